Background: an optimization exercise with open tools, aiming at small area, a short achievable clock period and few clock cycles. Do not read the settings as production practice.
Where RTL was checked, it was by simulation tests only, not by an equivalence proof against the original.
Order is by start time. A run may have started before the one above it ended, and the first run may already hold edits.
The series may have gaps, and a smaller design here may also do less where the tests do not look.
Function not checked in runs 2 and 5: the RTL went through the layout flow alone.

[flow/config.mk]
export PLATFORM = sky130hd
export DESIGN_NAME = ppe_top
export DESIGN_NICKNAME = ppe_top
export VERILOG_FILES = /design/flow/design.v
export SDC_FILE = /design/flow/constraint.sdc
export NUM_CORES = 4
export LEC_CHECK = 0
export CAP_MARGIN = 20
export CORE_MARGIN = 2
export CORE_UTILIZATION = 40
export SLEW_MARGIN = 20
[flow/constraint.sdc]
create_clock -name core_clock -period 13.0 [get_ports {clk}]
set_input_delay 2.6000 -clock core_clock [delete_from_list [all_inputs] [get_ports {clk}]]
set_output_delay 2.6000 -clock core_clock [all_outputs]
set_load 0.01 [all_outputs]
[flow/design.v]
module ppe_top (
    input  wire        clk,
    input  wire        rst,
    input  wire        reg_we,
    input  wire [3:0]  reg_waddr,
    input  wire [31:0] reg_wdata,
    input  wire [3:0]  reg_raddr,
    output reg  [31:0] reg_rdata,
    output wire        src_req,
    output wire [32:0] src_addr,
    input  wire        src_ack,
    input  wire [15:0] src_data,
    output wire        dst_we,
    output wire [31:0] dst_addr,
    output wire [31:0] dst_wdata,
    input  wire        dst_ack
);
    localparam [3:0] A_CMD = 4'd0, A_STATUS = 4'd1, A_RESULT = 4'd2, A_ERR_INFO = 4'd3,
                     A_WIDTH = 4'd4, A_HEIGHT = 4'd5, A_STRIDE = 4'd6, A_DST_LEN = 4'd7,
                     A_CFG = 4'd8;
    localparam [3:0] E_NONE = 4'd0, E_UNSUPPORTED = 4'd1, E_GEOMETRY = 4'd2,
                     E_BUFFER = 4'd3, E_ILLEGAL = 4'd4;
    localparam [2:0] S_IDLE = 3'd0, S_CHECK = 3'd1, S_DECIDE = 3'd2,
                     S_FETCH = 3'd3, S_EMIT = 3'd4;
    reg [31:0] cmd, width, height, stride, dst_len, result, err_info;
    reg        busy, done;
    reg [3:0]  err;
    reg [2:0]  state;
    wire [31:0] status = {24'd0, err, 2'b00, done, busy};
    always @(*) begin
        case (reg_raddr)
            A_CMD:      reg_rdata = cmd;
            A_STATUS:   reg_rdata = status;
            A_RESULT:   reg_rdata = result;
            A_ERR_INFO: reg_rdata = err_info;
            A_WIDTH:    reg_rdata = width;
            A_HEIGHT:   reg_rdata = height;
            A_STRIDE:   reg_rdata = stride;
            A_DST_LEN:  reg_rdata = dst_len;
            A_CFG:      reg_rdata = 32'd1;    
            default:    reg_rdata = 32'd0;
        endcase
    end
    wire host_wr = reg_we && !busy;
    wire launch  = host_wr && (reg_waddr == A_CMD);
    wire [3:0]  op  = cmd[31:28];
    wire [3:0]  dep = cmd[27:24];
    wire [7:0]  fmt = cmd[7:0];
    wire [15:0] val = cmd[15:0];
    wire [2:0]  f   = fmt[2:0];
    wire fmt_known = (fmt >= 8'd1) && (fmt <= 8'd7);
    reg [3:0] f_depth;        
    reg [3:0] f_gpix;         
    reg [3:0] f_gwords;       
    always @(*) begin
        case (f)
            3'd1, 3'd2: begin f_depth = 4'd8;  f_gpix = 4'd1; f_gwords = 4'd1; end
            3'd3:       begin f_depth = 4'd8;  f_gpix = 4'd2; f_gwords = 4'd1; end
            3'd4, 3'd5: begin f_depth = 4'd10; f_gpix = 4'd1; f_gwords = 4'd1; end
            default:    begin f_depth = 4'd12; f_gpix = 4'd8; f_gwords = 4'd9; end
        endcase
    end
    function [11:0] clamp;
        input [15:0] s;
        input [3:0]  d;
        begin
            case (d)
                4'd8:    clamp = (s > 16'd255)  ? 12'd255  : s[11:0];
                4'd10:   clamp = (s > 16'd1023) ? 12'd1023 : s[11:0];
                default: clamp = (s > 16'd4095) ? 12'd4095 : s[11:0];
            endcase
        end
    endfunction
    wire [30:0] w = width[30:0];
    wire [30:0] h = height[30:0];
    wire w_bad = width[31]  || (width  == 32'd0);
    wire h_bad = height[31] || (height == 32'd0);
    wire [31:0] w32  = {1'b0, w};
    wire [31:0] wp1  = w32 + 32'd1;
    wire [31:0] wp7  = w32 + 32'd7;
    wire [31:0] wp63 = w32 + 32'd63;
    reg [33:0] fs_c;         
    reg [31:0] slots_c;      
    reg        misalign_c;   
    always @(*) begin
        case (f)
            3'd3: begin
                fs_c       = {1'b0, wp1[31:1], 2'b00};
                slots_c    = {wp1[31:1], 1'b0};
                misalign_c = (stride[1:0] != 2'b00);
            end
            3'd4: begin
                fs_c       = {wp63[31:6], 8'd0};
                slots_c    = {wp63[31:6], 6'd0};
                misalign_c = (stride[7:0] != 8'd0);
            end
            3'd6, 3'd7: begin
                fs_c       = {5'd0, wp7[31:3]} * 34'd36;
                slots_c    = {wp7[31:3], 3'd0};
                misalign_c = ((stride % 32'd36) != 32'd0);
            end
            default: begin
                fs_c       = {1'b0, w, 2'b00};
                slots_c    = w32;
                misalign_c = (stride[1:0] != 2'b00);
            end
        endcase
    end
    reg [33:0] fs_r;
    reg [31:0] slots_r;
    reg        misalign_r;
    reg [62:0] need_r;       
    reg [30:0] y;            
    reg [31:0] x;            
    reg [1:0]  chan;         
    reg [2:0]  k;            
    reg [3:0]  wi;           
    reg [32:0] src_idx;      
    reg [31:0] row_base;     
    reg [31:0] dst_ptr;      
    reg [35:0] pix [0:7];    
    wire slot_valid = (x < {1'b0, w});
    assign src_req  = (state == S_FETCH) && slot_valid;
    assign src_addr = src_idx;
    wire [287:0] grp = {pix[7], pix[6], pix[5], pix[4], pix[3], pix[2], pix[1], pix[0]};
    wire [31:0]  grp_word = grp[wi*32 +: 32];
    wire [11:0] a0 = pix[0][11:0];
    wire [11:0] b0 = pix[0][23:12];
    wire [11:0] c0 = pix[0][35:24];
    wire [11:0] a1 = pix[1][11:0];
    function [31:0] bswap;
        input [31:0] v;
        bswap = {v[7:0], v[15:8], v[23:16], v[31:24]};
    endfunction
    reg [31:0] word;
    always @(*) begin
        case (f)
            3'd1:    word = {8'hFF, a0[7:0], b0[7:0], c0[7:0]};
            3'd2:    word = {8'hFF, c0[7:0], b0[7:0], a0[7:0]};
            3'd3:    word = {a1[7:0], c0[7:0], a0[7:0], b0[7:0]};
            3'd4:    word = bswap({2'b00, a0[9:0], b0[9:0], c0[9:0]});
            3'd5:    word = {2'b00, c0[9:0], a0[9:0], b0[9:0]};
            3'd6:    word = bswap(grp_word);
            default: word = grp_word;
        endcase
    end
    assign dst_we    = (state == S_EMIT);
    assign dst_addr  = dst_ptr;
    assign dst_wdata = word;
    task finish;
        input [3:0]  e;
        input [31:0] res;
        input [31:0] info;
        begin
            err      <= e;
            result   <= res;
            err_info <= info;
            done     <= 1'b1;
            busy     <= 1'b0;
            state    <= S_IDLE;
        end
    endtask
    integer i;
    always @(posedge clk) begin
        if (rst) begin
            cmd      <= 32'd0;
            width    <= 32'd0;
            height   <= 32'd0;
            stride   <= 32'd0;
            dst_len  <= 32'd0;
            result   <= 32'd0;
            err_info <= 32'd0;
            busy     <= 1'b0;
            done     <= 1'b0;
            err      <= 4'd0;
            state    <= S_IDLE;
        end else begin
            if (host_wr) begin
                case (reg_waddr)
                    A_CMD:     cmd     <= reg_wdata;
                    A_WIDTH:   width   <= reg_wdata;
                    A_HEIGHT:  height  <= reg_wdata;
                    A_STRIDE:  stride  <= reg_wdata;
                    A_DST_LEN: dst_len <= reg_wdata;
                    default: ;
                endcase
            end
            if (launch) begin
                busy  <= 1'b1;
                done  <= 1'b0;
                err   <= 4'd0;
                state <= S_CHECK;
            end
            case (state)
                S_CHECK: begin
                    fs_r       <= fs_c;
                    slots_r    <= slots_c;
                    misalign_r <= misalign_c;
                    need_r     <= h * stride;
                    state      <= S_DECIDE;
                end
                S_DECIDE: begin
                    if (op == 4'd1) begin
                        if (cmd[23:16] != 8'd0 || !(dep == 4'd8 || dep == 4'd10 || dep == 4'd12))
                            finish(E_ILLEGAL, 32'd0, cmd);
                        else
                            finish(E_NONE, {20'd0, clamp(val, dep)}, 32'd0);
                    end else if (op == 4'd2 || op == 4'd3) begin
                        if (cmd[27:8] != 20'd0)
                            finish(E_ILLEGAL, 32'd0, cmd);
                        else if (!fmt_known)
                            finish(E_UNSUPPORTED, 32'd0, {24'd0, fmt});
                        else if (w_bad)
                            finish(E_GEOMETRY, 32'd0, 32'd1);
                        else if (op == 4'd3 && h_bad)
                            finish(E_GEOMETRY, 32'd0, 32'd2);
                        else if (fs_r[33:32] != 2'b00)
                            finish(E_GEOMETRY, 32'd0, 32'd3);
                        else if (op == 4'd2)
                            finish(E_NONE, fs_r[31:0], 32'd0);
                        else if ({2'b00, stride} < fs_r)
                            finish(E_GEOMETRY, 32'd0, 32'd4);
                        else if (misalign_r)
                            finish(E_GEOMETRY, 32'd0, 32'd5);
                        else if (need_r > {31'd0, dst_len})
                            finish(E_BUFFER, 32'd0,
                                   (need_r[62:32] != 31'd0) ? 32'hFFFFFFFF : need_r[31:0]);
                        else begin
                            y        <= 31'd0;
                            x        <= 32'd0;
                            chan     <= 2'd0;
                            k        <= 3'd0;
                            src_idx  <= 33'd0;
                            row_base <= 32'd0;
                            dst_ptr  <= 32'd0;
                            state    <= S_FETCH;
                        end
                    end else begin
                        finish(E_ILLEGAL, 32'd0, cmd);
                    end
                end
                S_FETCH: begin
                    if (!slot_valid || src_ack) begin
                        if (!slot_valid) begin
                            pix[k] <= 36'd0;
                        end else begin
                            case (chan)
                                2'd0:    pix[k][11:0]  <= clamp(src_data, f_depth);
                                2'd1:    pix[k][23:12] <= clamp(src_data, f_depth);
                                default: pix[k][35:24] <= clamp(src_data, f_depth);
                            endcase
                            src_idx <= src_idx + 33'd1;
                        end
                        if (slot_valid && chan != 2'd2) begin
                            chan <= chan + 2'd1;
                        end else begin
                            chan <= 2'd0;
                            x    <= x + 32'd1;
                            if ({1'b0, k} == f_gpix - 4'd1) begin
                                k     <= 3'd0;
                                wi    <= 4'd0;
                                state <= S_EMIT;
                            end else begin
                                k <= k + 3'd1;
                            end
                        end
                    end
                end
                S_EMIT: begin
                    if (dst_ack) begin
                        dst_ptr <= dst_ptr + 32'd4;
                        if (wi == f_gwords - 4'd1) begin
                            state <= S_FETCH;
                            if (x == slots_r) begin
                                x <= 32'd0;
                                if (y + 31'd1 == h) begin
                                    finish(E_NONE, fs_r[31:0], 32'd0);
                                end else begin
                                    y        <= y + 31'd1;
                                    row_base <= row_base + stride;
                                    dst_ptr  <= row_base + stride;
                                end
                            end
                        end else begin
                            wi <= wi + 4'd1;
                        end
                    end
                end
                default: ;
            endcase
        end
    end
endmodule
[flow/run.sh]
#!/bin/bash
# synth_recipe.tcl (not shown) runs the flow's synth.tcl, then flattens the netlist and writes it again
# the make line also repeats each setting of config.mk as NAME=value (left out here)
make -C /OpenROAD-flow-scripts/flow DESIGN_CONFIG=/design/flow/config.mk WORK_HOME=/design/flow/orfs CLKGATE_MAP_FILE= SYNTH_SCRIPT=/design/flow/synth_recipe.tcl finish
==> results of run 1 <==
-- layout make-up --
| cell class | instances | area share [%] |
|---|---|---|
| repair buffers | 533 | 5.10 |
| clock buffers | 122 | 2.86 |
| flip-flops and latches | 818 | 24.9 |
| well taps | 2640 | 3.69 |
| multi-input cells | 6202 | 58.0 |
| inverters | 1123 | 4.72 |
| clock inverters | 56 | 0.687 |
| diodes | 8 | 0.0224 |
-- critical path, delay by kind of cell (launching register included) --
family                    cells  cell delay, ps
xor gates and xnor gates      2             270
AOI/OAI and AO/OA            23            5510
muxes                         1             300
DFF                           1             340
and+or+nand+nor              17            4380
buffers and inverters         8            1400
-- routing by layer --
metal  GRT usage [%]  vias up
met5               0        -
met1            38.8    33200
met2            43.0     3045
li1                -    29100
met4            9.90       22
met3            4.87      536
-- stage by stage --
step | worst slack (ps) | util [%] | TNS [ps]
finish | 513 | 45.2 | 0
global route | -70.1 | 45.2 | -70.1
CTS | 2.01 | 44.8 | 0
detailed placement | -272 | 43.2 | -272
global placement | -160 | 43.2 | -160
floorplan | 947 | - | 0
-- cell families after synthesis --
| group | share of synthesized area [%] |
|---|---|
| fa+ha+maj | 28.8 |
| xor+xnor | 4.17 |
| flops | 27.9 |
| mux | 2.61 |
| compound gates | 12.1 |
| simple gates | 16.3 |
| buf+inv | 8.18 |
-- final timing paths --
path | startpoint | endpoint | slack, ps | cells after the start
hold / removal | err[3] | err[3] | 440 | 2
setup reg to reg | stride[28] | misalign_r | 510 | 51
setup / recovery | stride[28] | misalign_r | 510 | 51
hold reg to reg | err[3] | err[3] | 440 | 2
-- cells in the final DEF, fill, tap and decap left out, types with 18 or more instances in the layout --
cell,count
or3_1,31
o211ai_1,42
xnor2_1,245
a21oi_1,491
clkbuf_1,21
mux2i_1,49
xor2_1,132
buf_4,334
nor2_1,495
clkbuf_16,97
a21o_1,50
mux4_2,64
and2_1,216
inv_1,1112
a22oi_1,93
o31ai_1,18
o21bai_1,76
nor3_1,89
ha_1,447
o21a_1,34
a31oi_1,42
nor2_2,26
nor4_1,53
a221oi_1,29
dfxtp_2,49
clkdlybuf4s50_1,190
nand2_1,1504
nand2b_1,45
a22o_1,24
nor2b_1,38
edfxtp_1,585
dfxtp_1,178
o22ai_1,54
a211oi_1,45
and3_1,45
o21ai_0,216
fa_1,868
nand3_1,169
nand4_1,80
-- repair_timing --
item | 4_1_cts | 5_1_grt
setup buffers | 0 | 22
gates cloned | 0 | 1
pin swaps | 0 | 34
resized for setup | 7 | 119
endpoints found under the setup margin | 1 | 7
==> flow_metrics.tcl, run 1 <==
set metrics [dict create \
    relSlewSlack_pct 19.3 \
    numPlacedInstances 11300 \
    width_of_the_chip_um 451 \
    routabilityCongestion 1.00 \
    dp_hpwl_um 211000 \
    fin_area_um2 89500 \
    dieHeight_um 451 \
    clock_sink_count 818 \
    finalSetupViolCount 0 \
    biggestRegsByFlops "pix: 288 flops, need_r: 63 flops, src_idx: 33 flops" \
    cts_max_level 3 \
    drv_cap 0 \
    synth.top_cell.area_share_pct 22.0 \
    cts-buffers-inserted 95 \
    yosys_register_bits 818 \
    floorplan.rows 163 \
    grt_pass1_vias 66400 \
    rsz0062_at_grt "yes" \
    critical-path-top-cell-by-count "buf_4" \
    clkTransAtPathRegs_ps 70 \
    mappedNetlistArea_um2 79800 \
    avgSynthCellArea_um2 9.18 \
    synthesis.instances 8690 \
    routed.top_layer "met5" \
    multi_input_combinational_cell_area_um2 51900 \
    fin_crit_sh_pct 96.1 \
    slowest_delay_ps 490 \
    placed_cell_area_um2 85400 \
    largest_register "pix" \
    worst-slew-pin-transition_ps 1200 \
    synth.distinct_cells 129 \
    clockBufferDepth 3 \
    number_of_warnings_issued_by_yosys 1 \
    maxClockFrequency_mhz 80.1 \
    critical_path.slowest_cell "or4_1" \
    clock_tree.root_cell "clkbuf_16" \
    route.detailed.wl_per_inst_um 24.5 \
    dieArea_um2 203000 \
    tritoncts "built" \
    final-instance-count-excl-fill 11500 \
    antenna_found_initial 18 \
    worstSetupStartpointType "flip-flop" \
    skew_ps 63.2 \
    detail_route.vias_per_cell 5.73 \
    largest_net_degree_at_the_start_of_global_routing 146 \
    crit_path_end_kind "flip-flop" \
    final_antenna_net_count 0 \
    dr.pass1.iters 8 \
    core_area_um2 198000 \
    hold_buffers 0 \
    filler_cells 19100 \
    synth-seq-area-share_pct 27.9 \
    ys_async_sr_fraction_pct 0 \
    timing.critical_path.required_ps 13430 \
    num_vias 65900 \
    detailedRoute.firstIterationViolations 6956 \
    dr_wl_met3_um 25100 \
    timing.final.hold_violations 0 \
    global_route_wire_length_before_repair_um 429000 \
    drive_gt1_share_pct 9.41 \
    worstHoldPathType "reg2reg" \
    drv_slew 0 \
    detail_route.wirelength.met1_um 118000 \
    routed_wl_um 282000 \
    syn_to_final_growth_pct 12.1 \
    port-buffer-count 191 \
    wl_met2_um 128000 \
    final_net_count 10200 \
    timing.setup.critical_path_class "reg2reg" \
    num_io_pins 192 \
    netlist_top_cells_count "1509 x nand2_1, 1114 x inv_1, 868 x fa_1" \
    outcome "complete, no violations" \
    grt_overflow 0 \
    drt_drc_violations_left 0 \
    synth_top_area_cell "edfxtp_1" \
    synth-edff-count 585 \
    dominantRegCellSynth "edfxtp_1" \
    track_usage_pct 27.7 \
    worst-endpoint-arrival_ps 12920 \
    largest_register_ffs 288 \
    clk_latency_ps 740 \
    floorplan.initialDensity_pct 40.3 \
    syn_nets 10100 \
    synth.most_common_cell "nand2_1" \
    fin_hold_ws_ps 439 \
    synth_top_cells_by_area "edfxtp_1 22%, fa_1 22%, nand2_1 7.1%, ha_1 7.0%, dfxtp_1 5.8%" \
    path_max_fanout 11 \
    layout.area.seq_um2 22300 \
    period_minus_slack_ps 12490 \
]
Testbench counts, summed over its fixed seeds: cycles 58,558.
Power of run 1 is not shown: the default activity estimate is doubtful for this run.
==> run 2: changes to the inputs <==
==> flow/design.v (replaced) <==
module ppe_top (
    input  wire        clk,
    input  wire        rst,
    input  wire        reg_we,
    input  wire [3:0]  reg_waddr,
    input  wire [31:0] reg_wdata,
    input  wire [3:0]  reg_raddr,
    output reg  [31:0] reg_rdata,
    output wire        src_req,
    output wire [32:0] src_addr,
    input  wire        src_ack,
    input  wire [15:0] src_data,
    output wire        dst_we,
    output wire [31:0] dst_addr,
    output wire [31:0] dst_wdata,
    input  wire        dst_ack
);
    localparam [3:0] A_CMD = 4'd0, A_STATUS = 4'd1, A_RESULT = 4'd2, A_ERR_INFO = 4'd3,
                     A_WIDTH = 4'd4, A_HEIGHT = 4'd5, A_STRIDE = 4'd6, A_DST_LEN = 4'd7,
                     A_CFG = 4'd8;
    localparam [3:0] E_NONE = 4'd0, E_UNSUPPORTED = 4'd1, E_GEOMETRY = 4'd2,
                     E_BUFFER = 4'd3, E_ILLEGAL = 4'd4;
    reg [31:0] cmd, width, height, stride, dst_len;
    reg [31:0] rv;           
    reg        done;
    reg [3:0]  err;
    reg        chk;          
    reg        run;          
    wire busy = chk | run;
    wire [31:0] status = {24'd0, err, 2'b00, done, busy};
    wire        ok     = (err == 4'd0);
    always @(*) begin
        case (reg_raddr)
            A_CMD:      reg_rdata = cmd;
            A_STATUS:   reg_rdata = status;
            A_RESULT:   reg_rdata = ok ? rv : 32'd0;
            A_ERR_INFO: reg_rdata = ok ? 32'd0 : rv;
            A_WIDTH:    reg_rdata = width;
            A_HEIGHT:   reg_rdata = height;
            A_STRIDE:   reg_rdata = stride;
            A_DST_LEN:  reg_rdata = dst_len;
            A_CFG:      reg_rdata = 32'd1;    
            default:    reg_rdata = 32'd0;
        endcase
    end
    wire host_wr = reg_we && !busy;
    wire launch  = host_wr && (reg_waddr == A_CMD);
    wire [3:0]  op  = cmd[31:28];
    wire [3:0]  dep = cmd[27:24];
    wire [7:0]  fmt = cmd[7:0];
    wire [15:0] val = cmd[15:0];
    wire [2:0]  f   = fmt[2:0];
    wire fmt_known = (fmt[7:3] == 5'd0) && (f != 3'd0);
    wire f_rgb8 = (f == 3'd1) || (f == 3'd2);
    wire f_yuv8 = (f == 3'd3);
    wire f_r210 = (f == 3'd4);
    wire f_r12  = (f == 3'd6) || (f == 3'd7);
    wire d8     = (f == 3'd1) || (f == 3'd2) || (f == 3'd3);
    wire d10    = (f == 3'd4) || (f == 3'd5);
    function [11:0] clamp;
        input [15:0] s;
        input [3:0]  d;
        begin
            case (d)
                4'd8:    clamp = (s > 16'd255)  ? 12'd255  : s[11:0];
                4'd10:   clamp = (s > 16'd1023) ? 12'd1023 : s[11:0];
                default: clamp = (s > 16'd4095) ? 12'd4095 : s[11:0];
            endcase
        end
    endfunction
    function [31:0] bswap;
        input [31:0] v;
        bswap = {v[7:0], v[15:8], v[23:16], v[31:24]};
    endfunction
    wire [30:0] w = width[30:0];
    wire [30:0] h = height[30:0];
    wire w_bad = width[31]  || (w == 31'd0);
    wire h_bad = height[31] || (h == 31'd0);
    wire [30:0] g2  = {1'b0, w[30:1]} + {30'd0, w[0]};         
    wire [25:0] g64 = {1'b0, w[30:6]} + {25'd0, (w[5:0] != 6'd0)};    
    wire [28:0] g8  = {1'b0, w[30:3]} + {28'd0, (w[2:0] != 3'd0)};    
    wire [8:0] m9a = {3'd0, stride[7:2]} + {3'd0, stride[13:8]} + {3'd0, stride[19:14]}
                   + {3'd0, stride[25:20]} + {3'd0, stride[31:26]};
    wire [6:0] m9b = {4'd0, m9a[8:6]} + {1'b0, m9a[5:0]};
    wire st_mod9 = (m9b == 7'd0) || (m9b == 7'd9) || (m9b == 7'd18) || (m9b == 7'd27) ||
                   (m9b == 7'd36) || (m9b == 7'd45) || (m9b == 7'd54) || (m9b == 7'd63);
    reg [33:0] fs;           
    reg        misalign;     
    always @(*) begin
        if (f_yuv8) begin
            fs       = {1'b0, g2, 2'b00};
            misalign = (stride[1:0] != 2'b00);
        end else if (f_r210) begin
            fs       = {g64, 8'd0};
            misalign = (stride[7:0] != 8'd0);
        end else if (f_r12) begin
            fs       = {g8, 5'd0} + {3'd0, g8, 2'd0};    
            misalign = (stride[1:0] != 2'b00) || !st_mod9;
        end else begin
            fs       = {1'b0, w, 2'b00};
            misalign = (stride[1:0] != 2'b00);
        end
    end
    wire [33:0] diff   = {2'b00, stride} - fs;      
    wire        st_lt  = diff[33];
    wire        fs_ovf = (fs[33:32] != 2'b00);
    wire [31:0] gap    = diff[31:0];
    reg [4:0] mi;            
    reg       ovf;           
    reg [4:0] h_msb;
    integer i;
    always @(*) begin
        h_msb = 5'd0;
        for (i = 0; i < 31; i = i + 1)
            if (h[i]) h_msb = i[4:0];
    end
    wire [4:0]  mi_m1  = mi - 5'd1;
    wire        h_bit  = h[mi_m1];
    wire [33:0] acc_n  = {1'b0, rv, 1'b0} + (h_bit ? {2'b00, stride} : 34'd0);
    wire        ovf_n  = ovf || (acc_n[33:32] != 2'b00);
    wire        m_done = (mi == 5'd0);
    wire [31:0] need   = m_done ? rv : acc_n[31:0];
    wire        need_o = m_done ? ovf : ovf_n;
    wire        too_small = need_o || (need > dst_len);
    reg [32:0] src_idx;      
    reg [31:0] dst_ptr;      
    reg [30:0] xr;           
    reg [1:0]  c;            
    reg [5:0]  q;            
    reg        pad;          
    reg        nr;           
    reg [31:0] S;            
    wire last_px = (xr == 31'd1);
    wire        sat = (src_data[15:12] != 4'd0) ||
                      (!f_r12 && (src_data[11:10] != 2'd0)) ||
                      (d8 && (src_data[9:8] != 2'd0));
    wire [11:0] v   = src_data[11:0] | {12{sat}};
    wire [2:0]  p   = q[2:0];            
    function is_emit12;
        input [4:0] qq;
        case (qq)
            5'd2, 5'd5, 5'd7, 5'd10, 5'd13, 5'd15, 5'd18, 5'd21, 5'd23: is_emit12 = 1'b1;
            default: is_emit12 = 1'b0;
        endcase
    endfunction
    function [4:0] next_emit12;
        input [4:0] qq;
        begin
            if (qq <= 5'd2)       next_emit12 = 5'd2;
            else if (qq <= 5'd5)  next_emit12 = 5'd5;
            else if (qq <= 5'd7)  next_emit12 = 5'd7;
            else if (qq <= 5'd10) next_emit12 = 5'd10;
            else if (qq <= 5'd13) next_emit12 = 5'd13;
            else if (qq <= 5'd15) next_emit12 = 5'd15;
            else if (qq <= 5'd18) next_emit12 = 5'd18;
            else if (qq <= 5'd21) next_emit12 = 5'd21;
            else                  next_emit12 = 5'd23;
        end
    endfunction
    wire pix_end = (f_yuv8 && q[0]) ? 1'b1 : (c == 2'd2);
    reg  emit_r;
    always @(*) begin
        if (f_yuv8)     emit_r = q[0] || ((c == 2'd2) && last_px);
        else if (f_r12) emit_r = is_emit12(q[4:0]);
        else            emit_r = (c == 2'd2);
    end
    wire row_vend = last_px && pix_end;
    reg [31:0] placed, lefto;
    always @(*) begin
        placed = 32'd0;
        lefto  = 32'd0;
        case (f)
            3'd1: case (c)                       
                2'd0:    placed = {8'd0, v[7:0], 16'd0};
                2'd1:    placed = {16'd0, v[7:0], 8'd0};
                default: placed = {24'd0, v[7:0]};
            endcase
            3'd2: case (c)                       
                2'd0:    placed = {24'd0, v[7:0]};
                2'd1:    placed = {16'd0, v[7:0], 8'd0};
                default: placed = {8'd0, v[7:0], 16'd0};
            endcase
            3'd3: if (q[0])                      
                      placed = {v[7:0], 24'd0};
                  else case (c)
                      2'd0:    placed = {16'd0, v[7:0], 8'd0};
                      2'd1:    placed = {24'd0, v[7:0]};
                      default: placed = {8'd0, v[7:0], 16'd0};
                  endcase
            3'd4: case (c)                       
                2'd0:    placed = bswap({2'b00, v[9:0], 20'd0});
                2'd1:    placed = bswap({12'd0, v[9:0], 10'd0});
                default: placed = bswap({22'd0, v[9:0]});
            endcase
            3'd5: case (c)                       
                2'd0:    placed = {12'd0, v[9:0], 10'd0};
                2'd1:    placed = {22'd0, v[9:0]};
                default: placed = {2'b00, v[9:0], 20'd0};
            endcase
            default: begin                       
                case (p)
                    3'd0: placed = {20'd0, v};
                    3'd1: placed = {8'd0, v, 12'd0};
                    3'd2: begin placed = {v[7:0], 24'd0}; lefto = {28'd0, v[11:8]}; end
                    3'd3: placed = {16'd0, v, 4'd0};
                    3'd4: placed = {4'd0, v, 16'd0};
                    3'd5: begin placed = {v[3:0], 28'd0}; lefto = {24'd0, v[11:4]}; end
                    3'd6: placed = {12'd0, v, 8'd0};
                    default: placed = {v, 20'd0};
                endcase
                if (f == 3'd6) begin
                    placed = bswap(placed);
                    lefto  = bswap(lefto);
                end
            end
        endcase
    end
    assign src_req   = run && !pad;
    assign src_addr  = src_idx;
    assign dst_we    = run && (pad || (emit_r && src_ack));
    assign dst_addr  = dst_ptr;
    assign dst_wdata = S | (pad ? 32'd0 : placed) | (f_rgb8 ? 32'hFF00_0000 : 32'd0);
    wire rd_adv  = !pad && src_ack && (!emit_r || dst_ack);
    wire pad_adv = pad && dst_ack;
    task finish;
        input [3:0]  e;
        input [31:0] res;
        begin
            err  <= e;
            rv   <= res;
            done <= 1'b1;
            chk  <= 1'b0;
            run  <= 1'b0;
        end
    endtask
    reg row_done;
    always @(*) begin
        row_done = 1'b0;
        if (rd_adv && row_vend) begin
            if (f_r210)     row_done = (q == 6'd63);
            else if (f_r12) row_done = (q[4:0] == 5'd23);
            else            row_done = 1'b1;
        end else if (pad_adv) begin
            if (f_r210)     row_done = (q == 6'd63);
            else            row_done = (next_emit12(q[4:0]) == 5'd23);
        end
    end
    always @(posedge clk) begin
        if (rst) begin
            cmd      <= 32'd0;
            width    <= 32'd0;
            height   <= 32'd0;
            stride   <= 32'd0;
            dst_len  <= 32'd0;
            rv       <= 32'd0;
            done     <= 1'b0;
            err      <= 4'd0;
            chk      <= 1'b0;
            run      <= 1'b0;
        end else begin
            if (host_wr) begin
                case (reg_waddr)
                    A_CMD:     cmd     <= reg_wdata;
                    A_WIDTH:   width   <= reg_wdata;
                    A_HEIGHT:  height  <= reg_wdata;
                    A_STRIDE:  stride  <= reg_wdata;
                    A_DST_LEN: dst_len <= reg_wdata;
                    default: ;
                endcase
            end
            if (launch) begin
                chk  <= 1'b1;
                done <= 1'b0;
                err  <= 4'd0;
                rv   <= stride;          
                ovf  <= 1'b0;
                mi   <= h_msb;
            end
            if (chk) begin
                if (op == 4'd1) begin
                    if (cmd[23:16] != 8'd0 || !(dep == 4'd8 || dep == 4'd10 || dep == 4'd12))
                        finish(E_ILLEGAL, cmd);
                    else
                        finish(E_NONE, {20'd0, clamp(val, dep)});
                end else if (op == 4'd2 || op == 4'd3) begin
                    if (cmd[27:8] != 20'd0)
                        finish(E_ILLEGAL, cmd);
                    else if (!fmt_known)
                        finish(E_UNSUPPORTED, {24'd0, fmt});
                    else if (w_bad)
                        finish(E_GEOMETRY, 32'd1);
                    else if (op == 4'd3 && h_bad)
                        finish(E_GEOMETRY, 32'd2);
                    else if (fs_ovf)
                        finish(E_GEOMETRY, 32'd3);
                    else if (op == 4'd2)
                        finish(E_NONE, fs[31:0]);
                    else if (st_lt)
                        finish(E_GEOMETRY, 32'd4);
                    else if (misalign)
                        finish(E_GEOMETRY, 32'd5);
                    else if (mi > 5'd1) begin
                        rv  <= acc_n[31:0];
                        ovf <= ovf_n;
                        mi  <= mi_m1;
                    end else if (too_small)
                        finish(E_BUFFER, need_o ? 32'hFFFF_FFFF : need);
                    else begin
                        chk     <= 1'b0;
                        run     <= 1'b1;
                        rv      <= {1'b0, h} - 32'd1;    
                        src_idx <= 33'd0;
                        dst_ptr <= 32'd0;
                        xr      <= w;
                        c       <= 2'd0;
                        q       <= 6'd0;
                        pad     <= 1'b0;
                        nr      <= 1'b0;
                        S       <= 32'd0;
                    end
                end else begin
                    finish(E_ILLEGAL, cmd);
                end
            end
            if (run) begin
                if (rd_adv) begin
                    S       <= emit_r ? lefto : (S | placed);
                    src_idx <= src_idx + ((f_yuv8 && q[0]) ? 33'd3 : 33'd1);
                    if (nr) begin
                        dst_ptr <= dst_ptr + gap;
                        nr      <= 1'b0;
                    end else if (emit_r)
                        dst_ptr <= dst_ptr + 32'd4;
                    c <= pix_end ? 2'd0 : c + 2'd1;
                    if (f_r12)
                        q <= (q[4:0] == 5'd23) ? 6'd0 : q + 6'd1;
                    else if (pix_end)
                        q <= q + 6'd1;
                    if (pix_end)
                        xr <= xr - 31'd1;
                    if (row_vend && !row_done)
                        pad <= 1'b1;
                end
                if (pad_adv) begin
                    S       <= 32'd0;
                    dst_ptr <= dst_ptr + 32'd4;
                    if (f_r210)
                        q <= q + 6'd1;
                    else
                        q <= {1'b0, next_emit12(q[4:0])} + 6'd1;
                end
                if (row_done) begin
                    if (rv == 32'd0)
                        finish(E_NONE, fs[31:0]);
                    else begin
                        rv  <= rv - 32'd1;
                        xr  <= w;
                        c   <= 2'd0;
                        q   <= 6'd0;
                        pad <= 1'b0;
                        nr  <= 1'b1;
                    end
                end
            end
        end
    end
endmodule
==> run 2 against run 1 <==
Largest cell class unchanged. First-iteration DRC count shrank 31%. Design area shrank 56%. Non-clock buffer count shrank 221. Die area shrank 56%. Via count shrank 40%. Worst setup slack gained 1400 ps. Still clean. Count of clock-buffer cells in the layout shrank 64. Routed wire length shrank 41%.
==> flow_metrics.tcl, run 2 <==
set metrics [dict create \
    outcome "complete, no violations" \
    drive_gt1_share_pct 6.84 \
    cp-startpoint "mi[0]" \
    netlist_top_cells_count "780 x nand2_1, 508 x a21oi_1, 399 x nor2_1" \
    floorplan.rows 108 \
    skew_ps 48.0 \
    avgSynthCellArea_um2 7.20 \
    synth-seq-area-share_pct 23.8 \
    num_vias 39700 \
    grt_overflow 0 \
    final_antenna_net_count 0 \
    syn_nets 5133 \
    timing.reg2reg.worst_path_depth 31 \
    synth-edff-count 144 \
    worst-endpoint-arrival_ps 11460 \
    dr_wl_met3_um 15900 \
    timing.critical_path.depth 31 \
    fin_crit_sh_pct 85.5 \
    finalWorstSetupSlack_ps 1880 \
    dieHeight_um 300 \
    cp_num_buf_inv 4 \
    core_area_um2 86800 \
    synthesis.instances 4859 \
    synth.most_common_cell "nand2_1" \
    width_of_the_chip_um 300 \
    synth.distinct_cells 106 \
    timing.final.hold_violations 0 \
    drv_cap 0 \
    reg2reg_setup_slack_ps 1880 \
    largest_register "src_idx" \
    largest_register_ffs 33 \
    synth_top_cells_by_area "edfxtp_1 12%, dfxtp_1 11%, nand2_1 8.4%, a21oi_1 7.3%, ha_1 6.8%" \
    reg2reg_from "mi[0]" \
    synth_top_area_cell "edfxtp_1" \
    synth.top_cell.area_share_pct 12.4 \
    global_route_wire_length_before_repair_um 244000 \
    mappedNetlistArea_um2 35000 \
    post_cts_repair_resize_count 0 \
    detail_route.vias_per_cell 6.54 \
    routed_wl_um 167000 \
    port-buffer-count 191 \
    finalCoreUtilization_pct 45.7 \
    layout.area.seq_um2 8330 \
    timing.setup.critical_path_class "reg2reg" \
    finalSetupViolCount 0 \
    dieArea_um2 89800 \
    routabilityCongestion 1.04 \
    ys_async_sr_fraction_pct 0 \
    drv_slew 0 \
    largest_net_degree_at_the_start_of_global_routing 103 \
    r2r_end "xr[27]" \
    rsz0062_at_grt "no" \
    dp_hpwl_um 123000 \
    num_io_pins 192 \
    postCtsSetupBuffers 0 \
    wl_met2_um 74700 \
    cts_max_level 2 \
    final-instance-count-excl-fill 6073 \
    clock_sink_count 344 \
    critical_path.slowest_cell "and4_1" \
    hold_buffers 0 \
    floorplan.initialDensity_pct 40.3 \
    sum_of_negative_setup_slack_ps 0 \
    drt_drc_violations_left 0 \
    period_minus_slack_ps 11120 \
    final_net_count 5151 \
    timing.critical_path.required_ps 13340 \
    worstSetupStartpointType "flip-flop" \
    multi_input_combinational_cell_area_um2 24800 \
    critPathCapture "xr[27]" \
    clkTransAtPathRegs_ps 60 \
    grt_pass1_vias 36500 \
    maxClockFrequency_mhz 90.0 \
    detailedRoute.firstIterationViolations 4819 \
    detail_route.wirelength.met1_um 65000 \
    pre_cts_ws_ps 2080 \
    relSlewSlack_pct 4.79 \
    clockBufferDepth 3 \
    crit_path_end_kind "flip-flop" \
    slowest_delay_ps 860 \
    clock_tree.root_cell "clkbuf_16" \
    clk_latency_ps 640 \
    antenna_found_initial 6 \
    route.detailed.wl_per_inst_um 27.5 \
    worst-slew-pin-transition_ps 1410 \
    mostFrequentLayoutCell "nand2_1" \
    layout_common_cells "776 x nand2_1, 507 x a21oi_1, 394 x nor2_1" \
    routed.top_layer "met5" \
    hold_path_depth 2 \
    path_max_fanout 23 \
    critical-path-top-cell-by-count "o21ai_0" \
    dr.pass1.iters 8 \
    tritoncts "built" \
    syn_to_final_growth_pct 13.3 \
    cts-buffers-inserted 46 \
    timing.critical_path.max_delay_family "compound AO/OA/AOI/OAI gates" \
    filler_cells 8890 \
    number_of_warnings_issued_by_yosys 1 \
    yosys_register_bits 344 \
    track_usage_pct 35.6 \
    numPlacedInstances 5984 \
    dominantRegCellSynth "dfxtp_1" \
    worstHoldPathType "reg2reg" \
]
run 2: cell count changes after synthesis, moves of 57 or more:
cell | before | now
and2_1 | 216 | 30
clkbuf_1 | 442 | 287
edfxtp_1 | 585 | 144
fa_1 | 868 | 23
ha_1 | 448 | 190
inv_1 | 1114 | 174
nand2_1 | 1509 | 780
nor2_1 | 523 | 399
o21ai_1 | 8 | 65
xnor2_1 | 246 | 140
run 2: cell families (layout without fill, tap and decap cells):
group | after synthesis | after routing | share of synthesized area (%)
AOI/OAI and AO/OA | 1657 | 1657 | 30.4
muxes | 35 | 35 | 1.37
other | 0 | 4 | 0
buffers and inverters | 519 | 574 | 5.72
DFF | 344 | 344 | 23.8
adders and majority gates | 213 | 213 | 8.11
xor gates and xnor gates | 252 | 252 | 6.37
and+or+nand+nor | 1839 | 1839 | 24.3
run 2: per-layer routing:
metal	global-route usage, %	up-vias
met4	20.7	4
met3	5.64	539
li1	-	17900
met5	0	-
met1	45.6	18800
met2	56.8	2509
run 2: stage by stage:
step	area (µm²)	hold slack [ps]
floorplan	35000	444
global placement	38000	443
detailed placement	38000	460
CTS	39600	468
global route	39600	499
finish	39600	470
run 2: worst min path at each step:
stage	from	to
2_1_floorplan	height[31]	height[31]
3_3_place_gp	width[11]	width[11]
3_5_place_dp	width[11]	width[11]
4_1_cts	width[11]	width[11]
5_1_grt	dst_len[8]	dst_len[8]
6_report	width[11]	width[11]
run 2: layout make-up:
cell class | instances | share of cell area [%]
multi-input cells | 3996 | 62.5
flip-flops and latches | 344 | 21.0
repair buffers | 312 | 7.12
well taps | 1155 | 3.65
clock buffers | 58 | 3.20
inverters | 177 | 1.69
clock inverters | 27 | 0.796
diodes | 4 | 0.0253
run 2: tightest hold or removal path, cell delays in order (launching register included):
cell and delay, ps:
dfxtp_1 320, nand2_1 50, a21oi_1 50
Power of run 2 is not shown: the default activity estimate is doubtful for this run.
==> run 3: changes to the inputs <==
--- a/flow/design.v
+++ b/flow/design.v
@@ -78,5 +78,2 @@
     wire h_bad = height[31] || (h == 31'd0);
-    wire [30:0] g2  = {1'b0, w[30:1]} + {30'd0, w[0]};         
-    wire [25:0] g64 = {1'b0, w[30:6]} + {25'd0, (w[5:0] != 6'd0)};    
-    wire [28:0] g8  = {1'b0, w[30:3]} + {28'd0, (w[2:0] != 3'd0)};    
     wire [8:0] m9a = {3'd0, stride[7:2]} + {3'd0, stride[13:8]} + {3'd0, stride[19:14]}
@@ -86,23 +83,20 @@
                    (m9b == 7'd36) || (m9b == 7'd45) || (m9b == 7'd54) || (m9b == 7'd63);
-    reg [33:0] fs;           
-    reg        misalign;     
-    always @(*) begin
-        if (f_yuv8) begin
-            fs       = {1'b0, g2, 2'b00};
-            misalign = (stride[1:0] != 2'b00);
-        end else if (f_r210) begin
-            fs       = {g64, 8'd0};
-            misalign = (stride[7:0] != 8'd0);
-        end else if (f_r12) begin
-            fs       = {g8, 5'd0} + {3'd0, g8, 2'd0};    
-            misalign = (stride[1:0] != 2'b00) || !st_mod9;
-        end else begin
-            fs       = {1'b0, w, 2'b00};
-            misalign = (stride[1:0] != 2'b00);
-        end
-    end
-    wire [33:0] diff   = {2'b00, stride} - fs;      
+    wire nz1 = w[0];
+    wire nz3 = (w[2:0] != 3'd0);
+    wire nz6 = (w[5:0] != 6'd0);
+    wire [33:0] fa_ = f_yuv8 ? {2'd0, w[30:1], 2'b00}
+                    : f_r210 ? {1'b0, w[30:6], 8'd0}
+                    : f_r12  ? {1'b0, w[30:3], 5'd0}
+                    :          {1'b0, w, 2'b00};
+    wire [33:0] fb_ = f_r12 ? {4'd0, w[30:3], 2'b00} : 34'd0;
+    wire [33:0] fc_ = (f_yuv8 && nz1) ? 34'd4
+                    : (f_r210 && nz6) ? 34'd256
+                    : (f_r12 && nz3)  ? 34'd36 : 34'd0;
+    wire [33:0] fs  = fa_ + fb_ + fc_;
+    wire misalign = (stride[1:0] != 2'b00) ||
+                    (f_r210 && (stride[7:2] != 6'd0)) ||
+                    (f_r12 && !st_mod9);
+    wire [33:0] diff   = {2'b00, stride} - fa_ - fb_ - fc_;      
     wire        st_lt  = diff[33];
     wire        fs_ovf = (fs[33:32] != 2'b00);
-    wire [31:0] gap    = diff[31:0];
     reg [4:0] mi;            
@@ -121,5 +115,3 @@
     wire        m_done = (mi == 5'd0);
-    wire [31:0] need   = m_done ? rv : acc_n[31:0];
-    wire        need_o = m_done ? ovf : ovf_n;
-    wire        too_small = need_o || (need > dst_len);
+    wire        too_small = ovf || (rv > dst_len);
     reg [32:0] src_idx;      
@@ -127,2 +119,4 @@
     reg [30:0] xr;           
+    reg        lt_r, mis_r;  
+    reg        chk2;         
     reg [1:0]  c;            
@@ -136,3 +130,2 @@
                       (d8 && (src_data[9:8] != 2'd0));
-    wire [11:0] v   = src_data[11:0] | {12{sat}};
     wire [2:0]  p   = q[2:0];            
@@ -167,52 +160,64 @@
     wire row_vend = last_px && pix_end;
-    reg [31:0] placed, lefto;
-    always @(*) begin
-        placed = 32'd0;
-        lefto  = 32'd0;
-        case (f)
-            3'd1: case (c)                       
-                2'd0:    placed = {8'd0, v[7:0], 16'd0};
-                2'd1:    placed = {16'd0, v[7:0], 8'd0};
-                default: placed = {24'd0, v[7:0]};
-            endcase
-            3'd2: case (c)                       
-                2'd0:    placed = {24'd0, v[7:0]};
-                2'd1:    placed = {16'd0, v[7:0], 8'd0};
-                default: placed = {8'd0, v[7:0], 16'd0};
-            endcase
-            3'd3: if (q[0])                      
-                      placed = {v[7:0], 24'd0};
-                  else case (c)
-                      2'd0:    placed = {16'd0, v[7:0], 8'd0};
-                      2'd1:    placed = {24'd0, v[7:0]};
-                      default: placed = {8'd0, v[7:0], 16'd0};
-                  endcase
-            3'd4: case (c)                       
-                2'd0:    placed = bswap({2'b00, v[9:0], 20'd0});
-                2'd1:    placed = bswap({12'd0, v[9:0], 10'd0});
-                default: placed = bswap({22'd0, v[9:0]});
-            endcase
-            3'd5: case (c)                       
-                2'd0:    placed = {12'd0, v[9:0], 10'd0};
-                2'd1:    placed = {22'd0, v[9:0]};
-                default: placed = {2'b00, v[9:0], 20'd0};
-            endcase
-            default: begin                       
-                case (p)
-                    3'd0: placed = {20'd0, v};
-                    3'd1: placed = {8'd0, v, 12'd0};
-                    3'd2: begin placed = {v[7:0], 24'd0}; lefto = {28'd0, v[11:8]}; end
-                    3'd3: placed = {16'd0, v, 4'd0};
-                    3'd4: placed = {4'd0, v, 16'd0};
-                    3'd5: begin placed = {v[3:0], 28'd0}; lefto = {24'd0, v[11:4]}; end
-                    3'd6: placed = {12'd0, v, 8'd0};
-                    default: placed = {v, 20'd0};
+    function [63:0] place;
+        input [2:0]  ff;
+        input [1:0]  cc;
+        input        odd;        
+        input [2:0]  pp;         
+        input [11:0] v;
+        reg   [31:0] pl, lo;
+        begin
+            pl = 32'd0;
+            lo = 32'd0;
+            case (ff)
+                3'd1: case (cc)                      
+                    2'd0:    pl = {8'd0, v[7:0], 16'd0};
+                    2'd1:    pl = {16'd0, v[7:0], 8'd0};
+                    default: pl = {24'd0, v[7:0]};
+                endcase
+                3'd2: case (cc)                      
+                    2'd0:    pl = {24'd0, v[7:0]};
+                    2'd1:    pl = {16'd0, v[7:0], 8'd0};
+                    default: pl = {8'd0, v[7:0], 16'd0};
                 endcase
-                if (f == 3'd6) begin
-                    placed = bswap(placed);
-                    lefto  = bswap(lefto);
+                3'd3: if (odd)                       
+                          pl = {v[7:0], 24'd0};
+                      else case (cc)
+                          2'd0:    pl = {16'd0, v[7:0], 8'd0};
+                          2'd1:    pl = {24'd0, v[7:0]};
+                          default: pl = {8'd0, v[7:0], 16'd0};
+                      endcase
+                3'd4: case (cc)                      
+                    2'd0:    pl = bswap({2'b00, v[9:0], 20'd0});
+                    2'd1:    pl = bswap({12'd0, v[9:0], 10'd0});
+                    default: pl = bswap({22'd0, v[9:0]});
+                endcase
+                3'd5: case (cc)                      
+                    2'd0:    pl = {12'd0, v[9:0], 10'd0};
+                    2'd1:    pl = {22'd0, v[9:0]};
+                    default: pl = {2'b00, v[9:0], 20'd0};
+                endcase
+                default: begin                       
+                    case (pp)
+                        3'd0: pl = {20'd0, v};
+                        3'd1: pl = {8'd0, v, 12'd0};
+                        3'd2: begin pl = {v[7:0], 24'd0}; lo = {28'd0, v[11:8]}; end
+                        3'd3: pl = {16'd0, v, 4'd0};
+                        3'd4: pl = {4'd0, v, 16'd0};
+                        3'd5: begin pl = {v[3:0], 28'd0}; lo = {24'd0, v[11:4]}; end
+                        3'd6: pl = {12'd0, v, 8'd0};
+                        default: pl = {v, 20'd0};
+                    endcase
+                    if (ff == 3'd6) begin
+                        pl = bswap(pl);
+                        lo = bswap(lo);
+                    end
                 end
-            end
-        endcase
-    end
+            endcase
+            place = {pl, lo};
+        end
+    endfunction
+    wire [63:0] pl_raw  = place(f, c, q[0], p, src_data[11:0]);
+    wire [63:0] pl_ones = place(f, c, q[0], p, 12'hFFF);
+    wire [31:0] placed  = pl_raw[63:32] | (sat ? pl_ones[63:32] : 32'd0);
+    wire [31:0] lefto   = pl_raw[31:0]  | (sat ? pl_ones[31:0]  : 32'd0);
     assign src_req   = run && !pad;
@@ -222,2 +227,5 @@
     assign dst_wdata = S | (pad ? 32'd0 : placed) | (f_rgb8 ? 32'hFF00_0000 : 32'd0);
+    wire [31:0] ptr_next = dst_ptr + (nr ? stride : 32'd4)
+                         - (nr ? fa_[31:0] : 32'd0) - (nr ? fb_[31:0] : 32'd0)
+                         - (nr ? fc_[31:0] : 32'd0);
     wire rd_adv  = !pad && src_ack && (!emit_r || dst_ack);
@@ -277,4 +285,21 @@
                 mi   <= h_msb;
+                chk2 <= 1'b0;
             end
             if (chk) begin
+                src_idx <= 33'd0;
+                dst_ptr <= 32'd0;
+                xr      <= w;
+                lt_r    <= st_lt;
+                mis_r   <= misalign;
+                chk2    <= 1'b1;
+                c       <= 2'd0;
+                q       <= 6'd0;
+                pad     <= 1'b0;
+                nr      <= 1'b0;
+                S       <= 32'd0;
+                if (!m_done) begin
+                    rv  <= acc_n[31:0];
+                    ovf <= ovf_n;
+                    mi  <= mi_m1;
+                end
                 if (op == 4'd1) begin
@@ -297,24 +322,16 @@
                         finish(E_NONE, fs[31:0]);
-                    else if (st_lt)
+                    else if (!chk2)
+                        ;
+                    else if (lt_r)
                         finish(E_GEOMETRY, 32'd4);
-                    else if (misalign)
+                    else if (mis_r)
                         finish(E_GEOMETRY, 32'd5);
-                    else if (mi > 5'd1) begin
-                        rv  <= acc_n[31:0];
-                        ovf <= ovf_n;
-                        mi  <= mi_m1;
-                    end else if (too_small)
-                        finish(E_BUFFER, need_o ? 32'hFFFF_FFFF : need);
+                    else if (!m_done)
+                        ;
+                    else if (too_small)
+                        finish(E_BUFFER, ovf ? 32'hFFFF_FFFF : rv);
                     else begin
-                        chk     <= 1'b0;
-                        run     <= 1'b1;
-                        rv      <= {1'b0, h} - 32'd1;    
-                        src_idx <= 33'd0;
-                        dst_ptr <= 32'd0;
-                        xr      <= w;
-                        c       <= 2'd0;
-                        q       <= 6'd0;
-                        pad     <= 1'b0;
-                        nr      <= 1'b0;
-                        S       <= 32'd0;
+                        chk <= 1'b0;
+                        run <= 1'b1;
+                        rv  <= {1'b0, h};        
                     end
@@ -328,7 +345,5 @@
                     src_idx <= src_idx + ((f_yuv8 && q[0]) ? 33'd3 : 33'd1);
-                    if (nr) begin
-                        dst_ptr <= dst_ptr + gap;
-                        nr      <= 1'b0;
-                    end else if (emit_r)
-                        dst_ptr <= dst_ptr + 32'd4;
+                    if (nr || emit_r)
+                        dst_ptr <= ptr_next;
+                    nr <= 1'b0;
                     c <= pix_end ? 2'd0 : c + 2'd1;
@@ -352,3 +367,3 @@
                 if (row_done) begin
-                    if (rv == 32'd0)
+                    if (rv == 32'd1)
                         finish(E_NONE, fs[31:0]);
==> run 3 against run 2 <==
Still clean. Global-route usage decreased by 1.6 points. Synthesized area increased by 4.6%. Count of clock-buffer cells in the layout increased by 2. Final cell count increased by 1.3%. Routed wire length decreased by 0.66%. Synthesized cell count increased by 0.95%. Via count decreased by 0.88%. Worst setup slack improved by 2600 ps. Flip-flop and latch count increased by 3. Clock skew decreased by 11 ps. Largest cell class unchanged.
==> flow_metrics.tcl, run 3 <==
set metrics [dict create \
    outcome "complete, no violations" \
    synth-seq-area-share_pct 23.0 \
    reg2reg_from "mi[0]" \
    rsz0062_at_grt "no" \
    clock_sink_count 347 \
    simple_gate_fraction_of_synth_area_pct 22.2 \
    floorplan.rows 110 \
    final-instance-count-excl-fill 6149 \
    yosys-mux-area-fraction_pct 2.45 \
    synth.most_common_cell "nand2_1" \
    worstSetupStartpointType "primary input" \
    relSlewSlack_pct 14.8 \
    yosys_register_bits 347 \
    timing.final.hold_violations 0 \
    finalSetupViolCount 0 \
    number_of_warnings_issued_by_yosys 1 \
    dieArea_um2 93900 \
    timing.reg2reg.worst_path_depth 22 \
    synth_comb_area_leader "compound AO/OA/AOI/OAI gates" \
    fin_crit_sh_pct 65.2 \
    detail_route.vias_per_cell 6.41 \
    sum_of_negative_setup_slack_ps 0 \
    synth_compound_area_share_pct 26.7 \
    largest_register_ffs 33 \
    cp-startpoint "src_data[3]" \
    netlist_top_cells_count "751 x nand2_1, 455 x a21oi_1, 361 x inv_1" \
    synth_top_area_cell "edfxtp_1" \
    global_route_wire_length_before_repair_um 242000 \
    layout_common_cells "751 x nand2_1, 455 x a21oi_1, 360 x inv_1" \
    worst-endpoint-arrival_ps 5880 \
    timing.critical_path.required_ps 10400 \
    clockBufferDepth 3 \
    synthAdderAreaFrac_pct 15.1 \
    postCtsSetupBuffers 0 \
    dp_hpwl_um 121000 \
    crit_path_end_kind "primary output" \
    clk_latency_ps 640 \
    r2r_end "rv[29]" \
    maxClockFrequency_mhz 118 \
    track_usage_pct 34.0 \
    avgSynthCellArea_um2 7.46 \
    num_io_pins 192 \
    skew_ps 37.0 \
    dieHeight_um 306 \
    path_max_fanout 20 \
    drt_drc_violations_left 0 \
    routabilityCongestion 1.08 \
    critical_path.slowest_cell "a2111oi_0" \
    synth.distinct_cells 87 \
    clock_tree.root_cell "clkbuf_16" \
    drive_gt1_share_pct 6.24 \
    tritoncts "built" \
    cts_max_level 2 \
    dominantRegCellSynth "dfxtp_1" \
    timing.setup.critical_path_class "in2out" \
    grt_pass1_vias 36200 \
    largest_net_degree_at_the_start_of_global_routing 96 \
    hold_buffers 0 \
    detailedRoute.firstIterationViolations 5815 \
    synth-edff-count 147 \
    syn_nets 5338 \
    final_net_count 5367 \
    slowest_delay_ps 900 \
    routed_wl_um 166000 \
    post_cts_repair_resize_count 0 \
    period_minus_slack_ps 8480 \
    mappedNetlistArea_um2 36600 \
    drv_slew 0 \
    drv_cap 0 \
    final_antenna_net_count 0 \
    cp_cell_sequence "clkdlybuf4s50_1 > a222oi_1 > a211oi_1 > a2111oi_0 > o21bai_1 > clkdlybuf4s50_1" \
    num_vias 39400 \
    reg2reg_setup_slack_ps 5880 \
    worst-slew-pin-transition_ps 1270 \
    route.detailed.wl_per_inst_um 26.9 \
    antenna_found_initial 10 \
    critical-path-top-cell-by-count "clkdlybuf4s50_1" \
    ys_async_sr_fraction_pct 0 \
    core_area_um2 90300 \
    synth.top_cell.area_share_pct 12.1 \
    mostFrequentLayoutCell "nand2_1" \
    numPlacedInstances 6063 \
    port-buffer-count 191 \
    worstHoldPathType "reg2reg" \
    grt_overflow 0 \
    synthesis.instances 4905 \
    largest_register "src_idx" \
    dr.pass1.iters 10 \
    floorplan.initialDensity_pct 40.5 \
    clkTransAtPathRegs_ps 60 \
    critPathCapture "dst_wdata[19]" \
    cts-buffers-inserted 45 \
    syn_to_final_growth_pct 13.2 \
    width_of_the_chip_um 306 \
    post_synth_xor_area_fraction_pct 3.16 \
    synth_top_cells_by_area "edfxtp_1 12%, dfxtp_1 11%, ha_1 8.9%, nand2_1 7.7%, a21oi_1 6.2%" \
]
==> run 3: cell count changes after synthesis, moves of 67 or more <==
cell | before | now
fa_1 | 23 | 112
and2_1 | 30 | 109
o21ai_0 | 276 | 343
o22ai_1 | 106 | 39
nor2_1 | 399 | 280
ha_1 | 190 | 260
inv_1 | 174 | 361
==> run 3: final cells by class <==
| class | count | area (µm²) |
|---|---|---|
| inverter | 362 | 1360 |
| fill | 9144 | 48900 |
| antenna | 3 | 7.51 |
| multi-input combinational | 3841 | 25600 |
| sequential | 347 | 8430 |
| clock inverter | 23 | 258 |
| timing repair buffer | 337 | 3010 |
| clock buffer | 60 | 1300 |
| tap | 1176 | 1470 |
==> run 3: kinds of logic after synthesis <==
kind of cell               count (synthesis)
and+or+nand+nor                         1744
AOI/OAI and AO/OA                       1513
DFF                                      347
buffers and inverters                    717
muxes                                     79
adders and majority gates                373
xor gates and xnor gates                 132
==> run 3: worst min-delay path by stage <==
stage / startpoint / endpoint / slack [ps] / cells after the start
after floorplan: chk / chk2 / 410 / 0
after global placement: width[21] / width[21] / 440 / 2
after detailed placement: width[28] / width[28] / 450 / 2
after CTS: width[28] / width[28] / 460 / 2
after global routing: width[28] / width[28] / 490 / 2
final: width[28] / width[28] / 450 / 2
==> run 3: worst max-delay path: cells and delay by family <==
kind                   cells  cell delay, ps
AOI/OAI and AO/OA          4            1830
buffers and inverters      2            1430
==> run 3: metal layers <==
layer	vias up	share of wire (%)	global-route usage, %
met5	-	0.063	0
met4	16	7.2	21.1
met3	574	11	8.58
met2	2489	43	51.6
met1	18600	39	43.2
li1	17700	-	-
==> run 3: per-stage QoR <==
| step | hold slack, ps | cell area [µm²] | util (%) | setup slack, ps |
|---|---|---|---|---|
| after floorplan | 406 | 36600 | - | 6230 |
| after global placement | 443 | 39800 | 44.1 | 4630 |
| after detailed placement | 448 | 39800 | 44.1 | 4610 |
| after CTS | 457 | 41400 | 45.9 | 4600 |
| after global routing | 487 | 41400 | 45.9 | 4380 |
| final | 455 | 41400 | 45.9 | 4520 |
Testbench counts for the RTL of run 3, summed over its fixed seeds: cycles 41,519.
Power of run 3 is not shown: the default activity estimate is doubtful for this run.
==> run 4: changes to the inputs <==
--- a/flow/design.v
+++ b/flow/design.v
@@ -28,3 +28,4 @@
     reg        run;          
-    wire busy = chk | run;
+    reg        vv;           
+    wire busy = chk | run | vv;
     wire [31:0] status = {24'd0, err, 2'b00, done, busy};
@@ -126,2 +127,10 @@
     reg [31:0] S;            
+    reg [11:0] V;            
+    reg        v_emit;       
+    reg        v_pad;        
+    reg        v_nr;         
+    reg        v_last;       
+    reg [1:0]  v_c;
+    reg        v_odd;
+    reg [2:0]  v_p;
     wire last_px = (xr == 31'd1);
@@ -189,5 +198,5 @@
                 3'd4: case (cc)                      
-                    2'd0:    pl = bswap({2'b00, v[9:0], 20'd0});
-                    2'd1:    pl = bswap({12'd0, v[9:0], 10'd0});
-                    default: pl = bswap({22'd0, v[9:0]});
+                    2'd0:    pl = {2'b00, v[9:0], 20'd0};
+                    2'd1:    pl = {12'd0, v[9:0], 10'd0};
+                    default: pl = {22'd0, v[9:0]};
                 endcase
@@ -209,6 +218,2 @@
                     endcase
-                    if (ff == 3'd6) begin
-                        pl = bswap(pl);
-                        lo = bswap(lo);
-                    end
                 end
@@ -218,16 +223,19 @@
     endfunction
-    wire [63:0] pl_raw  = place(f, c, q[0], p, src_data[11:0]);
-    wire [63:0] pl_ones = place(f, c, q[0], p, 12'hFFF);
-    wire [31:0] placed  = pl_raw[63:32] | (sat ? pl_ones[63:32] : 32'd0);
-    wire [31:0] lefto   = pl_raw[31:0]  | (sat ? pl_ones[31:0]  : 32'd0);
+    wire [63:0] pl      = place(f, v_c, v_odd, v_p, V);
+    wire [31:0] placed  = pl[63:32];
+    wire [31:0] lefto   = pl[31:0];
     assign src_req   = run && !pad;
     assign src_addr  = src_idx;
-    assign dst_we    = run && (pad || (emit_r && src_ack));
+    assign dst_we    = vv && v_emit;
     assign dst_addr  = dst_ptr;
-    assign dst_wdata = S | (pad ? 32'd0 : placed) | (f_rgb8 ? 32'hFF00_0000 : 32'd0);
-    wire [31:0] ptr_next = dst_ptr + (nr ? stride : 32'd4)
-                         - (nr ? fa_[31:0] : 32'd0) - (nr ? fb_[31:0] : 32'd0)
-                         - (nr ? fc_[31:0] : 32'd0);
-    wire rd_adv  = !pad && src_ack && (!emit_r || dst_ack);
-    wire pad_adv = pad && dst_ack;
+    wire [31:0] word  = S | (v_pad ? 32'd0 : placed) | (f_rgb8 ? 32'hFF00_0000 : 32'd0);
+    wire        f_big = f_r210 || (f == 3'd6);
+    assign dst_wdata = f_big ? bswap(word) : word;
+    wire [31:0] ptr_next = dst_ptr + (v_nr ? stride : 32'd4)
+                         - (v_nr ? fa_[31:0] : 32'd0) - (v_nr ? fb_[31:0] : 32'd0)
+                         - (v_nr ? fc_[31:0] : 32'd0);
+    wire v_adv   = vv && !(v_emit && !dst_ack);
+    wire v_free  = !vv || v_adv;
+    wire rd_adv  = run && !pad && src_ack && v_free;
+    wire pad_adv = run && pad && v_free;
     task finish;
@@ -267,2 +275,3 @@
             run      <= 1'b0;
+            vv       <= 1'b0;
         end else begin
@@ -341,8 +350,24 @@
             end
+            if (v_adv) begin
+                S <= v_emit ? (v_pad ? 32'd0 : lefto) : (S | placed);
+                if (v_nr || v_emit)
+                    dst_ptr <= ptr_next;
+                if (v_last)
+                    finish(E_NONE, fs[31:0]);
+            end
+            if (v_free)
+                vv <= rd_adv || pad_adv;
+            if (rd_adv || pad_adv) begin
+                V      <= src_data[11:0] | {12{sat}};
+                v_emit <= pad || emit_r;
+                v_pad  <= pad;
+                v_nr   <= nr;
+                v_last <= row_done && (rv == 32'd1);
+                v_c    <= c;
+                v_odd  <= q[0];
+                v_p    <= p;
+            end
             if (run) begin
                 if (rd_adv) begin
-                    S       <= emit_r ? lefto : (S | placed);
                     src_idx <= src_idx + ((f_yuv8 && q[0]) ? 33'd3 : 33'd1);
-                    if (nr || emit_r)
-                        dst_ptr <= ptr_next;
                     nr <= 1'b0;
@@ -359,4 +384,2 @@
                 if (pad_adv) begin
-                    S       <= 32'd0;
-                    dst_ptr <= dst_ptr + 32'd4;
                     if (f_r210)
@@ -368,3 +391,3 @@
                     if (rv == 32'd1)
-                        finish(E_NONE, fs[31:0]);
+                        run <= 1'b0;
                     else begin
==> flow/flow/run.sh (new file) <==
#!/bin/bash
# The standard layout (standard.sh: the standard synthesis, floorplan, power
# grid, placement, CTS and routing, unchanged) with two settings of the timing
# repair: each port's buffer is a buf_4 rather than the resizer's default pick,
# and repair_timing aims for extra setup slack. The SDC and clock period are
# the standard flow's. ORFS writes each step's full log under orfs/logs; make's own output
# goes to standard.log here.
set -euo pipefail
export BUFFER_PORTS_ARGS="-buffer_cell sky130_fd_sc_hd__buf_4"
export SETUP_SLACK_MARGIN=6.5
bash standard.sh finish > standard.log 2>&1
==> flow/standard.sh (new file) <==
#!/bin/bash
# synth_recipe.tcl (not shown) runs the flow's synth.tcl, then flattens the netlist and writes it again
# the make line also repeats each setting of config.mk as NAME=value (left out here)
make -C /OpenROAD-flow-scripts/flow DESIGN_CONFIG=/design/flow/config.mk WORK_HOME=/design/flow/orfs CLKGATE_MAP_FILE= SYNTH_SCRIPT=/design/flow/synth_recipe.tcl "${@:-finish}"
removed: flow/run.sh
==> run 4 against run 3 <==
Register-to-register slack gained 980 ps. Highest routed layer unchanged. Hold slack gained 4.2 ps. Synthesized area shrank 4.4%. Worst setup slack gained 1900 ps. Critical path depth grew 2. Core utilization grew 0.56 points. Critical path type unchanged. Die area shrank 4.4%. Via count shrank 6.7%. Still clean. Maximum frequency grew 28%. Sequential share of layout area grew 2.2 points. Global-route usage shrank 0.44 points. Clock skew grew 13 ps.
==> flow_metrics.tcl, run 4 <==
set metrics [dict create \
    synth-seq-area-share_pct 25.9 \
    layout_common_cells "746 x nand2_1, 431 x a21oi_1, 335 x inv_1" \
    drv_slew 0 \
    fin_crit_sh_pct 50.8 \
    skew_ps 50.4 \
    worstSetupStartpointType "primary input" \
    final_net_count 5067 \
    placed_cell_area_um2 37600 \
    synth_top_cells_by_area "edfxtp_1 14%, dfxtp_1 12%, ha_1 9.1%, nand2_1 8.1%, fa_1 6.4%" \
    period_minus_slack_ps 6600 \
    worst-slew-pin-transition_ps 1110 \
    largest_register "src_idx" \
    detailedRoute.firstIterationViolations 4563 \
    final_antenna_net_count 0 \
    cts_max_level 2 \
    clockBufferDepth 3 \
    maxClockFrequency_mhz 152 \
    largest_net_degree_at_the_start_of_global_routing 140 \
    finalCoreUtilization_pct 46.4 \
    filler_cells 8722 \
    num_vias 36800 \
    pre_cts_ws_ps 6050 \
    finalWorstSetupSlack_ps 6400 \
    drv_cap 0 \
    routabilityCongestion 1.00 \
    hold_buffers 0 \
    outcome "complete, no violations" \
    width_of_the_chip_um 300 \
    synth_top_area_cell "edfxtp_1" \
    finalSetupViolCount 0 \
    number_of_warnings_issued_by_yosys 1 \
    crit_path_end_kind "primary output" \
    worstHoldPathType "reg2reg" \
    avgSynthCellArea_um2 7.69 \
    synthesis.instances 4547 \
    worst-endpoint-arrival_ps 4000 \
    path_max_fanout 6 \
    synth.top_cell.area_share_pct 14.4 \
    dieHeight_um 300 \
    timing.critical_path.required_ps 10400 \
    port-buffer-count 191 \
    mappedNetlistArea_um2 35000 \
    clock_tree.root_cell "clkbuf_16" \
    syn_to_final_growth_pct 15.2 \
    num_io_pins 192 \
    clk_latency_ps 650 \
    timing.setup.critical_path_class "in2out" \
    relSlewSlack_pct 25.4 \
    sum_of_negative_setup_slack_ps 0 \
    track_usage_pct 33.5 \
    dp_hpwl_um 113000 \
    mostFrequentLayoutCell "nand2_1" \
    tritoncts "built" \
    dieArea_um2 89800 \
    fin_area_um2 40300 \
    rsz0062_at_grt "yes" \
    drt_drc_violations_left 0 \
    route.detailed.wl_per_inst_um 27.2 \
    detail_route.vias_per_cell 6.29 \
    timing.final.hold_violations 0 \
    drive_gt1_share_pct 11.8 \
    netlist_top_cells_count "750 x nand2_1, 435 x a21oi_1, 337 x inv_1" \
    syn_nets 4973 \
    floorplan.initialDensity_pct 40.3 \
    synth.most_common_cell "nand2_1" \
    floorplan.rows 108 \
    core_area_um2 86800 \
    dr.pass1.iters 9 \
    routed_wl_um 159000 \
    clock_sink_count 369 \
    yosys_register_bits 369 \
    grt_overflow 0 \
    grt_pass1_vias 33700 \
    ys_async_sr_fraction_pct 0 \
    synth-edff-count 168 \
    dominantRegCellSynth "dfxtp_1" \
    antenna_found_initial 6 \
    global_route_wire_length_before_repair_um 226000 \
    synth.distinct_cells 99 \
    cts-buffers-inserted 49 \
    largest_register_ffs 33 \
    clkTransAtPathRegs_ps 50 \
]
-- run 4: changes by cell type after synthesis, moves of 27 or more --
cell,change
o21ai_0,-83
clkbuf_1,-70
and2_1,-38
a22o_1,-31
nor3_1,-29
a222oi_1,-27
-- run 4: area by class of cell --
type	count	area [µm²]	area share, %
multi-input cells	3548	23700	58.9
flip-flops and latches	369	9070	22.5
repair buffers	336	3040	7.54
clock buffers	66	1480	3.68
well taps	1155	1450	3.59
inverters	337	1270	3.15
clock inverters	24	224	0.556
diodes	6	15.0	0.0373
-- run 4: logic make-up after synthesis --
| family | count (synthesis) | synth area share [%] |
|---|---|---|
| AO/OA/AOI/OAI | 1289 | 23.6 |
| XOR/XNOR | 119 | 2.98 |
| adder cells (fa/ha/maj) | 365 | 15.5 |
| buffers and inverters | 631 | 7.09 |
| flip-flops | 369 | 25.9 |
| multiplexers | 61 | 2.14 |
| AND/OR/NAND/NOR | 1713 | 22.8 |
-- run 4: worst paths after layout --
kind / endpoint / cells past startpoint / from / slack (ps)
max: reg_rdata[10] / 8 / reg_raddr[2] / 6400
min: v_nr / 0 / nr / 460
max reg2reg: dst_ptr[28] / 19 / cmd[1] / 6860
min reg2reg: v_nr / 0 / nr / 460
-- run 4: per-layer routing --
metal  share of wire (%)  wire length (µm)  global-route usage (%)
met1                  38             60900                    42.5
met2                  43             68800                    52.2
met3                  11             17100                    6.93
met4                 7.6             12100                    20.8
met5               0.014                23                       0
-- run 4: repair_timing --
action / CTS / global route
setup buffers: 13 / 18
hold endpoints to repair: 0 / 0
pin swaps: 9 / 16
gates cloned: 2 / 7
endpoints found under the setup margin: 32 / 64
resized for setup: 29 / 65
-- run 4: per-stage QoR --
step	hold slack (ps)	instances
floorplan	424	4547
global placement	440	5703
detailed placement	445	5703
CTS	457	5808
global route	466	5835
finish	459	5841
-- run 4: worst max-delay path, stage by stage --
cell and delay (ps):
buf_12 110, buf_6 110, nor4_4 360, clkbuf_16 260, buf_12 160, a222oi_1 80
nand3_2 180, buf_6 130
Testbench counts for the RTL of run 4, summed over its fixed seeds: cycles 41,631.
Power of run 4 is not shown: the default activity estimate is doubtful for this run.
==> run 5: changes to the inputs <==
--- a/flow/design.v
+++ b/flow/design.v
@@ -54,8 +54,5 @@
     wire fmt_known = (fmt[7:3] == 5'd0) && (f != 3'd0);
-    wire f_rgb8 = (f == 3'd1) || (f == 3'd2);
-    wire f_yuv8 = (f == 3'd3);
-    wire f_r210 = (f == 3'd4);
-    wire f_r12  = (f == 3'd6) || (f == 3'd7);
-    wire d8     = (f == 3'd1) || (f == 3'd2) || (f == 3'd3);
-    wire d10    = (f == 3'd4) || (f == 3'd5);
+    reg f_rgb8, f_yuv8, f_r210, f_r12, f_big;
+    wire [2:0] wf = reg_wdata[2:0];
+    wire d8 = f_rgb8 || f_yuv8;
     function [11:0] clamp;
@@ -79,7 +76,17 @@
     wire h_bad = height[31] || (h == 31'd0);
-    wire [8:0] m9a = {3'd0, stride[7:2]} + {3'd0, stride[13:8]} + {3'd0, stride[19:14]}
-                   + {3'd0, stride[25:20]} + {3'd0, stride[31:26]};
-    wire [6:0] m9b = {4'd0, m9a[8:6]} + {1'b0, m9a[5:0]};
-    wire st_mod9 = (m9b == 7'd0) || (m9b == 7'd9) || (m9b == 7'd18) || (m9b == 7'd27) ||
-                   (m9b == 7'd36) || (m9b == 7'd45) || (m9b == 7'd54) || (m9b == 7'd63);
+    function [11:0] csa63;           
+        input [5:0] a, b, c;
+        reg   [5:0] cy;
+        begin
+            cy    = (a & b) | (a & c) | (b & c);
+            csa63 = {cy[4:0], cy[5], a ^ b ^ c};
+        end
+    endfunction
+    wire [11:0] m1 = csa63(stride[7:2], stride[13:8], stride[19:14]);
+    wire [11:0] m2 = csa63(m1[5:0], m1[11:6], stride[25:20]);
+    wire [11:0] m3 = csa63(m2[5:0], m2[11:6], stride[31:26]);
+    wire [6:0]  m4 = {1'b0, m3[5:0]} + {1'b0, m3[11:6]};
+    wire [5:0]  m5 = m4[5:0] + {5'd0, m4[6]};
+    wire st_mod9 = (m5 == 6'd0) || (m5 == 6'd9) || (m5 == 6'd18) || (m5 == 6'd27) ||
+                   (m5 == 6'd36) || (m5 == 6'd45) || (m5 == 6'd54) || (m5 == 6'd63);
     wire nz1 = w[0];
@@ -99,3 +106,3 @@
                     (f_r12 && !st_mod9);
-    wire [33:0] diff   = {2'b00, stride} - fa_ - fb_ - fc_;      
+    wire [33:0] diff   = {2'b00, stride} - fs;                   
     wire        st_lt  = diff[33];
@@ -103,2 +110,3 @@
     reg [4:0] mi;            
+    reg       m_done;        
     reg       ovf;           
@@ -112,7 +120,11 @@
     wire [4:0]  mi_m1  = mi - 5'd1;
-    wire        h_bit  = h[mi_m1];
-    wire [33:0] acc_n  = {1'b0, rv, 1'b0} + (h_bit ? {2'b00, stride} : 34'd0);
+    wire        h_bit  = h[mi];
+    wire        add1   = m_done || run;
+    wire [33:0] add_a  = add1 ? {2'b00, rv} : {1'b0, rv, 1'b0};
+    wire [33:0] add_b  = run    ? {34{1'b1}}
+                       : m_done ? {2'b11, ~dst_len}
+                       : (h_bit ? {2'b00, stride} : 34'd0);
+    wire [33:0] acc_n  = add_a + add_b;
     wire        ovf_n  = ovf || (acc_n[33:32] != 2'b00);
-    wire        m_done = (mi == 5'd0);
-    wire        too_small = ovf || (rv > dst_len);
+    wire        too_small = ovf || !acc_n[33];
     reg [32:0] src_idx;      
@@ -121,2 +133,3 @@
     reg        lt_r, mis_r;  
+    reg [31:0] gap_r;        
     reg        chk2;         
@@ -231,7 +244,4 @@
     wire [31:0] word  = S | (v_pad ? 32'd0 : placed) | (f_rgb8 ? 32'hFF00_0000 : 32'd0);
-    wire        f_big = f_r210 || (f == 3'd6);
     assign dst_wdata = f_big ? bswap(word) : word;
-    wire [31:0] ptr_next = dst_ptr + (v_nr ? stride : 32'd4)
-                         - (v_nr ? fa_[31:0] : 32'd0) - (v_nr ? fb_[31:0] : 32'd0)
-                         - (v_nr ? fc_[31:0] : 32'd0);
+    wire [31:0] ptr_next = dst_ptr + (v_nr ? gap_r : 32'd4);
     wire v_adv   = vv && !(v_emit && !dst_ack);
@@ -266,2 +276,7 @@
             cmd      <= 32'd0;
+            f_rgb8   <= 1'b0;
+            f_yuv8   <= 1'b0;
+            f_r210   <= 1'b0;
+            f_r12    <= 1'b0;
+            f_big    <= 1'b0;
             width    <= 32'd0;
@@ -288,2 +303,7 @@
             if (launch) begin
+                f_rgb8 <= (wf == 3'd1) || (wf == 3'd2);
+                f_yuv8 <= (wf == 3'd3);
+                f_r210 <= (wf == 3'd4);
+                f_r12  <= (wf == 3'd6) || (wf == 3'd7);
+                f_big  <= (wf == 3'd4) || (wf == 3'd6);    
                 chk  <= 1'b1;
@@ -293,3 +313,4 @@
                 ovf  <= 1'b0;
-                mi   <= h_msb;
+                mi   <= h_msb - 5'd1;
+                m_done <= (h_msb == 5'd0);
                 chk2 <= 1'b0;
@@ -301,2 +322,3 @@
                 lt_r    <= st_lt;
+                gap_r   <= diff[31:0];
                 mis_r   <= misalign;
@@ -312,2 +334,3 @@
                     mi  <= mi_m1;
+                    if (mi == 5'd0) m_done <= 1'b1;
                 end
@@ -393,3 +416,3 @@
                     else begin
-                        rv  <= rv - 32'd1;
+                        rv  <= acc_n[31:0];      
                         xr  <= w;
==> flow/flow/run.sh (replaced) <==
#!/bin/bash
# The standard layout (standard.sh: the standard synthesis, floorplan, power
# grid, placement, CTS and routing, unchanged) with two settings of the timing
# repair: each port's buffer is a buf_2 rather than the resizer's default pick
# (the repair upsizes the ones on critical paths), and repair_timing aims for
# extra setup slack. The SDC and clock period are the standard flow's. ORFS writes each
# step's full log under orfs/logs; make's own output goes to standard.log here.
set -euo pipefail
export BUFFER_PORTS_ARGS="-buffer_cell sky130_fd_sc_hd__buf_2"
export SETUP_SLACK_MARGIN=6.6
bash standard.sh finish > standard.log 2>&1
--- a/flow/config.mk
+++ b/flow/config.mk
@@ -10,2 +10,3 @@
 export CORE_UTILIZATION = 40
+export CTS_BUF_LIST = sky130_fd_sc_hd__clkbuf_4
 export SLEW_MARGIN = 20
==> run 5 against run 4 <==
Synthesized area decreased by 5.8%. Die area decreased by 5.7%. First-iteration DRC count decreased by 10%. Hold slack about the same. Maximum frequency increased by 1.3%. Sequential share of layout area increased by 4.7 points. Global-route usage decreased by 1.2 points. Register-to-register slack got worse by 80 ps. Count of clock-buffer cells in the layout increased by 102.
==> flow_metrics.tcl, run 5 <==
set metrics [dict create \
    number_of_warnings_issued_by_yosys 1 \
    fin_crit_sh_pct 50.1 \
    filler_cells 8211 \
    yosys_register_bits 407 \
    worst-slew-pin-transition_ps 1220 \
    finalWorstSetupSlack_ps 6490 \
    skew_ps 88.5 \
    critical-path-top-cell-by-count "buf_12" \
    mostFrequentLayoutCell "nand2_1" \
    finalSetupViolCount 0 \
    yosys-mux-area-fraction_pct 4.79 \
    largest_register_ffs 33 \
    routed_wl_um 145000 \
    clock_tree.root_cell "clkbuf_4" \
    mappedNetlistArea_um2 32900 \
    maxClockFrequency_mhz 154 \
    synth.distinct_cells 104 \
    detailedRoute.firstIterationViolations 4095 \
    synth-edff-count 201 \
    outcome "complete, no violations" \
    track_usage_pct 32.3 \
    worstSetupStartpointType "primary input" \
    timing.critical_path.required_ps 10400 \
    clock_sink_count 407 \
    dp_hpwl_um 100000 \
    synth_top_area_cell "edfxtp_1" \
    synthAdderAreaFrac_pct 8.00 \
    clockBufferDepth 3 \
    largest_register "src_idx" \
    final_antenna_net_count 0 \
    port-buffer-count 191 \
    finalCoreUtilization_pct 45.7 \
    synth.top_cell.area_share_pct 18.3 \
    drive_gt1_share_pct 15.5 \
    cp_cell_sequence "buf_12 > xnor2_4 > nor4b_4 > buf_6 > buf_12 > clkbuf_16 > nand2_2 > nand4_1 > buf_2" \
    floorplan.initialDensity_pct 40.2 \
    clkTransAtPathRegs_ps 70 \
    worst-endpoint-arrival_ps 3910 \
    cts-buffers-inserted 120 \
    largest_net_degree_at_the_start_of_global_routing 89 \
    num_vias 35000 \
    final_net_count 4570 \
    drt_drc_violations_left 0 \
    drv_slew 0 \
    path_max_fanout 8 \
    sum_of_negative_setup_slack_ps 0 \
    post_synth_xor_area_fraction_pct 3.09 \
    grt_overflow 0 \
    critical_path.slowest_cell "nor4b_4" \
    syn_nets 4407 \
    core_area_um2 81800 \
    dr.pass1.iters 8 \
    dieArea_um2 84600 \
    period_minus_slack_ps 6510 \
    crit_path_end_kind "primary output" \
    synthesis.instances 4151 \
    worstHoldPathType "reg2reg" \
    synth_compound_area_share_pct 25.2 \
    synth.most_common_cell "nand2_1" \
    layout_common_cells "642 x nand2_1, 385 x a21oi_1, 332 x nor2_1" \
    hold_buffers 0 \
    netlist_top_cells_count "662 x nand2_1, 387 x a21oi_1, 341 x nor2_1" \
    antenna_found_initial 12 \
    synth_top_cells_by_area "edfxtp_1 18%, dfxtp_1 13%, nand2_1 7.5%, ha_1 6.4%, a21oi_1 5.9%" \
    timing.setup.critical_path_class "in2out" \
    pre_cts_ws_ps 6190 \
    synth_comb_area_leader "compound AO/OA/AOI/OAI gates" \
    dieHeight_um 291 \
    global_route_wire_length_before_repair_um 209000 \
    floorplan.rows 105 \
    grt_pass1_vias 32200 \
    slowest_delay_ps 240 \
    simple_gate_fraction_of_synth_area_pct 23.5 \
    tritoncts "built" \
    cts_max_level 3 \
    syn_to_final_growth_pct 13.5 \
    ys_async_sr_fraction_pct 0 \
    width_of_the_chip_um 291 \
    route.detailed.wl_per_inst_um 26.3 \
    detail_route.vias_per_cell 6.37 \
    timing.final.hold_violations 0 \
    rsz0062_at_grt "yes" \
    fin_hold_ws_ps 459 \
    avgSynthCellArea_um2 7.93 \
    routabilityCongestion 1.06 \
    clk_latency_ps 1030 \
    synth-seq-area-share_pct 30.9 \
    num_io_pins 192 \
    relSlewSlack_pct 18.0 \
    drv_cap 0 \
    dominantRegCellSynth "dfxtp_1" \
]
## run 5: layer usage
layer | up-vias | routed length, µm | track usage [%]
met3 | 534 | 15800 | 8.31
met1 | 16600 | 56200 | 40.8
li1 | 15800 | - | -
met5 | - | 42 | 0
met4 | 6 | 10400 | 21.5
met2 | 2096 | 62200 | 48.8
## run 5: worst max-delay path: cells and delay by family
kind / cells / cell delay, ps
buf+inv: 5 / 760
simple gates: 3 / 400
xor+xnor: 1 / 120
## run 5: path summary, 6_finish.rpt
| check | start | endpoint | slack (ps) | cells past startpoint |
|---|---|---|---|---|
| worst max-delay path | reg_raddr[0] | reg_rdata[9] | 6490 | 9 |
| worst min-delay path | nr | v_nr | 460 | 0 |
| worst max register to register | width[0] | lt_r | 6780 | 21 |
| worst min register to register | nr | v_nr | 460 | 0 |
## run 5: final cells by class
class | count | area [µm²] | share of cell area, %
diodes | 7 | 17.5 | 0.0469
clock buffers | 168 | 1260 | 3.37
clock inverters | 59 | 280 | 0.750
inverters | 126 | 475 | 1.27
multi-input cells | 3354 | 21700 | 57.9
flip-flops and latches | 407 | 10200 | 27.2
well taps | 1070 | 1340 | 3.58
repair buffers | 305 | 2180 | 5.83
## run 5: cells by family after synthesis
logic type	Yosys count
simple gates	1647
compound gates	1253
flops	407
buf+inv	390
fa+ha+maj	195
mux	143
xor+xnor	116
## run 5: repair_timing
action / in CTS / in global routing
pin swaps: 7 / 42
endpoints found under the setup margin: 54 / 74
gates cloned: 4 / 5
setup buffers: 9 / 11
resized for setup: 51 / 59
## run 5: metrics by stage
stage / cells / instance area (µm²)
3_5_place_dp: 5233 / 34900
4_1_cts: 5473 / 36900
5_1_grt: 5494 / 37400
3_3_place_gp: 5233 / 34900
2_1_floorplan: 4151 / 32900
6_report: 5496 / 37400
Power of run 5 is not shown: the default activity estimate is doubtful for this run.
==> run 6: changes to the inputs <==
--- a/flow/design.v
+++ b/flow/design.v
@@ -133,3 +133,2 @@
     reg        lt_r, mis_r;  
-    reg [31:0] gap_r;        
     reg        chk2;         
@@ -138,3 +137,3 @@
     reg        pad;          
-    reg        nr;           
+    reg        nr, nr2;      
     reg [31:0] S;            
@@ -143,3 +142,3 @@
     reg        v_pad;        
-    reg        v_nr;         
+    reg        v_nr, v_nr2;  
     reg        v_last;       
@@ -245,3 +244,4 @@
     assign dst_wdata = f_big ? bswap(word) : word;
-    wire [31:0] ptr_next = dst_ptr + (v_nr ? gap_r : 32'd4);
+    wire [31:0] ptr_next = dst_ptr + (v_nr ? stride : v_nr2 ? ~fs[31:0] : 32'd4)
+                                   + {31'd0, v_nr2};
     wire v_adv   = vv && !(v_emit && !dst_ack);
@@ -322,3 +322,2 @@
                 lt_r    <= st_lt;
-                gap_r   <= diff[31:0];
                 mis_r   <= misalign;
@@ -329,2 +328,3 @@
                 nr      <= 1'b0;
+                nr2     <= 1'b0;
                 S       <= 32'd0;
@@ -375,3 +375,3 @@
                 S <= v_emit ? (v_pad ? 32'd0 : lefto) : (S | placed);
-                if (v_nr || v_emit)
+                if (v_nr || v_nr2 || v_emit)
                     dst_ptr <= ptr_next;
@@ -387,2 +387,3 @@
                 v_nr   <= nr;
+                v_nr2  <= nr2;
                 v_last <= row_done && (rv == 32'd1);
@@ -395,3 +396,4 @@
                     src_idx <= src_idx + ((f_yuv8 && q[0]) ? 33'd3 : 33'd1);
-                    nr <= 1'b0;
+                    nr  <= 1'b0;
+                    nr2 <= nr;
                     c <= pix_end ? 2'd0 : c + 2'd1;
--- a/flow/config.mk
+++ b/flow/config.mk
@@ -10,3 +10,2 @@
 export CORE_UTILIZATION = 40
-export CTS_BUF_LIST = sky130_fd_sc_hd__clkbuf_4
 export SLEW_MARGIN = 20
==> run 6 against run 5 <==
Die area shrank 2.9%. Critical path type unchanged. Sequential share of layout area shrank 2.0 points. Routed wire length grew 2.6%. Hold slack improved by 24 ps. Synthesized area down 3.0%. Global-route usage up 2.3 points. Via count is 1.0% lower. Flip-flop and latch count down 30. Clock skew is 65 ps lower. Design area down 1.3%. Still clean. First-iteration DRC count increased by 22%. Synthesized cell count fell by 0.17%. Largest cell class unchanged.
==> flow_metrics.tcl, run 6 <==
set metrics [dict create \
    placed_cell_area_um2 34000 \
    core_area_um2 79000 \
    sum_of_negative_setup_slack_ps 0 \
    clkTransAtPathRegs_ps 60 \
    largest_register "src_idx" \
    holdCritStartpoint "f_big" \
    timing.critical_path.required_ps 10400 \
    tritoncts "built" \
    antenna_found_initial 13 \
    yosys_register_bits 377 \
    dp_hpwl_um 105000 \
    relSlewSlack_pct 25.6 \
    clock_sink_count 377 \
    synthesis.instances 4144 \
    skew_ps 23.2 \
    ys_async_sr_fraction_pct 0 \
    dominantRegCellSynth "dfxtp_1" \
    route.detailed.wl_per_inst_um 27.8 \
    worst-slew-pin-transition_ps 1110 \
    path_max_fanout 6 \
    timing.setup.critical_path_class "in2out" \
    final_net_count 4504 \
    layout.area.seq_um2 9280 \
    clockBufferDepth 3 \
    final_antenna_net_count 0 \
    filler_cells 7822 \
    number_of_warnings_issued_by_yosys 1 \
    drt_drc_violations_left 0 \
    reg2reg_from "width[0]" \
    hold_buffers 0 \
    dieHeight_um 287 \
    floorplan.rows 103 \
    cts_max_level 2 \
    layout_common_cells "787 x nand2_1, 390 x a21oi_1, 262 x nor2_1" \
    routabilityCongestion 1.06 \
    largest_net_degree_at_the_start_of_global_routing 162 \
    synth-seq-area-share_pct 29.0 \
    netlist_top_cells_count "792 x nand2_1, 399 x a21oi_1, 274 x nor2_1" \
    routed_wl_um 148000 \
    rsz0062_at_grt "yes" \
    detail_route.vias_per_cell 6.49 \
    global_route_wire_length_before_repair_um 213000 \
    pre_cts_ws_ps 5650 \
    grt_overflow 0 \
    finalSetupViolCount 0 \
    finalWorstSetupSlack_ps 6300 \
    width_of_the_chip_um 287 \
    drive_gt1_share_pct 14.6 \
    maxClockFrequency_mhz 149 \
    fin_area_um2 36900 \
    synth.distinct_cells 98 \
    syn_nets 4400 \
    synth_top_cells_by_area "edfxtp_1 16%, dfxtp_1 13%, nand2_1 9.3%, ha_1 6.6%, a21oi_1 6.2%" \
    cts-buffers-inserted 48 \
    grt_pass1_vias 31200 \
    avgSynthCellArea_um2 7.71 \
    crit_path_end_kind "primary output" \
    fin_crit_sh_pct 51.6 \
    worst-endpoint-arrival_ps 4100 \
    cp_cell_sequence "buf_12 > buf_12 > nor2_4 > buf_6 > a22o_1 > a222oi_1 > nand2_2 > buf_6" \
    num_io_pins 192 \
    multi_input_combinational_cell_area_um2 21600 \
    mostFrequentLayoutCell "nand2_1" \
    clk_latency_ps 620 \
    synth_top_area_cell "edfxtp_1" \
    mappedNetlistArea_um2 32000 \
    floorplan.initialDensity_pct 40.5 \
    timing.final.hold_violations 0 \
    num_vias 34700 \
    drv_cap 0 \
    largest_register_ffs 33 \
    detailedRoute.firstIterationViolations 5002 \
    outcome "complete, no violations" \
    worstSetupStartpointType "primary input" \
    clock_tree.root_cell "clkbuf_16" \
    cp-startpoint "reg_raddr[0]" \
    period_minus_slack_ps 6700 \
    syn_to_final_growth_pct 15.4 \
    dieArea_um2 82200 \
    drv_slew 0 \
    synth.top_cell.area_share_pct 16.1 \
    synth.most_common_cell "nand2_1" \
    synth-edff-count 171 \
    slowest_delay_ps 370 \
    track_usage_pct 34.6 \
    port-buffer-count 191 \
    dr.pass1.iters 7 \
    worstHoldPathType "reg2reg" \
    critical_path.slowest_cell "a222oi_1" \
]
-- run 6: changes by cell type in the layout (fill, tap and decap cells not counted), moves of 34 or more --
cell,previous run,this run
a22oi_1,80,45
o21ai_0,225,260
a22o_1,13,47
and2_1,84,42
clkinv_1,41,1
clkbuf_16,5,53
clkbuf_4,169,0
nand2_1,642,787
nor2_1,332,262
-- run 6: critical path, delay by kind of cell --
kind / cells / cell delay, ps
AOI/OAI and AO/OA: 2 / 600
buffers and inverters: 4 / 610
and+or+nand+nor: 2 / 270
-- run 6: path summary, 6_finish.rpt --
kind	endpoint	slack (ps)	depth (start not counted)
hold reg to reg	f_big	480	2
setup reg to reg	dst_ptr[28]	6590	22
hold / removal	f_big	480	2
setup / recovery	reg_rdata[2]	6300	8
-- run 6: cell families (layout without fill, tap and decap cells) --
family | Yosys count | after routing | share of synthesized area, %
adder cells (fa/ha/maj) | 195 | 195 | 8.27
AO/OA/AOI/OAI | 1287 | 1287 | 26.1
buffers and inverters | 417 | 560 | 5.14
AND/OR/NAND/NOR | 1606 | 1606 | 22.8
other | 0 | 8 | 0
flip-flops | 377 | 377 | 29.0
multiplexers | 164 | 164 | 5.98
XOR/XNOR | 98 | 98 | 2.71
-- run 6: layer usage --
metal / GRT usage [%] / share of wire (%)
met5: 0 / 0.038
met4: 23.5 / 8.2
met3: 9.90 / 12
met2: 51.3 / 42
met1: 43.6 / 38
-- run 6: area by class of cell --
class                      count  area share [%]
sequential                   377            25.2
clock buffer                  66            3.86
antenna                        8          0.0543
tap                         1050            3.56
inverter                     133            1.37
multi-input combinational   3350            58.6
timing repair buffer         338            6.65
clock inverter                23           0.766
-- run 6: per-stage QoR --
step | cells | utilization [%] | hold WS (ps)
global route | 5338 | 46.7 | 503
CTS | 5323 | 46.1 | 476
global placement | 5205 | 43.1 | 459
floorplan | 4144 | - | 419
finish | 5345 | 46.7 | 482
detailed placement | 5205 | 43.1 | 465
-- run 6: what timing repair did --
item	4_1_cts	5_1_grt
hold endpoints to repair	0	0
pin swaps	14	26
gates resized for setup	91	54
setup buffers	20	12
setup endpoints to repair	65	63
gates cloned	9	1
Testbench counts for the RTL of run 6, summed over its fixed seeds: cycles 41,631.
Power of run 6 is not shown: the default activity estimate is doubtful for this run.
==> run 7: changes to the inputs <==
--- a/flow/design.v
+++ b/flow/design.v
@@ -109,21 +109,10 @@
     wire        fs_ovf = (fs[33:32] != 2'b00);
-    reg [4:0] mi;            
-    reg       m_done;        
     reg       ovf;           
-    reg [4:0] h_msb;
-    integer i;
-    always @(*) begin
-        h_msb = 5'd0;
-        for (i = 0; i < 31; i = i + 1)
-            if (h[i]) h_msb = i[4:0];
-    end
-    wire [4:0]  mi_m1  = mi - 5'd1;
-    wire        h_bit  = h[mi];
-    wire        add1   = m_done || run;
-    wire [33:0] add_a  = add1 ? {2'b00, rv} : {1'b0, rv, 1'b0};
+    reg       big;           
+    wire        m_done = (xr == 31'd0);
     wire [33:0] add_b  = run    ? {34{1'b1}}
                        : m_done ? {2'b11, ~dst_len}
-                       : (h_bit ? {2'b00, stride} : 34'd0);
-    wire [33:0] acc_n  = add_a + add_b;
-    wire        ovf_n  = ovf || (acc_n[33:32] != 2'b00);
+                       : (xr[0] ? {2'b00, dst_ptr} : 34'd0);
+    wire [33:0] acc_n  = {2'b00, rv} + add_b;
+    wire        ovf_n  = ovf || acc_n[32] || (xr[0] && big);
     wire        too_small = ovf || !acc_n[33];
@@ -138,3 +127,3 @@
     reg        nr, nr2;      
-    reg [31:0] S;            
+    reg [29:0] S;            
     reg [11:0] V;            
@@ -242,3 +231,3 @@
     assign dst_addr  = dst_ptr;
-    wire [31:0] word  = S | (v_pad ? 32'd0 : placed) | (f_rgb8 ? 32'hFF00_0000 : 32'd0);
+    wire [31:0] word  = {2'b00, S} | (v_pad ? 32'd0 : placed) | (f_rgb8 ? 32'hFF00_0000 : 32'd0);
     assign dst_wdata = f_big ? bswap(word) : word;
@@ -311,7 +300,8 @@
                 err  <= 4'd0;
-                rv   <= stride;          
-                ovf  <= 1'b0;
-                mi   <= h_msb - 5'd1;
-                m_done <= (h_msb == 5'd0);
-                chk2 <= 1'b0;
+                rv      <= 32'd0;
+                ovf     <= 1'b0;
+                big     <= 1'b0;
+                xr      <= h;
+                dst_ptr <= stride;
+                chk2    <= 1'b0;
             end
@@ -319,4 +309,2 @@
                 src_idx <= 33'd0;
-                dst_ptr <= 32'd0;
-                xr      <= w;
                 lt_r    <= st_lt;
@@ -329,8 +317,9 @@
                 nr2     <= 1'b0;
-                S       <= 32'd0;
+                S       <= 30'd0;
                 if (!m_done) begin
-                    rv  <= acc_n[31:0];
-                    ovf <= ovf_n;
-                    mi  <= mi_m1;
-                    if (mi == 5'd0) m_done <= 1'b1;
+                    rv      <= acc_n[31:0];
+                    ovf     <= ovf_n;
+                    big     <= big || dst_ptr[31];
+                    xr      <= {1'b0, xr[30:1]};
+                    dst_ptr <= {dst_ptr[30:0], 1'b0};
                 end
@@ -368,2 +357,4 @@
                         rv  <= {1'b0, h};        
+                        xr  <= w;
+                        dst_ptr <= 32'd0;
                     end
@@ -374,3 +365,3 @@
             if (v_adv) begin
-                S <= v_emit ? (v_pad ? 32'd0 : lefto) : (S | placed);
+                S <= v_emit ? (v_pad ? 30'd0 : lefto[29:0]) : (S | placed[29:0]);
                 if (v_nr || v_nr2 || v_emit)
--- a/flow/config.mk
+++ b/flow/config.mk
@@ -10,2 +10,4 @@
 export CORE_UTILIZATION = 40
+export CTS_CLUSTER_DIAMETER = 100
+export CTS_CLUSTER_SIZE = 20
 export SLEW_MARGIN = 20
==> run 7 against run 6 <==
Register-to-register slack gained 90 ps. Flip-flop and latch count is 7 lower. Clock skew up 4.8 ps. Worst setup slack got worse by 420 ps. Synthesized cell count decreased by 3.4%. Critical path depth rose by 1. Hold slack got worse by 6.8 ps. Die area fell by 2.9%. Sequential share of layout area up 0.82 points. First-iteration DRC count grew 1.7%. Critical endpoint is now reg_rdata[8].
==> flow_metrics.tcl, run 7 <==
set metrics [dict create \
    drv_slew 0 \
    routabilityCongestion 1.04 \
    routed_wl_um 144000 \
    detailedRoute.firstIterationViolations 5087 \
    maxClockFrequency_mhz 140 \
    width_of_the_chip_um 282 \
    port-buffer-count 191 \
    synthesis.instances 4004 \
    critical-path-top-cell-by-count "buf_12" \
    dp_hpwl_um 103000 \
    synth-edff-count 164 \
    finalCoreUtilization_pct 45.3 \
    global_route_wire_length_before_repair_um 208000 \
    routed.top_layer "met5" \
    crit_path_end_kind "primary output" \
    timing.final.hold_violations 0 \
    final_antenna_net_count 0 \
    dieArea_um2 79800 \
    drive_gt1_share_pct 14.5 \
    syn_to_final_growth_pct 12.6 \
    synth.distinct_cells 109 \
    detail_route.wirelength.met1_um 58000 \
    dr.pass1.iters 8 \
    sum_of_negative_setup_slack_ps 0 \
    outcome "complete, no violations" \
    num_vias 33500 \
    clock_sink_count 370 \
    path_max_fanout 5 \
    worstHoldPathType "reg2reg" \
    ys_async_sr_fraction_pct 0 \
    avgSynthCellArea_um2 7.75 \
    grt_overflow 0 \
    filler_cells 7858 \
    drt_drc_violations_left 0 \
    finalSetupViolCount 0 \
    timing.reg2reg.worst_path_depth 24 \
    timing.critical_path.required_ps 10400 \
    dr_wl_met3_um 15000 \
    core_area_um2 77100 \
    synth_top_cells_by_area "edfxtp_1 16%, dfxtp_1 13%, nand2_1 9.5%, a21oi_1 7.1%, ha_1 6.7%" \
    largest_net_degree_at_the_start_of_global_routing 99 \
    finalWorstSetupSlack_ps 5880 \
    cts_max_level 1 \
    worst-endpoint-arrival_ps 4520 \
    layout_common_cells "783 x nand2_1, 430 x a21oi_1, 275 x nor2_1" \
    clock_tree.root_cell "clkbuf_16" \
    clockBufferDepth 3 \
    reg2reg_setup_slack_ps 6680 \
    worst-slew-pin-transition_ps 1120 \
    rsz0062_at_grt "yes" \
    critical_path.slowest_cell "a222oi_1" \
    mappedNetlistArea_um2 31000 \
    insertedDiodeCount 0 \
    dominantRegCellSynth "dfxtp_1" \
    hold_path_depth 2 \
    largest_register "src_idx" \
    numPlacedInstances 5040 \
    drv_cap 0 \
    mostFrequentLayoutCell "nand2_1" \
    fin_crit_sh_pct 54.8 \
    floorplan.rows 102 \
    cp_cell_sequence "buf_8 > nand2b_4 > nor3_4 > buf_12 > buf_12 > buf_4 > a222oi_1 > nand3_1 > buf_2" \
    cts-buffers-inserted 31 \
    timing.setup.critical_path_class "in2out" \
    number_of_warnings_issued_by_yosys 1 \
    tritoncts "built" \
    antenna_found_initial 1 \
    wl_met2_um 61700 \
    largest_register_ffs 33 \
    floorplan.initialDensity_pct 40.2 \
    syn_nets 4257 \
    grt_pass1_vias 30100 \
    final-instance-count-excl-fill 5150 \
    netlist_top_cells_count "784 x nand2_1, 438 x a21oi_1, 284 x nor2_1" \
    track_usage_pct 34.8 \
    route.detailed.wl_per_inst_um 28.0 \
    num_io_pins 192 \
    synth_top_area_cell "edfxtp_1" \
    detail_route.vias_per_cell 6.51 \
    worstSetupStartpointType "primary input" \
    relSlewSlack_pct 25.0 \
    clkTransAtPathRegs_ps 90 \
    synth-seq-area-share_pct 29.2 \
    final_net_count 4340 \
    skew_ps 28.0 \
    pre_cts_ws_ps 5560 \
    period_minus_slack_ps 7120 \
    slowest_delay_ps 730 \
    synth.most_common_cell "nand2_1" \
    clk_latency_ps 660 \
    yosys_register_bits 370 \
    dieHeight_um 282 \
    synth.top_cell.area_share_pct 15.9 \
]
run 7: cell count changes after synthesis, sizes merged, moves of 32 or more:
cell | previous run | this run
a311o | 1 | 33
o21ai | 274 | 226
a21oi | 399 | 442
inv | 132 | 68
mux2i | 102 | 43
a221oi | 36 | 78
run 7: what timing repair did:
action                     in CTS  in global routing
setup buffers                  35                 14
gates resized for setup        60                 52
hold buffers                    0                  0
pin swaps                      41                 37
setup endpoints to repair     115                118
cloned                          3                  1
hold endpoints to repair        0                  0
run 7: through the flow:
stage / cell area [µm²] / hold slack [ps]
finish: 34900 / 475
global route: 34900 / 491
CTS: 34500 / 473
detailed placement: 32900 / 453
global placement: 32900 / 449
floorplan: 31000 / 406
run 7: metal layers:
layer,vias up,track usage (%)
met2,2052,52.8
met1,16100,46.9
met5,-,0
met3,398,6.46
met4,2,18.9
li1,15000,-
run 7: path summary, 6_finish.rpt:
kind,from,endpoint
max,reg_raddr[3],reg_rdata[8]
max reg2reg,width[0],dst_ptr[30]
min,dst_len[24],dst_len[24]
min reg2reg,dst_len[24],dst_len[24]
run 7: kinds of logic (layout without fill, tap and decap cells):
family	Yosys count	after routing	share of synthesized area (%)
fa+ha+maj	192	192	8.40
flops	370	370	29.2
buf+inv	353	457	4.53
mux	73	73	2.48
simple gates	1592	1594	23.3
compound gates	1298	1298	28.5
xor+xnor	126	126	3.56
run 7: cell type report:
class	instances	area, µm²	area share, %
tap	1040	1300	3.73
timing repair buffer	332	2180	6.25
sequential	370	9070	26.0
clock buffer	33	787	2.25
clock inverter	23	275	0.788
inverter	69	262	0.749
multi-input combinational	3283	21000	60.3
run 7: critical path: cells and delay by family:
family / cells / cell delay, ps
AO/OA/AOI/OAI: 1 / 730
buffers and inverters: 5 / 700
AND/OR/NAND/NOR: 3 / 470
Testbench counts for the RTL of run 7, summed over its fixed seeds: cycles 41,720.
Power of run 7 is not shown: the default activity estimate is doubtful for this run.
==> run 8: changes to the inputs <==
--- a/flow/config.mk
+++ b/flow/config.mk
@@ -10,4 +10,4 @@
 export CORE_UTILIZATION = 40
-export CTS_CLUSTER_DIAMETER = 100
-export CTS_CLUSTER_SIZE = 20
+export CTS_CLUSTER_DIAMETER = 80
+export CTS_CLUSTER_SIZE = 16
 export SLEW_MARGIN = 20
==> run 8 against run 7 <==
Sequential share of layout area is 0.35 points lower. Critical endpoint is now reg_rdata[10]. Design area rose by 1.4%. Core utilization increased by 0.63 points.
==> flow_metrics.tcl, run 8 <==
set metrics [dict create \
    clk_latency_ps 610 \
    cts_max_level 2 \
    timing.critical_path.required_ps 10400 \
    width_of_the_chip_um 282 \
    globalRouteMet2Util_pct 52.7 \
    routed_wl_um 146000 \
    detailedRoute.firstIterationViolations 4800 \
    yosys_register_bits 370 \
    cts-buffers-inserted 40 \
    final_net_count 4362 \
    mostFrequentLayoutCell "nand2_1" \
    avgSynthCellArea_um2 7.75 \
    dieHeight_um 282 \
    syn_nets 4257 \
    fin_hold_ws_ps 473 \
    synth-edff-count 164 \
    path_max_fanout 5 \
    grt_overflow 0 \
    top_usage_layer "met2" \
    num_io_pins 192 \
    floorplan.initialDensity_pct 40.2 \
    drv_cap 0 \
    multi_input_combinational_cell_area_um2 21100 \
    tritoncts "built" \
    synth_compound_area_share_pct 28.5 \
    timing.final.hold_violations 0 \
    period_minus_slack_ps 7120 \
    post_synth_xor_area_fraction_pct 3.56 \
    clkTransAtPathRegs_ps 70 \
    route.detailed.wl_per_inst_um 28.1 \
    synth_comb_area_leader "compound AO/OA/AOI/OAI gates" \
    synth.top_cell.area_share_pct 15.9 \
    largest_net_degree_at_the_start_of_global_routing 99 \
    timing.setup.critical_path_class "in2out" \
    synthesis.instances 4004 \
    synth.distinct_cells 109 \
    worstHoldPathType "reg2reg" \
    detail_route.vias_per_cell 6.51 \
    clock_sink_count 370 \
    syn_to_final_growth_pct 14.1 \
    fin_area_um2 35400 \
    largest_register_ffs 33 \
    relSlewSlack_pct 23.8 \
    track_usage_pct 35.0 \
    floorplan.rows 102 \
    netlist_top_cells_count "784 x nand2_1, 438 x a21oi_1, 284 x nor2_1" \
    final_antenna_net_count 0 \
    maxClockFrequency_mhz 140 \
    ys_async_sr_fraction_pct 0 \
    dominantRegCellSynth "dfxtp_1" \
    core_area_um2 77100 \
    routabilityCongestion 1.04 \
    hold_buffers 0 \
    synthAdderAreaFrac_pct 8.40 \
    skew_ps 29.3 \
    antenna_found_initial 1 \
    dp_hpwl_um 103000 \
    rsz0062_at_grt "yes" \
    drv_slew 0 \
    clock_tree.root_cell "clkbuf_16" \
    dieArea_um2 79800 \
    largest_register "src_idx" \
    grt_pass1_vias 30200 \
    drive_gt1_share_pct 15.0 \
    crit_path_end_kind "primary output" \
    worst-slew-pin-transition_ps 1130 \
    finalSetupViolCount 0 \
    mappedNetlistArea_um2 31000 \
    grtUsageMet3_pct 7.56 \
    worst-endpoint-arrival_ps 4520 \
    sum_of_negative_setup_slack_ps 0 \
    simple_gate_fraction_of_synth_area_pct 23.3 \
    placed_cell_area_um2 32900 \
    clockBufferDepth 3 \
    fin_crit_sh_pct 54.8 \
    layout_common_cells "783 x nand2_1, 429 x a21oi_1, 276 x nor2_1" \
    global_route_wire_length_before_repair_um 208000 \
    dr.pass1.iters 14 \
    layout.area.seq_um2 9070 \
    synth-seq-area-share_pct 29.2 \
    synth.most_common_cell "nand2_1" \
    synth_top_area_cell "edfxtp_1" \
    outcome "complete, no violations" \
    worstSetupStartpointType "primary input" \
    num_vias 33700 \
    drt_drc_violations_left 0 \
    finalCoreUtilization_pct 45.9 \
    yosys-mux-area-fraction_pct 2.48 \
    synth_top_cells_by_area "edfxtp_1 16%, dfxtp_1 13%, nand2_1 9.5%, a21oi_1 7.1%, ha_1 6.7%" \
    port-buffer-count 191 \
    insertedDiodeCount 0 \
    number_of_warnings_issued_by_yosys 1 \
    filler_cells 7806 \
    grt_util_met1_pct 46.6 \
]
run 8: changes by cell type in the layout (fill, tap and decap cells not counted), sizes merged:
cell,previous run,this run
buf,331,342
clkbuf,34,51
clkinv,7,6
inv,84,86
bufinv,1,2
run 8: what timing repair did:
| action | in CTS | in global routing |
|---|---|---|
| setup buffers | 35 | 25 |
| pin swaps | 39 | 41 |
| gates cloned | 3 | 3 |
| resized for setup | 59 | 56 |
| setup endpoints to repair | 114 | 104 |
run 8: layout make-up:
class                      count  area share (%)
clock buffer                  48            3.09
clock inverter                25           0.827
inverter                      69           0.739
multi-input combinational   3283            59.5
sequential                   370            25.6
tap                         1040            3.68
timing repair buffer         345            6.55
run 8: per-layer routing:
metal / vias up / wire length, µm
met1: 16200 / 58300
met3: 400 / 15900
met2: 2123 / 62200
li1: 15000 / -
met4: 2 / 9180
met5: - / 12
run 8: critical path, stage by stage:
cell and delay (ps):
buf_8 70, nand2b_4 140, nor3_4 50, buf_12 120, buf_12 130, buf_4 140, a222oi_1 730, nand3_1 280
buf_2 230
run 8: cells by family (layout without fill, tap and decap cells):
kind of cell,after synthesis,in the layout
xor gates and xnor gates,126,126
AOI/OAI and AO/OA,1298,1298
DFF,370,370
buffers and inverters,353,487
muxes,73,73
and+or+nand+nor,1592,1594
adders and majority gates,192,192
run 8: worst paths after layout:
check	start	endpoint	slack (ps)	depth (start not counted)
setup / recovery	reg_raddr[3]	reg_rdata[10]	5880	9
hold reg to reg	dst_len[24]	dst_len[24]	470	2
setup reg to reg	width[0]	dst_ptr[30]	6730	27
hold / removal	dst_len[24]	dst_len[24]	470	2
run 8: metrics by stage:
step / setup WS (ps) / std cells
2_1_floorplan: 6640 / 4004
3_3_place_gp: 5660 / 5040
3_5_place_dp: 5560 / 5040
4_1_cts: 6070 / 5151
5_1_grt: 5860 / 5180
6_report: 5880 / 5180
Power of run 8 is not shown: the default activity estimate is doubtful for this run.
==> run 9: changes to the inputs <==
--- a/flow/design.v
+++ b/flow/design.v
@@ -109,10 +109,21 @@
     wire        fs_ovf = (fs[33:32] != 2'b00);
+    reg [4:0] mi;            
+    reg       m_done;        
     reg       ovf;           
-    reg       big;           
-    wire        m_done = (xr == 31'd0);
+    reg [4:0] h_msb;
+    integer i;
+    always @(*) begin
+        h_msb = 5'd0;
+        for (i = 0; i < 31; i = i + 1)
+            if (h[i]) h_msb = i[4:0];
+    end
+    wire [4:0]  mi_m1  = mi - 5'd1;
+    wire        h_bit  = h[mi];
+    wire        add1   = m_done || run;
+    wire [33:0] add_a  = add1 ? {2'b00, rv} : {1'b0, rv, 1'b0};
     wire [33:0] add_b  = run    ? {34{1'b1}}
                        : m_done ? {2'b11, ~dst_len}
-                       : (xr[0] ? {2'b00, dst_ptr} : 34'd0);
-    wire [33:0] acc_n  = {2'b00, rv} + add_b;
-    wire        ovf_n  = ovf || acc_n[32] || (xr[0] && big);
+                       : (h_bit ? {2'b00, stride} : 34'd0);
+    wire [33:0] acc_n  = add_a + add_b;
+    wire        ovf_n  = ovf || (acc_n[33:32] != 2'b00);
     wire        too_small = ovf || !acc_n[33];
@@ -300,8 +311,7 @@
                 err  <= 4'd0;
-                rv      <= 32'd0;
-                ovf     <= 1'b0;
-                big     <= 1'b0;
-                xr      <= h;
-                dst_ptr <= stride;
-                chk2    <= 1'b0;
+                rv   <= stride;          
+                ovf  <= 1'b0;
+                mi   <= h_msb - 5'd1;
+                m_done <= (h_msb == 5'd0);
+                chk2 <= 1'b0;
             end
@@ -309,2 +319,4 @@
                 src_idx <= 33'd0;
+                dst_ptr <= 32'd0;
+                xr      <= w;
                 lt_r    <= st_lt;
@@ -319,7 +331,6 @@
                 if (!m_done) begin
-                    rv      <= acc_n[31:0];
-                    ovf     <= ovf_n;
-                    big     <= big || dst_ptr[31];
-                    xr      <= {1'b0, xr[30:1]};
-                    dst_ptr <= {dst_ptr[30:0], 1'b0};
+                    rv  <= acc_n[31:0];
+                    ovf <= ovf_n;
+                    mi  <= mi_m1;
+                    if (mi == 5'd0) m_done <= 1'b1;
                 end
@@ -357,4 +368,2 @@
                         rv  <= {1'b0, h};        
-                        xr  <= w;
-                        dst_ptr <= 32'd0;
                     end
--- a/flow/config.mk
+++ b/flow/config.mk
@@ -10,4 +10,4 @@
 export CORE_UTILIZATION = 40
-export CTS_CLUSTER_DIAMETER = 80
-export CTS_CLUSTER_SIZE = 16
+export CTS_CLUSTER_DIAMETER = 100
+export CTS_CLUSTER_SIZE = 20
 export SLEW_MARGIN = 20
==> run 9 against run 8 <==
Still clean on timing, DRC and antenna. Synthesized area increased by 2.3%. Hold slack worse by 16 ps. Final cell count is 0.81% higher. Critical path depth unchanged. Global-route usage fell by 1.5 points. Design area about the same. Register-to-register slack improved by 110 ps. Clock skew grew 5.0 ps. Critical endpoint is now reg_rdata[4]. Highest routed layer is now met4.
==> flow_metrics.tcl, run 9 <==
set metrics [dict create \
    outcome "complete, no violations" \
    drive_gt1_share_pct 13.4 \
    track_usage_pct 33.5 \
    worstSetupStartpointType "primary input" \
    core_area_um2 78700 \
    dominantRegCellSynth "dfxtp_1" \
    routed_wl_um 143000 \
    floorplan.initialDensity_pct 40.3 \
    hold_buffers 0 \
    clk_latency_ps 640 \
    detailedRoute.firstIterationViolations 4644 \
    layout_common_cells "708 x nand2_1, 418 x a21oi_1, 260 x nor2_1" \
    crit_path_end_kind "primary output" \
    dp_hpwl_um 102000 \
    routabilityCongestion 1.06 \
    floorplan.rows 103 \
    synth_top_area_cell "edfxtp_1" \
    cts-buffers-inserted 27 \
    grt_pass1_vias 30500 \
    dr.pass1.iters 9 \
    timing.final.hold_violations 0 \
    avgSynthCellArea_um2 7.73 \
    worst-slew-pin-transition_ps 1140 \
    tritoncts "built" \
    layout.area.seq_um2 9220 \
    detail_route.vias_per_cell 6.51 \
    mappedNetlistArea_um2 31700 \
    largest_net_degree_at_the_start_of_global_routing 96 \
    timing.setup.critical_path_class "in2out" \
    synth.distinct_cells 95 \
    clock_sink_count 375 \
    period_minus_slack_ps 6560 \
    dieHeight_um 286 \
    fin_crit_sh_pct 50.5 \
    relSlewSlack_pct 23.8 \
    synth_top_cells_by_area "edfxtp_1 16%, dfxtp_1 13%, nand2_1 8.7%, a21oi_1 6.7%, ha_1 6.6%" \
    largest_register "src_idx" \
    pre_cts_ws_ps 6260 \
    clock_tree.root_cell "clkbuf_16" \
    finalWorstSetupSlack_ps 6440 \
    antenna_found_initial 2 \
    synth-seq-area-share_pct 29.0 \
    grt_overflow 0 \
    drt_drc_violations_left 0 \
    skew_ps 34.3 \
    multi_input_combinational_cell_area_um2 21400 \
    worstHoldPathType "reg2reg" \
    route.detailed.wl_per_inst_um 27.3 \
    number_of_warnings_issued_by_yosys 1 \
    largest_register_ffs 33 \
    clockBufferDepth 3 \
    timing.critical_path.required_ps 10400 \
    rsz0062_at_grt "yes" \
    path_max_fanout 8 \
    ys_async_sr_fraction_pct 0 \
    cts_max_level 1 \
    synth-edff-count 169 \
    yosys_register_bits 375 \
    port-buffer-count 191 \
    synthesis.instances 4102 \
    global_route_wire_length_before_repair_um 208000 \
    final_antenna_net_count 0 \
    netlist_top_cells_count "736 x nand2_1, 423 x a21oi_1, 269 x nor2_1" \
    maxClockFrequency_mhz 152 \
    worst-endpoint-arrival_ps 3960 \
    syn_nets 4358 \
    synth.most_common_cell "nand2_1" \
    dieArea_um2 81500 \
    width_of_the_chip_um 286 \
    clkTransAtPathRegs_ps 80 \
    sum_of_negative_setup_slack_ps 0 \
    finalSetupViolCount 0 \
    filler_cells 7882 \
    mostFrequentLayoutCell "nand2_1" \
    final_net_count 4410 \
    num_io_pins 192 \
    drv_cap 0 \
    synth.top_cell.area_share_pct 16.0 \
    num_vias 34000 \
    drv_slew 0 \
    syn_to_final_growth_pct 11.7 \
]
==> run 9: cells by family after synthesis <==
logic type	count (synthesis)	synth area share (%)
xor+xnor	99	2.79
flops	375	29.0
simple gates	1554	22.3
fa+ha+maj	195	8.33
mux	140	5.03
buf+inv	385	4.67
compound gates	1354	27.8
==> run 9: through the flow <==
step	hold WS (ps)	instance area, µm²	utilization [%]	std cells
6_report	457	35400	45.0	5222
5_1_grt	484	35400	45.0	5221
4_1_cts	458	35000	44.4	5206
3_5_place_dp	442	33700	42.8	5151
3_3_place_gp	438	33700	42.8	5151
2_1_floorplan	406	31700	-	4102
==> run 9: per-layer routing <==
layer  track usage [%]  vias up  routed length (µm)
met5                 0        -                   0
met4              24.5        0               13200
met3              6.28      528               14400
met2              49.1     2195               58800
met1              44.0    16000               56300
li1                  -    15300                   -
==> run 9: final timing paths <==
path                      from      endpoint  slack, ps  depth (start not counted)
setup / recovery  reg_raddr[0]  reg_rdata[4]       6440                          9
hold / removal      stride[19]    stride[19]        460                          2
setup reg to reg      width[3]   dst_ptr[31]       6840                         21
hold reg to reg     stride[19]    stride[19]        460                          2
==> run 9: cell type report <==
cell class	count	area share, %
Inverter	105	1.14
Sequential cell	375	26.0
Antenna cell	2	0.0141
Multi-Input combinational cell	3342	60.5
Clock inverter	12	0.392
Tap cell	1050	3.71
Clock buffer	33	2.06
Timing Repair Buffer	303	6.12
==> run 9: timing repair <==
action / CTS / global route
gates cloned: 6 / 3
gates resized for setup: 59 / 60
endpoints found under the hold margin: 0 / 0
setup buffers: 4 / 11
pin swaps: 20 / 30
setup endpoints to repair: 37 / 84
==> run 9: critical path: stages <==
cell and delay, ps:
buf_12 110, xnor2_4 120, nor4b_4 290, buf_6 180
buf_12 150, buf_4 120, nand2_2 40, nand4_1 170
buf_2 170
Testbench counts for the RTL of run 9, summed over its fixed seeds: cycles 41,631.
Power of run 9 is not shown: the default activity estimate is doubtful for this run.

==> separate check: timing with driven ports <==
How much do the figures lean on ideal ports? The routed layouts below were timed once more, with nothing changed but the port constraints.
Step 1 assumes that a clkbuf_16 drives the clock port and a buf_2 every other input.
Step 2 adds t to the input delays and takes it off the output delays; t is the mean of the earliest and latest rising clock arrival at the registers after step 1. Input paths then give back, and output paths get back, about the clock's delay inside the block.
a / b / c = ideal / step 1 / step 2; a / b = the first two.
| run | t (ns) | setup slack, ns | clock arrival spread, ns |
|---|---|---|---|
| run 1 | 0.802 | 0.513 / 0.513 / 0.513 | 0.066 / 0.066 |
| run 2 | 0.678 | 1.885 / 1.885 / 1.885 | 0.047 / 0.048 |
| run 3 | 0.686 | 4.524 / 4.500 / 4.500 | 0.037 / 0.037 |
| run 4 | 0.697 | 6.402 / 6.352 / 6.352 | 0.052 / 0.052 |
| run 5 | 1.056 | 6.486 / 6.423 / 6.423 | 0.091 / 0.091 |
| run 6 | 0.670 | 6.296 / 6.234 / 6.234 | 0.023 / 0.024 |
| run 7 | 0.718 | 5.881 / 5.822 / 5.822 | 0.028 / 0.028 |
| run 8 | 0.659 | 5.881 / 5.822 / 5.822 | 0.030 / 0.029 |
| run 9 | 0.695 | 6.440 / 6.394 / 6.394 | 0.034 / 0.034 |
After both steps setup and hold are still met in every run listed. For run 5, which loses most, drivers alone change the setup slack by -0.063 ns; drivers and shift together by -0.063 ns.
